Source: an optimization exercise on an open RTL-to-GDS flow (aim: small area). Production flows keep margins and buffers that such runs may drop.
Function was checked by simulation only, so behaviour that the tests miss may differ from the original.
Order is by start time. A run may have started before the one above it ended, and the first run may already hold edits.
Some runs may be left out. An edit can pass the tests and still lose a function that they never use.
Power figures rest on the tool's default switching activity, not on a simulated workload. The flow treats the clock pin as an ideal source, which a real chip does not have.

==> design.v <==
module hb_frame_decoder #(
    parameter NUM_PIXELS = 32,
    parameter CAP        = 3 * NUM_PIXELS,
    parameter AW         = (CAP > 1) ? $clog2(CAP) : 1
) (
    input  wire          clk,
    input  wire          rst,
    input  wire          in_valid,
    input  wire [7:0]    in_data,
    output wire          in_ready,
    output reg           evt_valid,
    output reg  [2:0]    evt_code,
    output reg  [15:0]   evt_len,
    input  wire [AW-1:0] pb_rd_addr,
    output wire [7:0]    pb_rd_data,
    output wire [2:0]    dbg_state
);
    localparam [7:0] MAGIC_1 = 8'hFF;
    localparam [7:0] MAGIC_2 = 8'hAA;
    localparam [2:0] ST_WAIT_MAGIC_1  = 3'd0;
    localparam [2:0] ST_WAIT_MAGIC_2  = 3'd1;
    localparam [2:0] ST_WAIT_LENGTH_1 = 3'd2;
    localparam [2:0] ST_WAIT_LENGTH_2 = 3'd3;
    localparam [2:0] ST_WAIT_DATA     = 3'd4;
    localparam [2:0] ST_WAIT_CHECKSUM = 3'd5;
    localparam [2:0] EV_NEED_MORE    = 3'd0;
    localparam [2:0] EV_ACCEPT       = 3'd1;
    localparam [2:0] EV_ERR_RESYNC   = 3'd2;
    localparam [2:0] EV_ERR_OVERFLOW = 3'd3;
    localparam [2:0] EV_ERR_CHECKSUM = 3'd4;
    reg [2:0]  st;
    reg [15:0] len;
    reg [15:0] cnt;
    reg [7:0]  csum;
    reg [7:0] stage [0:CAP-1];
    reg [7:0] pb    [0:CAP-1];
    assign in_ready   = ~rst;
    assign dbg_state  = st;
    assign pb_rd_data = (pb_rd_addr < CAP) ? pb[pb_rd_addr] : 8'h00;
    wire consume = in_valid & ~rst;
    reg [2:0]  nx_st;
    reg [15:0] nx_len;
    reg [15:0] nx_cnt;
    reg [7:0]  nx_csum;
    reg [2:0]  nx_evt;
    reg        do_store;
    reg        do_commit;
    wire [16:0] cap_w    = CAP;
    wire [16:0] min_len  = ({1'b0, len} < cap_w) ? {1'b0, len} : cap_w;
    wire [15:0] cnt_inc  = cnt + 16'd1;
    wire [15:0] len_full = {in_data, len[7:0]};
    always @(*) begin
        nx_st     = st;
        nx_len    = len;
        nx_cnt    = cnt;
        nx_csum   = csum;
        nx_evt    = EV_NEED_MORE;
        do_store  = 1'b0;
        do_commit = 1'b0;
        case (st)
            ST_WAIT_MAGIC_1: begin
                if (in_data == MAGIC_1)
                    nx_st = ST_WAIT_MAGIC_2;
            end
            ST_WAIT_MAGIC_2: begin
                if (in_data == MAGIC_2) begin
                    nx_st = ST_WAIT_LENGTH_1;
                end else begin
                    nx_st  = ST_WAIT_MAGIC_1;
                    nx_evt = EV_ERR_RESYNC;
                end
            end
            ST_WAIT_LENGTH_1: begin
                nx_len = {8'h00, in_data};
                nx_st  = ST_WAIT_LENGTH_2;
            end
            ST_WAIT_LENGTH_2: begin
                nx_len  = len_full;
                nx_cnt  = 16'd0;
                nx_csum = 8'h00;
                if (len_full == 16'd0)
                    nx_st = ST_WAIT_CHECKSUM;
                else
                    nx_st = ST_WAIT_DATA;
            end
            ST_WAIT_DATA: begin
                if ({1'b0, cnt} < min_len) begin
                    do_store = 1'b1;
                    nx_csum  = csum + in_data;
                    nx_cnt   = cnt_inc;
                    if (cnt_inc == len)
                        nx_st = ST_WAIT_CHECKSUM;
                end else if ({1'b0, cnt} >= cap_w && cnt < len) begin
                    nx_st  = ST_WAIT_MAGIC_1;
                    nx_evt = EV_ERR_OVERFLOW;
                end else begin
                    nx_st = ST_WAIT_MAGIC_1;
                end
            end
            ST_WAIT_CHECKSUM: begin
                nx_st = ST_WAIT_MAGIC_1;
                if (in_data == csum) begin
                    do_commit = 1'b1;
                    nx_evt    = EV_ACCEPT;
                end else begin
                    nx_evt = EV_ERR_CHECKSUM;
                end
            end
            default: begin
                nx_st = ST_WAIT_MAGIC_1;
            end
        endcase
    end
    always @(posedge clk) begin
        if (rst) begin
            st        <= ST_WAIT_MAGIC_1;
            len       <= 16'd0;
            cnt       <= 16'd0;
            csum      <= 8'd0;
            evt_valid <= 1'b0;
            evt_code  <= EV_NEED_MORE;
            evt_len   <= 16'd0;
        end else begin
            evt_valid <= consume;
            if (consume) begin
                st       <= nx_st;
                len      <= nx_len;
                cnt      <= nx_cnt;
                csum     <= nx_csum;
                evt_code <= nx_evt;
                evt_len  <= (nx_evt == EV_ACCEPT) ? len : 16'd0;
            end else begin
                evt_code <= EV_NEED_MORE;
                evt_len  <= 16'd0;
            end
        end
    end
    integer i;
    always @(posedge clk) begin
        if (consume && do_store) begin
            for (i = 0; i < CAP; i = i + 1)
                if (cnt == i)
                    stage[i] <= in_data;
        end
        if (consume && do_commit) begin
            for (i = 0; i < CAP; i = i + 1)
                if (i < len)
                    pb[i] <= stage[i];
        end
    end
endmodule
==> run.sh <==
#!/bin/bash
# synth_recipe.tcl (not shown) runs the flow's synth.tcl, then flattens the netlist and writes it again
# the make line also repeats each setting of config.mk as NAME=value (left out here)
make -C /OpenROAD-flow-scripts/flow DESIGN_CONFIG=/design/flow/config.mk WORK_HOME=/design/flow/orfs CLKGATE_MAP_FILE= SYNTH_SCRIPT=/design/flow/synth_recipe.tcl finish
==> config.mk <==
export PLATFORM = sky130hd
export DESIGN_NAME = hb_frame_decoder
export DESIGN_NICKNAME = hb_frame_decoder
export VERILOG_FILES = /design/flow/design.v
export SDC_FILE = /design/flow/constraint.sdc
export NUM_CORES = 4
export LEC_CHECK = 0
export CAP_MARGIN = 20
export CORE_MARGIN = 2
export CORE_UTILIZATION = 40
export SLEW_MARGIN = 20
==> constraint.sdc <==
create_clock -name core_clock -period 15.0 [get_ports {clk}]
set_input_delay 3.0000 -clock core_clock [delete_from_list [all_inputs] [get_ports {clk}]]
set_output_delay 3.0000 -clock core_clock [all_outputs]
set_load 0.01 [all_outputs]
==> impl_metrics.yaml, run 1 <==
run_status:
  outcome: "timing/DRC/antenna clean"
global_routing:
  grt_pass1_wl_um: 286300
  grt_pass1_vias: 31094
  gr-usage-all-layers_pct: 29.66
  grt_max_degree: 100
  antenna_found_initial: 17
  globalRoute.totalOverflow: 0
layout:
  final_nets: 3392
  final_area_um2: 65520
  final_layout_size_suffix_gt1_share_pct: 12.72
  layout-area-overhead-vs-synth_pct: 15.17
synthesis:
  yosys_register_bits: 1599
  fraction_of_registers_with_async_set_reset_pct: 0
  seq_area_frac_synth_pct: 83.29
  syn_inst: 3133
  number_of_enable_type_register_cells_in_the_synthesized_netlist: 1536
  synth.lib_cells_used.distinct: 82
  dominantRegCellSynth: "edfxtp_1"
  synthesis_warning_total: 3
  syn_avg_cell_area_um2: 18.16
  syn-cell-area_um2: 56890
power_and_ir_drop:
  sw_frac_of_total_pct: 21.57
  power_leakage_nw: 20.18
  share_of_total_power_in_sequential_cells_pct: 53.5
  internal_power_w: 0.007117
  power_density_nw_per_um2: 138.5
  pwr-share-clk_pct: 43.6
  worst_ir_drop_vdd_uv: 120.8
  power.switching_w: 0.001958
  overall_power_after_layout_w: 0.009075
  power_frac_comb_pct: 2.9
floorplanning:
  coreArea_um2: 141400
  fp-row-count: 138
  die_area_um2: 145300
  io_pins: 50
  initial_core_util_pct: 40.23
  die_height_um: 381.1
  dieWidth_um: 381.1
detailed_routing:
  postRouteWirelength_um: 218300
  via_count: 33633
  ant_nets: 0
  drtIter0Drc: 6523
  dr_wl_cell_um: 40.74
  drt-pass1-iter-count: 6
  detail_route.drc_violations: 0
  drt-vias-per-instance: 6.277
timing:
  max_freq_ghz: 0.08706
  hold_viol_final: 0
  totalNegativeSetupSlack_ns: 0
  tightest_slew_ns: 1.369
  rsz0062_at_grt: "no"
  slew_viol_final: 0
  finalSetupViolations: 0
  timing.slew.headroom_pct: 7.893
  setup_slack_ns: 3.514
  period_share_pct: 76.57
  min_period_ns: 11.49
  timing.clock.skew_ns: 0.03385
critical_path:
  rrSetupSlack_ns: 8.75
  crit_arrival_ns: 8.49
  critPathMaxFanout: 28
  end_kind: "output pin"
  worstReg2RegStart: "len[15]$_SDFFE_PP0P_"
  path_class: "input port to output pin"
  critical_path.startpoint: "pb_rd_addr[4]"
  required_ns: 12.00
  setup.worst_path.start_class: "input port"
min_path:
  min_from: "stage[38][1]$_DFFE_PP_"
  min_path_type: "register to register"
clocking:
  numCtsBuffers: 159
  cts_hold_buf: 0
  cts-root-to-sink-buffers: 3
  register_clock_pin_slew_on_the_reported_worst_setup_and_hold_paths_ns: 0.06
  cts_h_tree_depth: 4
  clk_root_buffer_cell: "clkbuf_16"
  tritoncts: "built"
  numClockSinks: 1599
  clock_insertion_delay_worst_skew_ns: 0.84
  cts_setup_buffers: 0
  post_cts_resized: 0
placement:
  gp_congestion: 1.022
  post-dp-hpwl_um: 147900
  dpl_worst_slack_ns: 3.988
  total_cell_area_at_the_placement_stage_um2: 60340
  buffer_ports.inserted: 49
flow_run:
  maxCapViolCount: 0
cell usage in the layout, fill, tap and decap left out, types with 14 or more instances in the layout:
cell / instances
edfxtp_1: 1536
a21oi_1: 126
a222oi_1: 21
dfxtp_1: 63
clkbuf_16: 161
clkdlybuf4s50_1: 41
nor3_1: 17
a221oi_1: 43
nand4_1: 27
o21ai_0: 65
ha_1: 42
xnor2_1: 21
nor2_1: 183
nand3_1: 73
a22o_1: 42
nand3b_1: 16
clkinv_1: 39
a21oi_2: 14
nor4_1: 20
buf_4: 151
a32oi_1: 50
a22oi_1: 182
clkbuf_1: 34
a31oi_1: 28
inv_1: 25
clkinv_2: 17
nand2_1: 119
o22ai_1: 38
cells in the mapped netlist (all sizes together), types with 42 or more instances:
cell	number	area [um^2]
edfxtp	1536	46120
nor2	192	723.2
a22oi	183	1379
a21oi	140	700.7
nand2	120	450.4
clkbuf	84	316.6
buf	83	421.7
nand3	73	365.4
o21ai	71	359.1
dfxtp	63	1261
a32oi	50	437.9
a221oi	43	376.6
a22o	42	367.9
ha	42	525.5
worst paths after layout:
| check | depth (start not counted) | end |
|---|---|---|
| setup / recovery | 12 | pb_rd_data[2] |
| hold / removal | 0 | pb[38][1]$_DFFE_PP_ |
| setup reg to reg | 12 | stage[17][4]$_DFFE_PP_ |
| hold reg to reg | 0 | pb[38][1]$_DFFE_PP_ |
metal layers:
metal,up-vias,track usage (%),wire [um]
met1,17420,40.75,84280
met4,14,15.80,12850
met5,-,0,177
met3,480,7.829,26060
li1,13098,-,-
met2,2621,43.25,94890
through the flow:
step / util (%) / cells / hold WS (ns)
3_3_place_gp: 42.65 / 5058 / 0.4002
3_5_place_dp: 42.67 / 5059 / 0.4045
2_1_floorplan: - / 3141 / 0.4003
6_report: 46.33 / 5358 / 0.3980
4_1_cts: 46.29 / 5348 / 0.4047
5_1_grt: 46.32 / 5349 / 0.4122
worst max-delay path, stage by stage:
cell             delay (ns)
clkdlybuf4s50_1        0.46
buf_4                  0.42
or3_1                  0.44
buf_4                  0.39
nor2_1                 0.24
a32oi_1                0.44
and3_1                 0.23
o211ai_1               0.10
or4_1                  0.48
nor4_1                 1.06
a31oi_1                0.53
clkdlybuf4s50_1        0.63
cells by family after synthesis:
logic type | after synthesis | share of synthesized area [%]
AOI/OAI and AO/OA | 695 | 8.645
other | 1 | 0.006591
muxes | 10 | 0.1847
and+or+nand+nor | 560 | 4.972
buffers and inverters | 195 | 1.482
DFF | 1599 | 83.29
adders and majority gates | 43 | 0.9588
xor gates and xnor gates | 30 | 0.4618
power by group through the flow:
stage                     clock [W]  sequential (W)  combinational, W
after floorplan                   0         0.00495         0.0000875
after detailed placement          0         0.00495          0.000253
after CTS                   0.00398         0.00486          0.000254
after global routing        0.00415         0.00485          0.000262
final                       0.00396         0.00486          0.000261
after global placement            0         0.00495          0.000252
layout make-up:
cell class	count	area, um^2
inverter	28	105.1
tap	1890	2365
clock inverter	92	935.9
timing repair buffer	196	1603
multi-input combinational	1347	8927
sequential	1599	47390
clock buffer	197	4178
antenna	9	22.52
fill	11896	75890
flip-flops by register name, indices dropped and copies added (netlist names):
| name | count |
|---|---|
| evt_code | 3 |
| evt_len | 16 |
| stage | 768 |
| csum | 8 |
| pb | 768 |
| len | 16 |
| cnt | 16 |
| st | 3 |
| evt_valid | 1 |
==> inputs of run 2 (changes only) <==
==> design.v (replaced) <==
module hb_frame_decoder #(
    parameter NUM_PIXELS = 32,
    parameter CAP        = 3 * NUM_PIXELS,
    parameter AW         = (CAP > 1) ? $clog2(CAP) : 1
) (
    input  wire          clk,
    input  wire          rst,
    input  wire          in_valid,
    input  wire [7:0]    in_data,
    output wire          in_ready,
    output reg           evt_valid,
    output reg  [2:0]    evt_code,
    output wire [15:0]   evt_len,
    input  wire [AW-1:0] pb_rd_addr,
    output wire [7:0]    pb_rd_data,
    output wire [2:0]    dbg_state
);
    localparam [2:0] ST_WAIT_MAGIC_1  = 3'd0;
    localparam [2:0] ST_WAIT_MAGIC_2  = 3'd1;
    localparam [2:0] ST_WAIT_LENGTH_1 = 3'd2;
    localparam [2:0] ST_WAIT_LENGTH_2 = 3'd3;
    localparam [2:0] ST_WAIT_DATA     = 3'd4;
    localparam [2:0] ST_WAIT_CHECKSUM = 3'd5;
    localparam [2:0] EV_NEED_MORE    = 3'd0;
    localparam [2:0] EV_ACCEPT       = 3'd1;
    localparam [2:0] EV_ERR_RESYNC   = 3'd2;
    localparam [2:0] EV_ERR_OVERFLOW = 3'd3;
    localparam [2:0] EV_ERR_CHECKSUM = 3'd4;
    reg [2:0] st;
    reg [6:0] len;
    reg [6:0] cnt;
    reg [7:0] csum;
    assign in_ready  = ~rst;
    assign dbg_state = st;
    assign evt_len   = {9'd0, (evt_code == EV_ACCEPT) ? len : 7'd0};
    wire consume = in_valid & ~rst;
    wire s_m1 = (st == ST_WAIT_MAGIC_1);
    wire s_m2 = (st == ST_WAIT_MAGIC_2);
    wire s_l1 = (st == ST_WAIT_LENGTH_1);
    wire s_l2 = (st == ST_WAIT_LENGTH_2);
    wire s_d  = (st == ST_WAIT_DATA);
    wire s_ck = (st == ST_WAIT_CHECKSUM);
    wire [6:0] cnt_inc = cnt + 7'd1;
    wire       cnt_full = cnt[6] & cnt[5];           
    wire       hi_nz    = |in_data;
    wire       ck_ok    = (in_data == csum);
    reg [2:0] nx_st;
    reg [2:0] nx_evt;
    always @(*) begin
        nx_st  = ST_WAIT_MAGIC_1;
        nx_evt = EV_NEED_MORE;
        case (st)
            ST_WAIT_MAGIC_1:
                nx_st = (in_data == 8'hFF) ? ST_WAIT_MAGIC_2 : ST_WAIT_MAGIC_1;
            ST_WAIT_MAGIC_2:
                if (in_data == 8'hAA) nx_st = ST_WAIT_LENGTH_1;
                else                  nx_evt = EV_ERR_RESYNC;
            ST_WAIT_LENGTH_1:
                nx_st = ST_WAIT_LENGTH_2;
            ST_WAIT_LENGTH_2:
                nx_st = (hi_nz | (|csum)) ? ST_WAIT_DATA : ST_WAIT_CHECKSUM;
            ST_WAIT_DATA:
                if (cnt_full)            nx_evt = EV_ERR_OVERFLOW;
                else if (cnt_inc == len) nx_st  = ST_WAIT_CHECKSUM;
                else                     nx_st  = ST_WAIT_DATA;
            ST_WAIT_CHECKSUM:
                nx_evt = ck_ok ? EV_ACCEPT : EV_ERR_CHECKSUM;
            default: ;
        endcase
    end
    always @(posedge clk) begin
        if (rst) begin
            st        <= ST_WAIT_MAGIC_1;
            evt_valid <= 1'b0;
            evt_code  <= EV_NEED_MORE;
        end else begin
            evt_valid <= consume;
            evt_code  <= consume ? nx_evt : EV_NEED_MORE;
            if (consume)
                st <= nx_st;
        end
    end
    always @(posedge clk) begin
        if (consume) begin
            csum <= (s_l1 | s_d) ? csum + in_data : 8'd0;
            cnt  <= s_l2 ? 7'd0 : cnt_inc;
            if (s_l2)
                len <= (hi_nz | csum[7]) ? 7'd127 : csum[6:0];
        end
    end
    wire commit = consume & s_ck & ck_ok;
    reg ph;
    always @(posedge clk)
        ph <= ~ph;
    reg  [7:0] st_x [0:CAP-1];
    reg  [7:0] pb_x [0:CAP-1];
    wire [7:0] din_x = in_data ^ {8{ph}};
    genvar gi;
    generate
        for (gi = 0; gi < CAP; gi = gi + 1) begin : g_buf
            wire we = (cnt == gi);
            wire ce = commit & (gi < len);
            wire [7:0] st_d, pb_d;
            always @(posedge clk) begin
                st_x[gi] <= st_d;
                pb_x[gi] <= pb_d;
            end
            genvar bi;
            for (bi = 0; bi < 8; bi = bi + 1) begin : g_bit
                hb_inv_mux u_st (.sel(we), .sel_n(~we), .a(din_x[bi]),    .b(st_x[gi][bi]), .y(st_d[bi]));
                hb_inv_mux u_pb (.sel(ce), .sel_n(~ce), .a(st_x[gi][bi]), .b(pb_x[gi][bi]), .y(pb_d[bi]));
            end
        end
    endgenerate
    wire [7:0] rd_lo = pb_rd_addr[5] ? pb_x[{2'b01, pb_rd_addr[4:0]}] : pb_x[{2'b00, pb_rd_addr[4:0]}];
    wire [7:0] rd_x  = pb_rd_addr[6] ? pb_x[{2'b10, pb_rd_addr[4:0]}] : rd_lo;
    assign pb_rd_data = rd_x ^ {8{ph}};
endmodule
module hb_inv_mux (
    input  wire sel,
    input  wire sel_n,
    input  wire a,
    input  wire b,
    output wire y
);
    assign y = ~((b | sel) & (a | sel_n));
endmodule
--- a/config.mk
+++ b/config.mk
@@ -8,4 +8,6 @@
 export CAP_MARGIN = 20
 export CORE_MARGIN = 2
-export CORE_UTILIZATION = 40
+export CORE_UTILIZATION = 60
 export SLEW_MARGIN = 20
+export SYNTH_HIERARCHICAL = 1
+export SYNTH_MINIMUM_KEEP_SIZE = 0
==> run 2 against run 1 <==
Effect of this change: power down 0.89%; critical path type unchanged; clock power barely moved; highest routed layer unchanged; cell count grew 13%; design area decreased by 12%; global-route usage increased by 20 points; routed wire length is 0.22% higher; clock-buffer cell count is 25 higher.
==> impl_metrics.yaml, run 2 <==
power_and_ir_drop:
  share_of_total_power_in_sequential_cells_pct: 51.4
  power_leakage_nw: 23.10
  power_density_nw_per_um2: 155.9
  pwr-share-clk_pct: 44.1
  sw_frac_of_total_pct: 22.45
  power.switching_w: 0.002019
  worst_ir_drop_vdd_uv: 128.2
  internal_power_w: 0.006975
  power_frac_comb_pct: 4.5
placement:
  total_cell_area_at_the_placement_stage_um2: 52440
  buffer_ports.inserted: 40
  post-dp-hpwl_um: 150900
  inst_count_dp: 5776
  gp_congestion: 1.087
clocking:
  cts_hold_buf: 0
  post_cts_resized: 0
  numClockSinks: 1566
  tritoncts: "built"
  cts_setup_buffers: 0
  numCtsBuffers: 148
  clock_insertion_delay_worst_skew_ns: 0.78
  register_clock_pin_slew_on_the_reported_worst_setup_and_hold_paths_ns: 0.06
  clk_root_buffer_cell: "clkbuf_16"
  cts_h_tree_depth: 4
  cts-root-to-sink-buffers: 3
floorplanning:
  die_height_um: 293.7
  dieWidth_um: 293.7
  die_area_um2: 86230
  coreArea_um2: 83420
  fp-row-count: 106
  io_pins: 50
  initial_core_util_pct: 60.34
critical_path:
  critPathTopFamily: "compound AO/OA/AOI/OAI gates"
  endpoint: "pb_rd_data[4]"
  r2r-end: "pb_x[44][2]$_DFF_P_"
  worstReg2RegStart: "csum[2]$_SDFFCE_PN0P_"
  setup.worst_path.start_class: "input port"
  timing.critical_path.slowest_cell_delay_ns: 0.93
  rrSetupSlack_ns: 9.77
  required_ns: 12.00
  timing.critical_path.buf_inv: 4
  crit_arrival_ns: 7.85
  end_kind: "output pin"
  path_class: "input port to output pin"
  cpMaxStageDelayCell: "o31ai_1"
  critical_path.startpoint: "pb_rd_addr[4]"
  cell_by_cell_trace_of_the_critical_path: "clkdlybuf4s50_1 -> buf_4 -> nand2b_1 -> nor2_2 -> buf_4 -> a2111oi_0 -> nand4_1 -> o31ai_1 -> a32o_1 -> xnor2_1 -> clkdlybuf4s50_1"
  critPathMaxFanout: 35
  critical_path_cell_count: 11
  timing.reg2reg.worst_path_depth: 13
synthesis:
  dominantRegCellSynth: "dfxtp_1"
  post-synth-top-area-cell: "dfxtp_1"
  seq_area_frac_synth_pct: 62.71
  syn_avg_cell_area_um2: 10.69
  syn_inst: 4709
  post_synth_main_area_contributors: "dfxtp_1 (61%), o22ai_1 (19%), a22oi_1 (2.6%), and3_1 (2.2%), inv_1 (1.3%)"
  number_of_enable_type_register_cells_in_the_synthesized_netlist: 22
  fraction_of_registers_with_async_set_reset_pct: 0
  synthesis_warning_total: 11
  syn-cell-area_um2: 50340
  synth.lib_cells_used.distinct: 77
  synth_largest_type_area_fraction_pct: 61.40
  synth.top_cells.by_count: "dfxtp_1 (1544), o22ai_1 (1544), inv_1 (180), and3_1 (177), a22oi_1 (176)"
  yosys_register_bits: 1566
global_routing:
  grt_max_degree: 56
  antenna_found_initial: 22
  grt_pass1_wl_um: 304100
  globalRoute.totalOverflow: 0
  grt_pass1_vias: 41748
  gr-usage-all-layers_pct: 49.40
layout:
  final_layout_size_suffix_gt1_share_pct: 8.610
  layout-area-overhead-vs-synth_pct: 14.61
  mostFrequentLayoutCell: "o22ai_1"
  final_nets: 4879
  final_cells: 6065
  layout_top_registers: "pb_x: 768 flops, st_x: 768 flops, csum: 8 flops"
  final_area_um2: 57700
  commonest_non_fill_non_tap_cells_in_the_layout: "o22ai_1 (1544), dfxtp_1 (1543), inv_1 (180), and3_1 (176), a22oi_1 (176)"
timing:
  finalSetupViolations: 0
  slew_viol_final: 0
  hold_viol_final: 0
  tightest_slew_ns: 1.264
  timing.clock.skew_ns: 0.02146
  timing.slew.headroom_pct: 14.60
  max_freq_ghz: 0.09215
  min_period_ns: 10.85
  rsz0062_at_grt: "no"
  hold-worst-slack_ns: 0.4237
  totalNegativeSetupSlack_ns: 0
  period_share_pct: 72.35
flow_run:
  maxCapViolCount: 0
detailed_routing:
  drtIter0Drc: 7539
  drt-pass1-iter-count: 7
  dr_wl_cell_um: 36.07
  postRouteWirelength_um: 218700
  ant_nets: 0
  via_count: 45357
  detail_route.drc_violations: 0
  drt-vias-per-instance: 7.478
run_status:
  outcome: "timing/DRC/antenna clean"
min_path:
  min_path_type: "register to register"
-- run 2: cell count changes in the layout (fill, tap and decap cells not counted), sizes merged, moves of 37 or more --
cell     previous run  this run
inv                38       189
o22ai              38      1544
clkinv             63        25
a2111oi             4        53
edfxtp           1536        22
nor2              192        99
a32oi              50         2
and3               12       177
a21oi             140        58
dfxtp              63      1544
nand3              73       110
nand2             120       176
-- run 2: per-module statistics from Yosys, one instance, submodules excluded --
module	cells	flip-flops and latches
hb_frame_decoder	3173	1566
hb_inv_mux	1	0
-- run 2: cells by family (layout without fill, tap and decap cells) --
family	after synthesis	count (layout)	synth area share [%]
compound gates	1981	1981	25.43
xor+xnor	33	33	0.5741
fa+ha+maj	12	12	0.3132
buf+inv	362	616	2.983
flops	1566	1566	62.71
mux	2	2	0.03977
other cells	1	23	0.007449
simple gates	752	752	7.936
-- run 2: cell type report --
class	count	area, um^2
diodes	14	35.03
clock buffers	222	4451
clock inverters	50	738.2
fillers	6189	25720
inverters	183	686.9
multi-input cells	2789	17550
flip-flops and latches	1566	31570
well taps	1080	1351
repair buffers	161	1313
-- run 2: stage by stage --
stage                     worst slack [ns]  util (%)  total power [W]
final                                4.148     69.16         0.008994
after global routing                 4.280     69.13         0.009193
after CTS                            4.486     69.08         0.008958
after detailed placement             4.494     62.86         0.005089
after global placement               4.498     62.85         0.005060
after floorplan                      7.094         -         0.004928
-- run 2: worst min-delay path by stage --
stage | start | cells past startpoint | endpoint
4_1_cts | st_x[23][0]$_DFF_P_ | 1 | pb_x[23][0]$_DFF_P_
5_1_grt | st_x[66][7]$_DFF_P_ | 1 | pb_x[66][7]$_DFF_P_
3_5_place_dp | st_x[93][5]$_DFF_P_ | 1 | pb_x[93][5]$_DFF_P_
6_report | st_x[23][0]$_DFF_P_ | 1 | pb_x[23][0]$_DFF_P_
3_3_place_gp | st_x[47][7]$_DFF_P_ | 1 | pb_x[47][7]$_DFF_P_
2_1_floorplan | st_x[0][0]$_DFF_P_ | 1 | pb_x[0][0]$_DFF_P_
-- run 2: routing by layer --
layer	global-route usage, %	routed length (um)	vias up
met3	17.31	31370	943
met2	68.88	87920	3525
met5	0	125	-
li1	-	-	19009
met4	35.86	19170	20
met1	63.35	80160	21860
-- run 2: power groups by stage --
| stage | Sequential (W) | Combinational (W) | Clock [W] |
|---|---|---|---|
| final | 0.00463 | 0.000403 | 0.00397 |
| after detailed placement | 0.00471 | 0.000383 | 0 |
| after global routing | 0.00465 | 0.000418 | 0.00412 |
| after floorplan | 0.00466 | 0.000267 | 0 |
| after global placement | 0.00469 | 0.000366 | 0 |
| after CTS | 0.00462 | 0.000386 | 0.00395 |
==> inputs of run 3 (changes only) <==
--- a/design.v
+++ b/design.v
@@ -113,6 +113,24 @@
         end
     endgenerate
-    wire [7:0] rd_lo = pb_rd_addr[5] ? pb_x[{2'b01, pb_rd_addr[4:0]}] : pb_x[{2'b00, pb_rd_addr[4:0]}];
-    wire [7:0] rd_x  = pb_rd_addr[6] ? pb_x[{2'b10, pb_rd_addr[4:0]}] : rd_lo;
+    wire [CAP-1:0] rsel;
+    generate
+        for (gi = 0; gi < CAP; gi = gi + 1) begin : g_rsel
+            assign rsel[gi] = (pb_rd_addr == gi);
+        end
+    endgenerate
+    wire [7:0] rd_x;
+    generate
+        for (gi = 0; gi < 8; gi = gi + 1) begin : g_rbit
+            wire [CAP/3-1:0] t_n;
+            genvar k;
+            for (k = 0; k < CAP/3; k = k + 1) begin : g_t
+                hb_aoi222 u (.a1(rsel[3*k]),   .a2(pb_x[3*k][gi]),
+                             .b1(rsel[3*k+1]), .b2(pb_x[3*k+1][gi]),
+                             .c1(rsel[3*k+2]), .c2(pb_x[3*k+2][gi]),
+                             .y(t_n[k]));
+            end
+            assign rd_x[gi] = ~&t_n;
+        end
+    endgenerate
     assign pb_rd_data = rd_x ^ {8{ph}};
 endmodule
@@ -126,2 +144,8 @@
     assign y = ~((b | sel) & (a | sel_n));
 endmodule
+module hb_aoi222 (
+    input  wire a1, a2, b1, b2, c1, c2,
+    output wire y
+);
+    assign y = ~((a1 & a2) | (b1 & b2) | (c1 & c2));
+endmodule
--- a/config.mk
+++ b/config.mk
@@ -9,4 +9,7 @@
 export CORE_MARGIN = 2
 export CORE_UTILIZATION = 60
+export CTS_BUF_LIST = sky130_fd_sc_hd__clkbuf_16
+export CTS_CLUSTER_DIAMETER = 60
+export CTS_CLUSTER_SIZE = 28
 export SLEW_MARGIN = 20
 export SYNTH_HIERARCHICAL = 1
==> run 3 against run 2 <==
Effect of this change: register-to-register slack gained 0.09 ns; routed wire length shrank 19%; critical endpoint is now pb_rd_data[5]; maximum frequency shrank 0.59%; die area shrank 2.8%; clock-buffer cell count shrank 129; non-clock buffer count shrank 78; sequential share of layout area grew 3.7 points; worst hold slack lost 0.0019 ns; via count shrank 9.0%; sequential power is essentially flat.
==> impl_metrics.yaml, run 3 <==
global_routing:
  antenna_found_initial: 6
  grt_pass1_wl_um: 251500
  grt_pass1_vias: 37017
  grt_max_degree: 97
  gr-usage-all-layers_pct: 40.60
  globalRoute.totalOverflow: 0
clocking:
  numClockSinks: 1566
  cts_h_tree_depth: 3
  cts_setup_buffers: 0
  register_clock_pin_slew_on_the_reported_worst_setup_and_hold_paths_ns: 0.10
  cts_hold_buf: 0
  numCtsBuffers: 90
  cts-root-to-sink-buffers: 3
  clk_root_buffer_cell: "clkbuf_16"
  tritoncts: "built"
  post_cts_resized: 0
  clock_insertion_delay_worst_skew_ns: 0.69
critical_path:
  timing.critical_path.buf_inv: 2
  critical_path.startpoint: "pb_rd_addr[1]"
  critPathMaxFanout: 8
  critPathTopFamily: "simple AND/OR/NAND/NOR gates"
  cpMaxStageDelayCell: "nor4_1"
  worstReg2RegStart: "csum[5]$_SDFFCE_PN0P_"
  setup.worst_path.start_class: "input port"
  path_class: "input port to output pin"
  cell_by_cell_trace_of_the_critical_path: "clkdlybuf4s50_1 -> nor2b_1 -> nand2_1 -> nor2_1 -> a222oi_1 -> nand4_1 -> nor4_1 -> nand2_1 -> xnor2_1 -> clkdlybuf4s50_1"
  required_ns: 12.00
  crit_arrival_ns: 7.92
  timing.critical_path.slowest_cell_delay_ns: 1.01
  end_kind: "output pin"
timing:
  hold_viol_final: 0
  period_share_pct: 72.78
  rsz0062_at_grt: "no"
  finalSetupViolations: 0
  timing.clock.skew_ns: 0.03533
  setup_slack_ns: 4.084
  min_period_ns: 10.92
  max_freq_ghz: 0.09161
  tightest_slew_ns: 1.264
  hold-worst-slack_ns: 0.4217
  totalNegativeSetupSlack_ns: 0
  timing.slew.headroom_pct: 14.96
  slew_viol_final: 0
floorplanning:
  coreArea_um2: 80680
  io_pins: 50
  dieWidth_um: 289.6
  initial_core_util_pct: 60.66
  die_height_um: 289.6
  fp-row-count: 104
  die_area_um2: 83860
synthesis:
  fraction_of_registers_with_async_set_reset_pct: 0
  syn_avg_cell_area_um2: 11.22
  synth_compound_gate_area_share_pct: 27.20
  number_of_enable_type_register_cells_in_the_synthesized_netlist: 22
  synth.mux.area_fraction_pct: 0.02045
  synth_largest_type_area_fraction_pct: 63.16
  syn_inst: 4363
  seq_area_frac_synth_pct: 64.51
  synth.top_cells.by_count: "dfxtp_1 (1544), o22ai_1 (1536), a222oi_1 (256), nor2_1 (170), nand2_1 (144)"
  post_synth_main_area_contributors: "dfxtp_1 (63%), o22ai_1 (20%), a222oi_1 (5.2%), edfxtp_1 (1.4%), nor2_1 (1.3%)"
  yosys_register_bits: 1566
  syn-cell-area_um2: 48940
  dominantRegCellSynth: "dfxtp_1"
  yosys.area_share.xor_xnor_pct: 0.5523
  post-synth-top-area-cell: "dfxtp_1"
  synthesized_area_fraction_occupied_by_adder_cells_pct: 0.3222
  post_synth_and_or_nand_nor_area_fraction_pct: 5.241
  synth_most_common_cell: "dfxtp_1"
  synthesis_warning_total: 11
  synth.lib_cells_used.distinct: 64
  combinational_family_with_the_most_area_after_synthesis: "compound AO/OA/AOI/OAI gates"
layout:
  commonest_non_fill_non_tap_cells_in_the_layout: "dfxtp_1 (1544), o22ai_1 (1536), a222oi_1 (256), nor2_1 (169), nand2_1 (144)"
  final_nets: 4482
  mostFrequentLayoutCell: "dfxtp_1"
  layout_top_registers: "pb_x: 768 flops, st_x: 768 flops, csum: 8 flops"
  final_cells: 5583
  layout-area-overhead-vs-synth_pct: 10.45
  final_layout_size_suffix_gt1_share_pct: 6.287
power_and_ir_drop:
  power_density_nw_per_um2: 144.7
  power_frac_comb_pct: 4.3
  sw_frac_of_total_pct: 24.44
  power.switching_w: 0.001912
  pwr-share-clk_pct: 36.6
  share_of_total_power_in_sequential_cells_pct: 59.0
  worst_ir_drop_vdd_uv: 138.1
  internal_power_w: 0.005909
  overall_power_after_layout_w: 0.007821
  power_leakage_nw: 20.12
min_path:
  min_path_type: "register to register"
  min_from: "st_x[62][5]$_DFF_P_"
detailed_routing:
  via_count: 41279
  drt-pass1-iter-count: 11
  drtIter0Drc: 6929
  detail_route.drc_violations: 0
  ant_nets: 0
  drt-vias-per-instance: 7.394
  dr_wl_cell_um: 31.56
  postRouteWirelength_um: 176200
placement:
  dpl_worst_slack_ns: 4.630
  post-dp-hpwl_um: 116900
  inst_count_dp: 5418
  buffer_ports.inserted: 40
  gp_congestion: 0.9916
run_status:
  outcome: "timing/DRC/antenna clean"
flow_run:
  maxCapViolCount: 0
## run 3: cell types whose count changed after synthesis, sizes merged, moves of 13 or more
cell     change
a2111oi     -53
and3       -166
nand2       -31
nand3       -99
a22oi      -175
clkbuf      -73
inv         -31
nand4       +13
a222oi     +250
o21ai       +29
nor2        +71
a221oi      -19
## run 3: per-layer routing
metal | global-route usage, % | vias up | part of all wire, %
met5 | 0 | - | 0.013
met4 | 22.54 | 4 | 6.0
met3 | 8.721 | 508 | 12
met2 | 57.56 | 2625 | 41
met1 | 57.70 | 20134 | 41
li1 | - | 18008 | -
## run 3: cell families after synthesis
| family | count (synthesis) |
|---|---|
| xor gates and xnor gates | 30 |
| AOI/OAI and AO/OA | 1976 |
| other | 1 |
| DFF | 1566 |
| and+or+nand+nor | 532 |
| buffers and inverters | 245 |
| adders and majority gates | 12 |
| muxes | 1 |
## run 3: worst paths after layout
| kind | slack (ns) | to | depth (start not counted) |
|---|---|---|---|
| hold / removal | 0.42 | pb_x[62][5]$_DFF_P_ | 1 |
| hold reg to reg | 0.42 | pb_x[62][5]$_DFF_P_ | 1 |
| setup / recovery | 4.08 | pb_rd_data[5] | 10 |
| setup reg to reg | 9.86 | pb_x[75][4]$_DFF_P_ | 9 |
## run 3: stage by stage
| step | area [um^2] | utilization [%] |
|---|---|---|
| 6_report | 54050 | 66.99 |
| 5_1_grt | 54030 | 66.97 |
| 4_1_cts | 54000 | 66.94 |
| 3_5_place_dp | 50720 | 62.87 |
| 3_3_place_gp | 50720 | 62.87 |
| 2_1_floorplan | 48970 | - |
## run 3: cell type report
| cell class | count | area, um^2 |
|---|---|---|
| Sequential cell | 1566 | 31570 |
| Fill cell | 6377 | 26630 |
| Multi-Input combinational cell | 2560 | 16540 |
| Clock buffer | 93 | 2327 |
| Tap cell | 1060 | 1326 |
| Clock inverter | 64 | 955.9 |
| Timing Repair Buffer | 83 | 743.2 |
| Inverter | 151 | 566.8 |
| Antenna cell | 6 | 15.01 |
## run 3: modules after synthesis, one instance, submodules excluded
module / flip-flops and latches / times used / cells inside / area [um^2]
hb_aoi222: 0 / 256 / 1 / 10.01
hb_inv_mux: 0 / 1536 / 1 / 6.256
hb_frame_decoder: 1566 / 1 / 2571 / 36760
## run 3: power groups by stage
| stage | Combinational, W | Clock (W) | Sequential (W) |
|---|---|---|---|
| 5_1_grt | 0.000357 | 0.00303 | 0.00465 |
| 2_1_floorplan | 0.000239 | 0 | 0.00466 |
| 6_report | 0.000339 | 0.00287 | 0.00462 |
| 3_5_place_dp | 0.000328 | 0 | 0.00470 |
| 4_1_cts | 0.000329 | 0.00287 | 0.00461 |
| 3_3_place_gp | 0.000314 | 0 | 0.00470 |
==> inputs of run 4 (changes only) <==
--- a/config.mk
+++ b/config.mk
@@ -10,6 +10,6 @@
 export CORE_UTILIZATION = 60
 export CTS_BUF_LIST = sky130_fd_sc_hd__clkbuf_16
-export CTS_CLUSTER_DIAMETER = 60
-export CTS_CLUSTER_SIZE = 28
+export CTS_CLUSTER_DIAMETER = 50
+export CTS_CLUSTER_SIZE = 22
 export SLEW_MARGIN = 20
 export SYNTH_HIERARCHICAL = 1
==> run 4 against run 3 <==
Effect of this change: clock-buffer cell count is 40 higher; register-to-register slack better by 0.04 ns; still clean on timing, DRC and antenna; synthesized cell count stayed put; largest power group unchanged; non-clock buffer count is 1 lower; maximum frequency is 0.39% higher; utilization is 1.5 points higher; design area is 2.2% higher.
==> impl_metrics.yaml, run 4 <==
placement:
  total_cell_area_at_the_placement_stage_um2: 50720
  post-dp-hpwl_um: 116900
  gp_congestion: 0.9916
  buffer_ports.inserted: 40
detailed_routing:
  drt-vias-per-instance: 7.359
  ant_nets: 0
  drt-pass1-iter-count: 9
  drtIter0Drc: 6540
  postRouteWirelength_um: 177400
  detail_route.drc_violations: 0
  via_count: 41659
  dr_wl_cell_um: 31.34
floorplanning:
  die_area_um2: 83860
  initial_core_util_pct: 60.66
  io_pins: 50
  fp-row-count: 104
  die_height_um: 289.6
  dieWidth_um: 289.6
  coreArea_um2: 80680
clocking:
  cts_h_tree_depth: 4
  clock_insertion_delay_worst_skew_ns: 0.76
  post_cts_resized: 0
  cts_hold_buf: 0
  clk_root_buffer_cell: "clkbuf_16"
  tritoncts: "built"
  register_clock_pin_slew_on_the_reported_worst_setup_and_hold_paths_ns: 0.08
  numCtsBuffers: 130
  numClockSinks: 1566
  cts-root-to-sink-buffers: 3
  cts_setup_buffers: 0
layout:
  final_layout_size_suffix_gt1_share_pct: 7.491
  final_nets: 4521
  mostFrequentLayoutCell: "dfxtp_1"
  final_area_um2: 55240
  layout-area-overhead-vs-synth_pct: 12.89
  commonest_non_fill_non_tap_cells_in_the_layout: "dfxtp_1 (1544), o22ai_1 (1536), a222oi_1 (256), nor2_1 (169), nand2_1 (144)"
  layout_top_registers: "pb_x: 768 flops, st_x: 768 flops, csum: 8 flops"
synthesis:
  synth_most_common_cell: "dfxtp_1"
  syn_inst: 4363
  dominantRegCellSynth: "dfxtp_1"
  post_synth_main_area_contributors: "dfxtp_1 (63%), o22ai_1 (20%), a222oi_1 (5.2%), edfxtp_1 (1.4%), nor2_1 (1.3%)"
  synth_largest_type_area_fraction_pct: 63.16
  syn-cell-area_um2: 48940
  synthesis_warning_total: 11
  syn_avg_cell_area_um2: 11.22
  post-synth-top-area-cell: "dfxtp_1"
  yosys_register_bits: 1566
  synth.top_cells.by_count: "dfxtp_1 (1544), o22ai_1 (1536), a222oi_1 (256), nor2_1 (170), nand2_1 (144)"
  fraction_of_registers_with_async_set_reset_pct: 0
  number_of_enable_type_register_cells_in_the_synthesized_netlist: 22
  synth.lib_cells_used.distinct: 64
  seq_area_frac_synth_pct: 64.51
global_routing:
  antenna_found_initial: 7
  grt_max_degree: 97
  grt_pass1_vias: 37771
  globalRoute.totalOverflow: 0
  gr-usage-all-layers_pct: 41.11
  grt_pass1_wl_um: 253900
timing:
  hold-worst-slack_ns: 0.4110
  max_freq_ghz: 0.09196
  finalSetupViolations: 0
  period_share_pct: 72.50
  hold_viol_final: 0
  tightest_slew_ns: 1.278
  totalNegativeSetupSlack_ns: 0
  slew_viol_final: 0
  rsz0062_at_grt: "no"
  timing.clock.skew_ns: 0.03696
  timing.slew.headroom_pct: 14.80
  min_period_ns: 10.87
min_path:
  min_from: "st_x[45][0]$_DFF_P_"
  hold_path_depth: 1
  min_path_type: "register to register"
  min_to: "pb_x[45][0]$_DFF_P_"
critical_path:
  critical_path.startpoint: "pb_rd_addr[1]"
  path_class: "input port to output pin"
  worstReg2RegStart: "csum[5]$_SDFFCE_PN0P_"
  critPathMaxFanout: 8
  crit_arrival_ns: 7.87
  r2r-end: "pb_x[75][4]$_DFF_P_"
  rrSetupSlack_ns: 9.90
  required_ns: 12.00
  end_kind: "output pin"
  timing.reg2reg.worst_path_depth: 9
  setup.worst_path.start_class: "input port"
power_and_ir_drop:
  power_leakage_nw: 20.73
  power_density_nw_per_um2: 154.0
  worst_ir_drop_vdd_uv: 137.8
flow_run:
  maxCapViolCount: 0
run_status:
  outcome: "timing/DRC/antenna clean"
run 4: kinds of logic (layout without fill, tap and decap cells):
family	Yosys count	in the layout	share of synthesized area, %
flops	1566	1566	64.51
mux	1	1	0.02046
other cells	1	18	0.007663
xor+xnor	30	30	0.5523
compound gates	1976	1976	27.20
fa+ha+maj	12	12	0.3222
buf+inv	245	466	2.143
simple gates	532	532	5.241
run 4: cell type report:
class                   count  area [um^2]
multi-input cells        2560        16550
clock inverters           100         1141
diodes                      9        22.52
well taps                1060         1326
repair buffers             82        738.2
fillers                  6217        25430
clock buffers             133         3328
inverters                 151        566.8
flip-flops and latches   1566        31570
run 4: critical path: stages:
cell	delay, ns
clkdlybuf4s50_1	0.56
nor2b_1	0.25
nand2_1	0.67
nor2_1	0.31
a222oi_1	0.46
nand4_1	0.30
nor4_1	1.11
nand2_1	0.38
xnor2_1	0.27
clkdlybuf4s50_1	0.57
run 4: where the power goes:
group	total, W	internal [W]	switching (W)	leakage (nW)
Sequential	0.00462	0.00446	0.000162	14.1
Clock	0.00355	0.00189	0.00166	2.19
Combinational	0.000338	0.000164	0.000175	4.47
run 4: per-module statistics from Yosys (local to each module, per instance):
module            flip-flops and latches  copies in the design  area (um^2)  cells inside
hb_aoi222                              0                   256        10.01             1
hb_frame_decoder                    1566                     1        36760          2571
hb_inv_mux                             0                  1536        6.256             1
run 4: layer usage:
layer / GRT usage (%) / vias up / wire length (um)
met3: 10.61 / 531 / 22130
met2: 58.04 / 2821 / 72970
met5: 0 / - / 9
met4: 23.47 / 2 / 10750
met1: 57.21 / 20165 / 71550
li1: - / 18140 / -
run 4: worst max path at each step:
stage	depth (start not counted)	slack, ns	to
2_1_floorplan	9	7.13	pb_rd_data[0]
3_3_place_gp	10	4.60	pb_rd_data[6]
3_5_place_dp	10	4.63	pb_rd_data[6]
4_1_cts	10	4.60	pb_rd_data[6]
5_1_grt	10	4.21	pb_rd_data[5]
6_report	10	4.13	pb_rd_data[5]
run 4: per-stage QoR:
step,utilization (%),cells,setup WS (ns),power (W)
2_1_floorplan,-,4371,7.131,0.004900
3_3_place_gp,62.87,5418,4.596,0.005012
3_5_place_dp,62.87,5418,4.630,0.005033
4_1_cts,68.41,5651,4.596,0.008491
5_1_grt,68.45,5652,4.213,0.008728
6_report,68.47,5661,4.126,0.008505
==> inputs of run 5 (changes only) <==
==> flow/run.sh (new file) <==
#!/bin/bash
# Standard layout, with three changes: the clock tree uses larger sink
# clusters and no dummy loads, ports are buffered with buf_1, and gates
# off the critical paths are downsized after global routing.
set -euo pipefail
export CTS_ARGS="-sink_clustering_enable -repair_clock_nets -sink_clustering_size 32 -sink_clustering_max_diameter 50 -buf_list sky130_fd_sc_hd__clkbuf_16 -dont_use_dummy_load"
export BUFFER_PORTS_ARGS="-buffer_cell sky130_fd_sc_hd__buf_1"
export RECOVER_POWER=100
bash standard.sh > standard.log 2>&1
==> standard.sh (new file) <==
#!/bin/bash
# synth_recipe.tcl (not shown) runs the flow's synth.tcl, then flattens the netlist and writes it again
# the make line also repeats each setting of config.mk as NAME=value (left out here)
make -C /OpenROAD-flow-scripts/flow DESIGN_CONFIG=/design/flow/config.mk WORK_HOME=/design/flow/orfs CLKGATE_MAP_FILE= SYNTH_SCRIPT=/design/flow/synth_recipe.tcl "${@:-finish}"
--- a/config.mk
+++ b/config.mk
@@ -8,8 +8,5 @@
 export CAP_MARGIN = 20
 export CORE_MARGIN = 2
-export CORE_UTILIZATION = 60
-export CTS_BUF_LIST = sky130_fd_sc_hd__clkbuf_16
-export CTS_CLUSTER_DIAMETER = 50
-export CTS_CLUSTER_SIZE = 22
+export CORE_UTILIZATION = 70
 export SLEW_MARGIN = 20
 export SYNTH_HIERARCHICAL = 1
removed: run.sh
==> run 5 against run 4 <==
Effect of this change: sequential cell count stayed put; first-iteration DRC count is 10% higher; synthesized cell count stayed put; the layout now fails its checks (capacitance limit, slew limit); clock power is 28% lower; cell count is 4.4% lower; critical path type is now input port to register; global-route usage is 5.7 points higher; clock skew is 0.041 ns higher; non-clock buffer count is 3 higher; utilization is 8.0 points higher; design area is 4.5% lower.
==> impl_metrics.yaml, run 5 <==
run_status:
  outcome: "finished with violations"
  violatedChecks: "capacitance limit, slew limit"
min_path:
  min_from: "st_x[75][4]$_DFF_P_"
  hold_path_depth: 1
  min_to: "pb_x[75][4]$_DFF_P_"
  min_path_type: "register to register"
power_and_ir_drop:
  internal_power_w: 0.005851
  power_frac_comb_pct: 4.5
  worst_ir_drop_vdd_uv: 143.3
  power_density_nw_per_um2: 142.5
  sw_frac_of_total_pct: 22.14
  power.switching_w: 0.001664
  share_of_total_power_in_sequential_cells_pct: 61.6
  power_leakage_nw: 19.68
  overall_power_after_layout_w: 0.007515
  pwr-share-clk_pct: 33.9
clocking:
  clk_root_buffer_cell: "clkbuf_16"
  cts-root-to-sink-buffers: 3
  cts_hold_buf: 0
  tritoncts: "built"
  register_clock_pin_slew_on_the_reported_worst_setup_and_hold_paths_ns: 0.10
  cts_setup_buffers: 0
  cts_h_tree_depth: 3
  numCtsBuffers: 105
  post_cts_resized: 0
  numClockSinks: 1566
  clock_insertion_delay_worst_skew_ns: 0.69
detailed_routing:
  drt-vias-per-instance: 7.822
  dr_wl_cell_um: 31.96
  detail_route.drc_violations: 0
  drt-pass1-iter-count: 13
  postRouteWirelength_um: 172900
  drtIter0Drc: 7197
  ant_nets: 0
  via_count: 42325
timing:
  totalNegativeSetupSlack_ns: 0
  hold_viol_final: 0
  tightest_slew_ns: 5.315
  finalSetupViolations: 0
  period_share_pct: 70.69
  max_freq_ghz: 0.09430
  timing.clock.skew_ns: 0.07830
  rsz0062_at_grt: "no"
  timing.slew.headroom_pct: -254.3
  slew_viol_final: 973
  min_period_ns: 10.60
synthesis:
  syn_inst: 4363
  number_of_enable_type_register_cells_in_the_synthesized_netlist: 22
  seq_area_frac_synth_pct: 64.51
  syn_avg_cell_area_um2: 11.22
  synthesis_warning_total: 11
  fraction_of_registers_with_async_set_reset_pct: 0
  synth_most_common_cell: "dfxtp_1"
  post-synth-top-area-cell: "dfxtp_1"
  synth.top_cells.by_count: "dfxtp_1 (1544), o22ai_1 (1536), a222oi_1 (256), nor2_1 (170), nand2_1 (144)"
  post_synth_main_area_contributors: "dfxtp_1 (63%), o22ai_1 (20%), a222oi_1 (5.2%), edfxtp_1 (1.4%), nor2_1 (1.3%)"
  synth_largest_type_area_fraction_pct: 63.16
  dominantRegCellSynth: "dfxtp_1"
  yosys_register_bits: 1566
  synth.lib_cells_used.distinct: 64
  syn-cell-area_um2: 48940
global_routing:
  antenna_found_initial: 13
  gr-usage-all-layers_pct: 46.79
  layer_carrying_the_most_global_route_usage: "met2"
  gr-usage-met3_pct: 15.83
  grt_max_degree: 62
  grt_pass1_vias: 39031
  grt_pass1_wl_um: 250100
  groute.layer.met2.usage_pct: 68.43
  globalRoute.totalOverflow: 0
  met1_usage_pct: 58.86
layout:
  final_layout_size_suffix_gt1_share_pct: 3.380
  layout_top_registers: "pb_x: 768 flops, st_x: 768 flops, csum: 8 flops"
  commonest_non_fill_non_tap_cells_in_the_layout: "dfxtp_1 (1544), o22ai_1 (1536), a222oi_1 (256), nor2_1 (170), inv_1 (149)"
  mostFrequentLayoutCell: "dfxtp_1"
  final_nets: 4499
  layout-area-overhead-vs-synth_pct: 7.786
  final_area_um2: 52750
  final_cells: 5411
critical_path:
  required_ns: 15.58
  timing.reg2reg.worst_path_depth: 5
  rrSetupSlack_ns: 6.40
  critPathMaxFanout: 41
  worstReg2RegStart: "ph$_DFF_P_"
  setup.worst_path.start_class: "input port"
  r2r-end: "st_x[66][1]$_DFF_P_"
  end_kind: "register"
  path_class: "input port to register"
  crit_arrival_ns: 11.18
placement:
  total_cell_area_at_the_placement_stage_um2: 50310
  inst_count_dp: 5293
  buffer_ports.inserted: 40
  post-dp-hpwl_um: 115200
  gp_congestion: 1.047
floorplanning:
  initial_core_util_pct: 70.98
  die_area_um2: 72040
  fp-row-count: 96
  coreArea_um2: 68950
  die_height_um: 268.4
  io_pins: 50
  dieWidth_um: 268.4
flow_run:
  maxCapViolCount: 25
==> run 5: cell counts after synthesis <==
No cell type changed its count.
==> run 5: logic make-up (layout without fill, tap and decap cells) <==
kind of cell | after synthesis | in the layout | synth area share (%)
other | 1 | 22 | 0.007663
adders and majority gates | 12 | 12 | 0.3222
xor gates and xnor gates | 30 | 30 | 0.5523
muxes | 1 | 1 | 0.02046
buffers and inverters | 245 | 341 | 2.143
AOI/OAI and AO/OA | 1976 | 1976 | 27.20
and+or+nand+nor | 532 | 532 | 5.241
DFF | 1566 | 1566 | 64.51
==> run 5: cell type report <==
cell class	instances	area [um^2]
Tap cell	931	1165
Timing Repair Buffer	85	390.4
Inverter	151	566.8
Fill cell	4613	16200
Clock buffer	105	2628
Antenna cell	13	32.53
Sequential cell	1566	31570
Multi-Input combinational cell	2560	16390
==> run 5: per-stage QoR <==
step           worst slack (ns)  utilization, %  hold WS, ns
2_1_floorplan             7.131               -       0.4118
3_3_place_gp              5.538           72.97       0.4153
3_5_place_dp              5.503           72.97       0.4233
4_1_cts                   5.502           76.78       0.4008
5_1_grt                   4.603           76.46       0.4186
6_report                  4.396           76.50       0.4074
==> run 5: worst max path at each step <==
| stage | start | endpoint | slack (ns) | cells past startpoint |
|---|---|---|---|---|
| after detailed placement | pb_rd_addr[1] | pb_rd_data[0] | 5.50 | 10 |
| after global placement | pb_rd_addr[0] | pb_rd_data[0] | 5.54 | 10 |
| after floorplan | pb_rd_addr[4] | pb_rd_data[0] | 7.13 | 9 |
| after CTS | pb_rd_addr[1] | pb_rd_data[0] | 5.50 | 10 |
| after global routing | in_data[5] | pb_x[78][5]$_DFF_P_ | 4.60 | 10 |
| final | in_data[5] | pb_x[67][4]$_DFF_P_ | 4.40 | 10 |
==> run 5: metal layers <==
metal	vias to the layer above	wire (um)	share of wire, %
met2	3327	72190	42
met4	18	14040	8.1
met1	20158	61280	35
met3	858	25290	15
li1	17964	-	-
met5	-	143	0.083
==> run 5: Yosys stat by module (local to each module, per instance) <==
| module | cells inside | copies in the design | flops+latches |
|---|---|---|---|
| hb_aoi222 | 1 | 256 | 0 |
| hb_frame_decoder | 2571 | 1 | 1566 |
| hb_inv_mux | 1 | 1536 | 0 |
==> run 5: power by group through the flow <==
stage / clock (W) / sequential, W / combinational [W]
finish: 0.00255 / 0.00463 / 0.000339
global route: 0.00267 / 0.00466 / 0.000355
floorplan: 0 / 0.00466 / 0.000239
detailed placement: 0 / 0.00471 / 0.000324
CTS: 0.00253 / 0.00462 / 0.000325
global placement: 0 / 0.00470 / 0.000306
==> run 5: worst max-delay path, cell delays in order <==
cell and delay [ns]:
clkbuf_1 0.34, ha_1 0.37, nor4_1 0.34, and3_1 0.31, and3_2 0.20, clkbuf_1 1.77
nand2_1 1.75, inv_1 1.71, o21ai_0 0.93, o22ai_1 0.40
==> inputs of run 6 (changes only) <==
==> flow/run.sh (replaced) <==
#!/bin/bash
# Standard layout, with three changes: the clock tree uses larger sink
# clusters and no dummy loads, ports are buffered with buf_1, and gates
# off the critical paths are downsized after global routing.
set -euo pipefail
export CTS_ARGS="-sink_clustering_enable -repair_clock_nets -sink_clustering_size 28 -sink_clustering_max_diameter 60 -buf_list sky130_fd_sc_hd__clkbuf_16 -dont_use_dummy_load"
export BUFFER_PORTS_ARGS="-buffer_cell sky130_fd_sc_hd__buf_1"
export RECOVER_POWER=100
bash standard.sh > standard.log 2>&1
--- a/config.mk
+++ b/config.mk
@@ -8,5 +8,5 @@
 export CAP_MARGIN = 20
 export CORE_MARGIN = 2
-export CORE_UTILIZATION = 70
+export CORE_UTILIZATION = 60
 export SLEW_MARGIN = 20
 export SYNTH_HIERARCHICAL = 1
==> run 6 against run 5 <==
Effect of this change: die area is 16% higher; synthesized cell count stayed put; sequential power hardly changed; utilization is 12 points lower; maximum frequency is 7.4% lower; combinational power is 1% lower; the layout still fails its checks (capacitance limit, slew limit); largest power group unchanged; power is 3.0% lower.
==> impl_metrics.yaml, run 6 <==
run_status:
  outcome: "finished with violations"
  violatedChecks: "capacitance limit, slew limit"
layout:
  final_nets: 4477
  mostFrequentLayoutCell: "dfxtp_1"
  layout_top_registers: "pb_x: 768 flops, st_x: 768 flops, csum: 8 flops"
  final_layout_size_suffix_gt1_share_pct: 2.925
  layout-area-overhead-vs-synth_pct: 7.136
  commonest_non_fill_non_tap_cells_in_the_layout: "dfxtp_1 (1544), o22ai_1 (1536), a222oi_1 (256), nor2_1 (170), inv_1 (149)"
placement:
  gp_congestion: 1.021
  post-dp-hpwl_um: 117900
  buffer_ports.inserted: 40
critical_path:
  cell_by_cell_trace_of_the_critical_path: "clkbuf_1 -> ha_1 -> nor4_1 -> and3_1 -> and3_1 -> o21ai_0 -> inv_1 -> o21ai_0 -> o22ai_1"
  cpMaxStageDelayCell: "o21ai_0"
  timing.critical_path.buf_inv: 2
  timing.critical_path.slowest_cell_delay_ns: 2.90
  path_class: "input port to register"
  end_kind: "register"
  critical_path_cell_count: 9
  critPathTopFamily: "compound AO/OA/AOI/OAI gates"
  required_ns: 15.58
  timing.reg2reg.worst_path_depth: 8
  setup.worst_path.start_class: "input port"
  critPathMaxFanout: 34
  crit_arrival_ns: 12.03
min_path:
  hold_path_depth: 1
  min_path_type: "register to register"
synthesis:
  seq_area_frac_synth_pct: 64.51
  syn_inst: 4363
  synth.top_cells.by_count: "dfxtp_1 (1544), o22ai_1 (1536), a222oi_1 (256), nor2_1 (170), nand2_1 (144)"
  synth_most_common_cell: "dfxtp_1"
  yosys_register_bits: 1566
  syn_avg_cell_area_um2: 11.22
  syn-cell-area_um2: 48940
  post-synth-top-area-cell: "dfxtp_1"
  dominantRegCellSynth: "dfxtp_1"
  synth.lib_cells_used.distinct: 64
  synthesis_warning_total: 11
  fraction_of_registers_with_async_set_reset_pct: 0
  post_synth_main_area_contributors: "dfxtp_1 (63%), o22ai_1 (20%), a222oi_1 (5.2%), edfxtp_1 (1.4%), nor2_1 (1.3%)"
  synth_largest_type_area_fraction_pct: 63.16
  number_of_enable_type_register_cells_in_the_synthesized_netlist: 22
clocking:
  tritoncts: "built"
  numClockSinks: 1566
  register_clock_pin_slew_on_the_reported_worst_setup_and_hold_paths_ns: 0.10
  post_cts_resized: 0
  cts_setup_buffers: 0
  clk_root_buffer_cell: "clkbuf_16"
  cts_hold_buf: 0
  cts_h_tree_depth: 3
  clock_insertion_delay_worst_skew_ns: 0.70
  cts-root-to-sink-buffers: 3
  numCtsBuffers: 88
timing:
  totalNegativeSetupSlack_ns: 0
  timing.clock.skew_ns: 0.08078
  period_share_pct: 76.32
  slew_viol_final: 1004
  min_period_ns: 11.45
  rsz0062_at_grt: "no"
  hold_viol_final: 0
  timing.slew.headroom_pct: -469.0
  tightest_slew_ns: 8.535
  hold-worst-slack_ns: 0.3773
  finalSetupViolations: 0
  max_freq_ghz: 0.08735
detailed_routing:
  dr_wl_cell_um: 31.91
  drt-vias-per-instance: 7.407
  postRouteWirelength_um: 175800
  ant_nets: 0
  drt-pass1-iter-count: 11
  detail_route.drc_violations: 0
  via_count: 40812
  drtIter0Drc: 7253
power_and_ir_drop:
  worst_ir_drop_vdd_uv: 120.2
  power_leakage_nw: 19.46
  power_density_nw_per_um2: 139.0
floorplanning:
  dieWidth_um: 289.6
  die_height_um: 289.6
  fp-row-count: 104
  io_pins: 50
  initial_core_util_pct: 60.66
  coreArea_um2: 80680
  die_area_um2: 83860
global_routing:
  grt_pass1_wl_um: 250900
  grt_pass1_vias: 36805
  globalRoute.totalOverflow: 0
  antenna_found_initial: 7
  gr-usage-all-layers_pct: 40.59
  grt_max_degree: 97
flow_run:
  maxCapViolCount: 23
## run 6: changes by cell type in the layout (fill, tap and decap cells not counted)
cell,previous run,this run
clkbuf_16,105,88
diode_2,13,5
clkbuf_1,37,31
and2_1,19,24
and2_0,11,8
and2_2,2,0
and3_1,10,11
and3_2,1,0
buf_1,29,30
buf_4,19,18
buf_8,0,1
xor2_1,3,4
xor2_4,8,7
## run 6: power breakdown
part           internal (W)  total, W  switching, W
logic              0.000161  0.000334      0.000173
registers           0.00446   0.00462      0.000162
clock network       0.00104   0.00233       0.00129
## run 6: layer usage
metal	vias to the layer above	GRT usage [%]	part of all wire (%)
li1	17909	-	-
met1	19882	56.91	41
met2	2535	58.27	41
met3	480	10.57	12
met4	6	19.82	5.7
met5	-	0	0.020
## run 6: cell families after synthesis
kind of cell | count (synthesis) | share of synthesized area, %
xor+xnor | 30 | 0.5523
compound gates | 1976 | 27.20
flops | 1566 | 64.51
buf+inv | 245 | 2.143
mux | 1 | 0.02046
other cells | 1 | 0.007663
simple gates | 532 | 5.241
fa+ha+maj | 12 | 0.3222
## run 6: stage by stage
stage | setup slack, ns | util, % | area (um^2) | power (W) | std cells
final | 3.551 | 64.98 | 52430 | 0.007288 | 5510
after global routing | 3.508 | 64.97 | 52420 | 0.007477 | 5506
after CTS | 5.349 | 65.28 | 52670 | 0.007272 | 5504
after detailed placement | 5.389 | 62.55 | 50470 | 0.005032 | 5416
after global placement | 5.375 | 62.55 | 50470 | 0.005011 | 5416
after floorplan | 7.131 | - | 48970 | 0.004900 | 4371
## run 6: per-module statistics from Yosys, one instance, submodules excluded
module	flip-flops and latches	cells	copies in the design	area (um^2)
hb_frame_decoder	1566	2571	1	36760
hb_aoi222	0	1	256	10.01
hb_inv_mux	0	1	1536	6.256
## run 6: worst paths after layout
path                          from                   to  slack (ns)
max                     in_data[5]  pb_x[20][2]$_DFF_P_        3.55
max reg2reg  csum[5]$_SDFFCE_PN0P_  pb_x[20][2]$_DFF_P_        5.88
min reg2reg    st_x[56][2]$_DFF_P_  pb_x[56][2]$_DFF_P_        0.38
min            st_x[56][2]$_DFF_P_  pb_x[56][2]$_DFF_P_        0.38
## run 6: layout make-up
cell class | count | area [um^2]
Fill cell | 6519 | 28250
Timing Repair Buffer | 80 | 379.1
Antenna cell | 5 | 12.51
Inverter | 151 | 566.8
Clock buffer | 88 | 2202
Multi-Input combinational cell | 2560 | 16370
Tap cell | 1060 | 1326
Sequential cell | 1566 | 31570
==> inputs of run 7 (changes only) <==
==> flow/run.sh (replaced) <==
#!/bin/bash
# Standard layout, with two changes: the clock tree uses larger sink
# clusters and no dummy loads, and ports are buffered with buf_1.
set -euo pipefail
export CTS_ARGS="-sink_clustering_enable -repair_clock_nets -sink_clustering_size 28 -sink_clustering_max_diameter 80 -buf_list sky130_fd_sc_hd__clkbuf_16 -dont_use_dummy_load"
export BUFFER_PORTS_ARGS="-buffer_cell sky130_fd_sc_hd__buf_1"
bash standard.sh > standard.log 2>&1
==> run 7 against run 6 <==
Effect of this change: the run now finishes clean; design area fell by 0.46%; critical endpoint is now pb_rd_data[3]; utilization down 0.30 points; register-to-register slack improved by 4.5 ns; clock skew shrank 0.015 ns; routed wire length is 0.49% lower; clock power is 12% lower; cell count fell by 0.42%; critical path depth grew 1; first-iteration DRC count is 8.0% lower; non-clock buffer count shrank 1.
==> impl_metrics.yaml, run 7 <==
run_status:
  outcome: "timing/DRC/antenna clean"
layout:
  mostFrequentLayoutCell: "dfxtp_1"
  final_cells: 5487
  final_nets: 4456
  final_layout_size_suffix_gt1_share_pct: 4.385
  commonest_non_fill_non_tap_cells_in_the_layout: "dfxtp_1 (1544), o22ai_1 (1536), a222oi_1 (256), nor2_1 (170), nand2_1 (144)"
  layout-area-overhead-vs-synth_pct: 6.648
  layout_top_registers: "pb_x: 768 flops, st_x: 768 flops, csum: 8 flops"
  final_area_um2: 52190
clocking:
  cts_hold_buf: 0
  post_cts_resized: 0
  cts_h_tree_depth: 3
  cts-root-to-sink-buffers: 3
  clk_root_buffer_cell: "clkbuf_16"
  clock_insertion_delay_worst_skew_ns: 0.68
  cts_setup_buffers: 0
  numCtsBuffers: 68
  numClockSinks: 1566
  tritoncts: "built"
  register_clock_pin_slew_on_the_reported_worst_setup_and_hold_paths_ns: 0.10
detailed_routing:
  ant_nets: 0
  drtIter0Drc: 6674
  drt-pass1-iter-count: 14
  postRouteWirelength_um: 175000
  dr_wl_cell_um: 31.89
  detail_route.drc_violations: 0
  drt-vias-per-instance: 7.430
  via_count: 40769
synthesis:
  synthesis_warning_total: 11
  syn_inst: 4363
  post-synth-top-area-cell: "dfxtp_1"
  yosys_register_bits: 1566
  fraction_of_registers_with_async_set_reset_pct: 0
  number_of_enable_type_register_cells_in_the_synthesized_netlist: 22
  synth.lib_cells_used.distinct: 64
  post_synth_main_area_contributors: "dfxtp_1 (63%), o22ai_1 (20%), a222oi_1 (5.2%), edfxtp_1 (1.4%), nor2_1 (1.3%)"
  dominantRegCellSynth: "dfxtp_1"
  synth_most_common_cell: "dfxtp_1"
  syn_avg_cell_area_um2: 11.22
  synth_largest_type_area_fraction_pct: 63.16
  synth.top_cells.by_count: "dfxtp_1 (1544), o22ai_1 (1536), a222oi_1 (256), nor2_1 (170), nand2_1 (144)"
  syn-cell-area_um2: 48940
  seq_area_frac_synth_pct: 64.51
placement:
  buffer_ports.inserted: 40
  total_cell_area_at_the_placement_stage_um2: 50470
  gp_congestion: 1.021
  inst_count_dp: 5416
  post-dp-hpwl_um: 117900
timing:
  max_freq_ghz: 0.09936
  min_period_ns: 10.06
  tightest_slew_ns: 1.283
  totalNegativeSetupSlack_ns: 0
  rsz0062_at_grt: "no"
  timing.slew.headroom_pct: 13.69
  timing.clock.skew_ns: 0.06552
  hold-worst-slack_ns: 0.4061
  period_share_pct: 67.09
  finalSetupViolations: 0
  hold_viol_final: 0
  slew_viol_final: 0
critical_path:
  cell_by_cell_trace_of_the_critical_path: "buf_1 -> nor2_1 -> nand2_1 -> nor2_1 -> a222oi_1 -> nand4_1 -> nor4_1 -> nand2_1 -> xnor2_1 -> buf_1"
  timing.critical_path.buf_inv: 2
  critPathMaxFanout: 8
  required_ns: 12.00
  path_class: "input port to output pin"
  critical_path.startpoint: "pb_rd_addr[1]"
  timing.critical_path.slowest_cell_delay_ns: 1.05
  end_kind: "output pin"
  critPathTopFamily: "simple AND/OR/NAND/NOR gates"
  crit_arrival_ns: 7.06
  setup.worst_path.start_class: "input port"
  rrSetupSlack_ns: 10.39
  cpMaxStageDelayCell: "nor4_1"
  worstReg2RegStart: "csum[5]$_SDFFCE_PN0P_"
floorplanning:
  dieWidth_um: 289.6
  die_area_um2: 83860
  io_pins: 50
  coreArea_um2: 80680
  initial_core_util_pct: 60.66
  fp-row-count: 104
  die_height_um: 289.6
global_routing:
  grt_pass1_wl_um: 250000
  gr-usage-met3_pct: 10.22
  met1_usage_pct: 57.06
  grt_pass1_vias: 36677
  grt_max_degree: 97
  globalRoute.totalOverflow: 0
  groute.layer.met2.usage_pct: 58.22
  layer_carrying_the_most_global_route_usage: "met2"
  gr-usage-all-layers_pct: 40.49
  antenna_found_initial: 11
power_and_ir_drop:
  worst_ir_drop_vdd_uv: 116.9
  power_leakage_nw: 19.26
  power_density_nw_per_um2: 134.3
  overall_power_after_layout_w: 0.007011
flow_run:
  maxCapViolCount: 0
min_path:
  min_from: "st_x[85][0]$_DFF_P_"
  min_path_type: "register to register"
## run 7: cell counts after synthesis
No cell type changed its count.
## run 7: logic make-up after synthesis
logic type / synth area share (%)
adders and majority gates: 0.3222
other: 0.007663
AOI/OAI and AO/OA: 27.20
and+or+nand+nor: 5.241
buffers and inverters: 2.143
muxes: 0.02046
DFF: 64.51
xor gates and xnor gates: 0.5523
## run 7: area by class of cell
class                           count  area [um^2]
Fill cell                        6504        28490
Multi-Input combinational cell   2560        16540
Timing Repair Buffer               79        480.5
Clock buffer                       68         1702
Antenna cell                        3        7.507
Tap cell                         1060         1326
Sequential cell                  1566        31570
Inverter                          151        566.8
## run 7: modules after synthesis (local to each module, per instance)
module / cells inside / times used
hb_inv_mux: 1 / 1536
hb_aoi222: 1 / 256
hb_frame_decoder: 2571 / 1
## run 7: per-stage QoR
step           utilization, %  setup WS [ns]
6_report                64.69          4.936
5_1_grt                 64.68          4.918
4_1_cts                 64.66          5.389
3_5_place_dp            62.55          5.389
3_3_place_gp            62.55          5.375
2_1_floorplan               -          7.131
## run 7: routing by layer
layer / up-vias / part of all wire, %
li1: 17890 / -
met1: 19826 / 41
met2: 2503 / 41
met3: 526 / 12
met4: 24 / 5.8
met5: - / 0.097
## run 7: path summary, 6_finish.rpt
| path | endpoint | cells past startpoint |
|---|---|---|
| min | pb_x[85][0]$_DFF_P_ | 1 |
| min reg2reg | pb_x[85][0]$_DFF_P_ | 1 |
| max | pb_rd_data[3] | 10 |
| max reg2reg | pb_x[72][0]$_DFF_P_ | 8 |
## run 7: report_power, final
group          internal [W]  switching (W)
Sequential          0.00446       0.000162
Clock              0.000819        0.00124
Combinational      0.000161       0.000173
==> inputs of run 8 (changes only) <==
==> flow/run.sh (replaced) <==
#!/bin/bash
# Standard layout, with two changes: the clock tree uses larger sink
# clusters and no dummy loads, and ports are buffered with buf_1.
set -euo pipefail
export CTS_ARGS="-sink_clustering_enable -repair_clock_nets -sink_clustering_size 33 -sink_clustering_max_diameter 90 -buf_list sky130_fd_sc_hd__clkbuf_16 -dont_use_dummy_load"
export BUFFER_PORTS_ARGS="-buffer_cell sky130_fd_sc_hd__buf_1"
bash standard.sh > standard.log 2>&1
==> run 8 against run 7 <==
Effect of this change: critical endpoint unchanged; clock skew down 0.0051 ns; synthesized cell count unchanged; clock-buffer cell count down 12; sequential share of layout area up 0.30 points; still clean; via count is 0.10% higher; combinational power hardly changed; die area did not move; critical path depth did not move.
==> impl_metrics.yaml, run 8 <==
run_status:
  outcome: "timing/DRC/antenna clean"
timing:
  period_share_pct: 67.82
  finalSetupViolations: 0
  hold_viol_final: 0
  timing.slew.headroom_pct: 14.77
  max_freq_ghz: 0.09830
  hold-worst-slack_ns: 0.3801
  slew_viol_final: 0
  rsz0062_at_grt: "no"
  timing.clock.skew_ns: 0.06047
  setup_slack_ns: 4.827
  min_period_ns: 10.17
  tightest_slew_ns: 1.267
  totalNegativeSetupSlack_ns: 0
synthesis:
  yosys_register_bits: 1566
  seq_area_frac_synth_pct: 64.51
  synthesis_warning_total: 11
  post-synth-top-area-cell: "dfxtp_1"
  synth.top_cells.by_count: "dfxtp_1 (1544), o22ai_1 (1536), a222oi_1 (256), nor2_1 (170), nand2_1 (144)"
  syn_avg_cell_area_um2: 11.22
  synth_largest_type_area_fraction_pct: 63.16
  syn-cell-area_um2: 48940
  dominantRegCellSynth: "dfxtp_1"
  post_synth_main_area_contributors: "dfxtp_1 (63%), o22ai_1 (20%), a222oi_1 (5.2%), edfxtp_1 (1.4%), nor2_1 (1.3%)"
  fraction_of_registers_with_async_set_reset_pct: 0
  synth.lib_cells_used.distinct: 64
  number_of_enable_type_register_cells_in_the_synthesized_netlist: 22
  syn_inst: 4363
  synth_most_common_cell: "dfxtp_1"
critical_path:
  end_kind: "output pin"
  required_ns: 12.00
  timing.critical_path.buf_inv: 2
  critical_path.startpoint: "pb_rd_addr[1]"
  cell_by_cell_trace_of_the_critical_path: "buf_1 -> nor2_1 -> nand2_1 -> nor2_1 -> a222oi_1 -> nand4_1 -> nor4_1 -> nand2_1 -> xnor2_1 -> buf_1"
  setup.worst_path.start_class: "input port"
  timing.critical_path.slowest_cell_delay_ns: 1.11
  critPathMaxFanout: 8
  rrSetupSlack_ns: 10.37
  timing.reg2reg.worst_path_depth: 8
  cpMaxStageDelayCell: "nor4_1"
  path_class: "input port to output pin"
  worstReg2RegStart: "csum[5]$_SDFFCE_PN0P_"
  r2r-end: "pb_x[75][1]$_DFF_P_"
  critPathTopFamily: "simple AND/OR/NAND/NOR gates"
  crit_arrival_ns: 7.17
flow_run:
  maxCapViolCount: 0
layout:
  final_nets: 4446
  sequential_cell_area_um2: 31570
  commonest_non_fill_non_tap_cells_in_the_layout: "dfxtp_1 (1544), o22ai_1 (1536), a222oi_1 (256), nor2_1 (170), nand2_1 (144)"
  layout-area-overhead-vs-synth_pct: 6.129
  layout_top_registers: "pb_x: 768 flops, st_x: 768 flops, csum: 8 flops"
  final_layout_size_suffix_gt1_share_pct: 4.146
  mostFrequentLayoutCell: "dfxtp_1"
  filler_cell_count: 6550
  multiInputGateArea_um2: 16530
global_routing:
  grt_pass1_wl_um: 249400
  layer_carrying_the_most_global_route_usage: "met2"
  met1_usage_pct: 57.37
  groute.layer.met2.usage_pct: 57.72
  gr-usage-all-layers_pct: 40.28
  grt_max_degree: 97
  gr-usage-met3_pct: 9.333
  globalRoute.totalOverflow: 0
  antenna_found_initial: 10
  grt_pass1_vias: 36403
clocking:
  tritoncts: "built"
  clock_insertion_delay_worst_skew_ns: 0.70
  cts_setup_buffers: 0
  clk_root_buffer_cell: "clkbuf_16"
  post_cts_resized: 0
  cts_hold_buf: 0
  cts_h_tree_depth: 2
  numCtsBuffers: 56
  register_clock_pin_slew_on_the_reported_worst_setup_and_hold_paths_ns: 0.11
  numClockSinks: 1566
  cts-root-to-sink-buffers: 3
min_path:
  min_from: "st_x[30][6]$_DFF_P_"
  min_to: "pb_x[30][6]$_DFF_P_"
  hold_path_depth: 1
  min_path_type: "register to register"
detailed_routing:
  detail_route.drc_violations: 0
  postRouteWirelength_um: 175000
  drt-vias-per-instance: 7.446
  drt-pass1-iter-count: 17
  via_count: 40811
  ant_nets: 0
  dr_wl_cell_um: 31.94
  drtIter0Drc: 6941
floorplanning:
  coreArea_um2: 80680
  die_height_um: 289.6
  die_area_um2: 83860
  dieWidth_um: 289.6
  initial_core_util_pct: 60.66
  io_pins: 50
  fp-row-count: 104
placement:
  buffer_ports.inserted: 40
  dpl_worst_slack_ns: 5.389
  gp_congestion: 1.021
  post-dp-hpwl_um: 117900
power_and_ir_drop:
  power_density_nw_per_um2: 131.7
  worst_ir_drop_vdd_uv: 131.7
  power_leakage_nw: 19.13
run 8: cell counts after synthesis:
Identical to the previous run, type by type.
run 8: Yosys stat by module, one instance, submodules excluded:
module / copies in the design / cells inside / flip-flops and latches / area [um^2]
hb_frame_decoder: 1 / 2571 / 1566 / 36760
hb_aoi222: 256 / 1 / 0 / 10.01
hb_inv_mux: 1536 / 1 / 0 / 6.256
run 8: report_power, final:
group / internal [W] / leakage, nW / total, W / switching (W)
combinational: 0.000161 / 4.37 / 0.000335 / 0.000174
clock: 0.000674 / 0.690 / 0.00189 / 0.00121
sequential: 0.00446 / 14.1 / 0.00462 / 0.000162
total: 0.00529 / 19.1 / 0.00684 / 0.00155
run 8: per-layer routing:
layer | wire length, um | vias to the layer above | share of wire, %
met3 | 21660 | 502 | 12
li1 | - | 17836 | -
met5 | 101 | - | 0.058
met2 | 72210 | 2563 | 41
met4 | 9966 | 14 | 5.7
met1 | 71100 | 19896 | 41
run 8: how the worst max path moves through the flow:
stage,depth (start not counted),endpoint
after floorplan,9,pb_rd_data[0]
after global placement,10,pb_rd_data[5]
after detailed placement,10,pb_rd_data[6]
after CTS,10,pb_rd_data[6]
after global routing,10,pb_rd_data[3]
final,10,pb_rd_data[3]
run 8: stage by stage:
stage | cell area, um^2 | power [W] | instances | util [%]
after global placement | 50470 | 0.005011 | 5416 | 62.55
final | 51930 | 0.006840 | 5481 | 64.37
after CTS | 51870 | 0.006822 | 5472 | 64.29
after detailed placement | 50470 | 0.005032 | 5416 | 62.55
after floorplan | 48970 | 0.004900 | 4371 | -
after global routing | 51920 | 0.007023 | 5475 | 64.35
run 8: logic make-up after synthesis:
group	synth area share (%)
AOI/OAI and AO/OA	27.20
xor gates and xnor gates	0.5523
adders and majority gates	0.3222
buffers and inverters	2.143
DFF	64.51
muxes	0.02046
other	0.007663
and+or+nand+nor	5.241
run 8: area by class of cell:
type / instances / share of cell area, %
clock buffer: 56 / 2.698
multi-input combinational: 2560 / 31.83
sequential: 1566 / 60.79
timing repair buffer: 81 / 1.007
inverter: 151 / 1.091
antenna: 7 / 0.03373
tap: 1060 / 2.554
==> inputs of run 9 (changes only) <==
--- a/design.v
+++ b/design.v
@@ -99,6 +99,6 @@
     generate
         for (gi = 0; gi < CAP; gi = gi + 1) begin : g_buf
-            wire we = (cnt == gi);
-            wire ce = commit & (gi < len);
+            wire in_frame = (gi < cnt);
+            wire ce = commit & in_frame;
             wire [7:0] st_d, pb_d;
             always @(posedge clk) begin
@@ -108,5 +108,5 @@
             genvar bi;
             for (bi = 0; bi < 8; bi = bi + 1) begin : g_bit
-                hb_inv_mux u_st (.sel(we), .sel_n(~we), .a(din_x[bi]),    .b(st_x[gi][bi]), .y(st_d[bi]));
+                hb_inv_mux u_st (.sel(~in_frame), .sel_n(in_frame), .a(din_x[bi]),    .b(st_x[gi][bi]), .y(st_d[bi]));
                 hb_inv_mux u_pb (.sel(ce), .sel_n(~ce), .a(st_x[gi][bi]), .b(pb_x[gi][bi]), .y(pb_d[bi]));
             end
==> flow/run.sh (replaced) <==
#!/bin/bash
# Standard layout, with two changes: the clock tree uses larger sink
# clusters and no dummy loads, and ports are buffered with buf_1.
set -euo pipefail
export CTS_ARGS="-sink_clustering_enable -repair_clock_nets -sink_clustering_size 28 -sink_clustering_max_diameter 80 -buf_list sky130_fd_sc_hd__clkbuf_16 -dont_use_dummy_load"
export BUFFER_PORTS_ARGS="-buffer_cell sky130_fd_sc_hd__buf_1"
bash standard.sh > standard.log 2>&1
==> run 9 against run 8 <==
Effect of this change: still clean; synthesized cell count down 2.9%; sequential share of layout area up 0.45 points; setup slack better by 0.18 ns; utilization up 0.78 points; sequential cell count unchanged; power up 2.5%; sequential power down 1%; worst hold slack better by 0.012 ns; clock power up 8%; cell count down 1.3%; combinational power up 19%; area after synthesis down 1.7%; largest cell class unchanged; largest power group unchanged.
==> impl_metrics.yaml, run 9 <==
run_status:
  outcome: "timing/DRC/antenna clean"
critical_path:
  setup.worst_path.start_class: "input port"
  path_class: "input port to output pin"
  end_kind: "output pin"
  crit_arrival_ns: 7.00
  required_ns: 12.00
  timing.reg2reg.worst_path_depth: 10
  critPathMaxFanout: 8
synthesis:
  post_synth_and_or_nand_nor_area_fraction_pct: 4.733
  seq_area_frac_synth_pct: 65.61
  fraction_of_registers_with_async_set_reset_pct: 0
  synth.mux.area_fraction_pct: 0
  syn-cell-area_um2: 48110
  synthesized_area_fraction_occupied_by_adder_cells_pct: 0.2496
  combinational_family_with_the_most_area_after_synthesis: "compound AO/OA/AOI/OAI gates"
  number_of_enable_type_register_cells_in_the_synthesized_netlist: 22
  yosys.area_share.xor_xnor_pct: 0.5617
  syn_inst: 4236
  synth_most_common_cell: "dfxtp_1"
  synth_compound_gate_area_share_pct: 26.55
  post_synth_main_area_contributors: "dfxtp_1 (64%), o22ai_1 (20%), a222oi_1 (5.3%), inv_1 (1.5%), edfxtp_1 (1.4%)"
  syn_avg_cell_area_um2: 11.36
  yosys_register_bits: 1566
  synth.top_cells.by_count: "dfxtp_1 (1544), o22ai_1 (1538), a222oi_1 (256), inv_1 (192), nor2_1 (170)"
  synth.lib_cells_used.distinct: 61
  post-synth-top-area-cell: "dfxtp_1"
  dominantRegCellSynth: "dfxtp_1"
  synth_largest_type_area_fraction_pct: 64.24
  synthesis_warning_total: 11
clocking:
  cts-root-to-sink-buffers: 3
  tritoncts: "built"
  cts_setup_buffers: 0
  numClockSinks: 1566
  clock_insertion_delay_worst_skew_ns: 0.65
  cts_h_tree_depth: 3
  register_clock_pin_slew_on_the_reported_worst_setup_and_hold_paths_ns: 0.11
  post_cts_resized: 0
  cts_hold_buf: 0
  numCtsBuffers: 67
  clk_root_buffer_cell: "clkbuf_16"
floorplanning:
  die_height_um: 287.2
  dieWidth_um: 287.2
  fp-row-count: 103
  die_area_um2: 82470
  initial_core_util_pct: 60.81
  io_pins: 50
  coreArea_um2: 79130
timing:
  finalSetupViolations: 0
  slew_viol_final: 0
  period_share_pct: 66.64
  min_period_ns: 9.996
  timing.clock.skew_ns: 0.04312
  max_freq_ghz: 0.1000
  hold_viol_final: 0
  totalNegativeSetupSlack_ns: 0
  tightest_slew_ns: 1.334
  setup_slack_ns: 5.004
  hold-worst-slack_ns: 0.3917
  rsz0062_at_grt: "no"
  timing.slew.headroom_pct: 10.22
power_and_ir_drop:
  power_density_nw_per_um2: 136.0
  power_leakage_nw: 19.19
  power.switching_w: 0.001618
  worst_ir_drop_vdd_uv: 133.2
  sw_frac_of_total_pct: 23.07
  internal_power_w: 0.005393
  pwr-share-clk_pct: 29.1
  share_of_total_power_in_sequential_cells_pct: 65.2
  power_frac_comb_pct: 5.7
placement:
  buffer_ports.inserted: 40
  gp_congestion: 1.062
  post-dp-hpwl_um: 110400
  dpl_worst_slack_ns: 5.321
layout:
  commonest_non_fill_non_tap_cells_in_the_layout: "dfxtp_1 (1544), o22ai_1 (1538), a222oi_1 (256), inv_1 (192), nor2_1 (170)"
  mostFrequentLayoutCell: "dfxtp_1"
  layout_top_registers: "pb_x: 768 flops, st_x: 768 flops, csum: 8 flops"
  final_nets: 4382
  final_layout_size_suffix_gt1_share_pct: 3.561
  filler_cell_count: 6334
  layout-area-overhead-vs-synth_pct: 7.149
global_routing:
  grt_pass1_vias: 35425
  gr-usage-all-layers_pct: 37.97
  grt_pass1_wl_um: 235500
  globalRoute.totalOverflow: 0
  grt_max_degree: 53
  antenna_found_initial: 9
detailed_routing:
  dr_wl_cell_um: 29.76
  via_count: 39240
  drtIter0Drc: 5763
  detail_route.drc_violations: 0
  ant_nets: 0
  drt-pass1-iter-count: 14
  drt-vias-per-instance: 7.255
  postRouteWirelength_um: 161000
min_path:
  hold_path_depth: 1
  min_path_type: "register to register"
flow_run:
  maxCapViolCount: 0
-- run 9: layer usage --
layer  global-route usage (%)  share of wire, %
met5                        0             0.023
met4                    17.89               5.5
met3                    6.365                10
met2                    56.76                43
met1                    53.85                41
-- run 9: stage by stage --
step	instances	cell area, um^2	utilization, %	total power, W
after CTS	5402	51520	65.11	0.007010
after detailed placement	5335	49850	62.99	0.005048
final	5409	51550	65.15	0.007011
after floorplan	4244	48140	-	0.004894
after global placement	5335	49840	62.99	0.005031
after global routing	5405	51540	65.14	0.007218
-- run 9: cell families after synthesis --
logic type               Yosys count
AO/OA/AOI/OAI                   1897
flip-flops                      1566
AND/OR/NAND/NOR                  479
buffers and inverters            254
XOR/XNOR                          30
adder cells (fa/ha/maj)            9
other                              1
-- run 9: path summary, 6_finish.rpt --
kind / start / slack, ns / to
min reg2reg: st_x[53][2]$_DFF_P_ / 0.39 / pb_x[53][2]$_DFF_P_
max: pb_rd_addr[3] / 5.00 / pb_rd_data[7]
max reg2reg: cnt[3]$_SDFFCE_PP0P_ / 10.54 / pb_x[92][1]$_DFF_P_
min: st_x[53][2]$_DFF_P_ / 0.39 / pb_x[53][2]$_DFF_P_
-- run 9: Yosys stat by module, one instance, submodules excluded --
module	area [um^2]	copies in the design	flip-flops and latches
hb_frame_decoder	35940	1	1566
hb_inv_mux	6.256	1536	0
hb_aoi222	10.01	256	0
-- run 9: final cells by class --
class,count,area [um^2],share of cell area (%)
Clock buffer,67,1677,3.252
Antenna cell,6,15.01,0.02912
Tap cell,1050,1314,2.548
Inverter,196,735.7,1.427
Multi-Input combinational cell,2424,15650,30.35
Sequential cell,1566,31570,61.24
Timing Repair Buffer,100,598.1,1.160
-- run 9: power groups by stage --
| stage | Sequential, W | Combinational (W) | Clock [W] |
|---|---|---|---|
| 4_1_cts | 0.00457 | 0.000386 | 0.00206 |
| 6_report | 0.00457 | 0.000397 | 0.00204 |
| 3_3_place_gp | 0.00466 | 0.000372 | 0 |
| 3_5_place_dp | 0.00466 | 0.000386 | 0 |
| 5_1_grt | 0.00460 | 0.000421 | 0.00220 |
| 2_1_floorplan | 0.00462 | 0.000270 | 0 |
-- run 9: critical path, cell delays in order --
cell and delay (ns):
buf_1 0.24, nor2b_1 0.15, nand3_1 0.57, nor2_1 0.36, a222oi_1 0.60, nand4_1 0.50
nor4_1 0.93, nand2_1 0.25, xnor2_1 0.21, buf_1 0.17
==> inputs of run 10 (changes only) <==
==> flow/run.sh (replaced) <==
#!/bin/bash
# Standard layout, with two changes: the clock tree uses larger sink
# clusters and no dummy loads, and ports are buffered with buf_1.
set -euo pipefail
export CTS_ARGS="-sink_clustering_enable -repair_clock_nets -sink_clustering_size 31 -sink_clustering_max_diameter 85 -buf_list sky130_fd_sc_hd__clkbuf_16 -dont_use_dummy_load"
export BUFFER_PORTS_ARGS="-buffer_cell sky130_fd_sc_hd__buf_1"
bash standard.sh > standard.log 2>&1
==> run 10 against run 9 <==
Effect of this change: sequential share of layout area grew 0.28 points; die area is the same; clock power shrank 6%; critical path type unchanged; largest cell class unchanged; largest power group unchanged.
==> impl_metrics.yaml, run 10 <==
synthesis:
  synthesis_warning_total: 11
  synth.top_cells.by_count: "dfxtp_1 (1544), o22ai_1 (1538), a222oi_1 (256), inv_1 (192), nor2_1 (170)"
  number_of_enable_type_register_cells_in_the_synthesized_netlist: 22
  synth_compound_gate_area_share_pct: 26.55
  synth.mux.area_fraction_pct: 0
  syn_inst: 4236
  post-synth-top-area-cell: "dfxtp_1"
  fraction_of_registers_with_async_set_reset_pct: 0
  synthesized_area_fraction_occupied_by_adder_cells_pct: 0.2496
  combinational_family_with_the_most_area_after_synthesis: "compound AO/OA/AOI/OAI gates"
  post_synth_and_or_nand_nor_area_fraction_pct: 4.733
  syn_avg_cell_area_um2: 11.36
  synth_largest_type_area_fraction_pct: 64.24
  seq_area_frac_synth_pct: 65.61
  yosys.area_share.xor_xnor_pct: 0.5617
  syn-cell-area_um2: 48110
  synth_most_common_cell: "dfxtp_1"
  synth.lib_cells_used.distinct: 61
  yosys_register_bits: 1566
  post_synth_main_area_contributors: "dfxtp_1 (64%), o22ai_1 (20%), a222oi_1 (5.3%), inv_1 (1.5%), edfxtp_1 (1.4%)"
  dominantRegCellSynth: "dfxtp_1"
layout:
  layout_top_registers: "pb_x: 768 flops, st_x: 768 flops, csum: 8 flops"
  filler_cell_count: 6375
  final_layout_size_suffix_gt1_share_pct: 3.338
  final_cells: 5399
  mostFrequentLayoutCell: "dfxtp_1"
  layout-area-overhead-vs-synth_pct: 6.662
  final_nets: 4373
  commonest_non_fill_non_tap_cells_in_the_layout: "dfxtp_1 (1544), o22ai_1 (1538), a222oi_1 (256), inv_1 (192), nor2_1 (170)"
detailed_routing:
  ant_nets: 0
  via_count: 39189
  drt-vias-per-instance: 7.259
  drtIter0Drc: 5764
  drt-pass1-iter-count: 14
  dr_wl_cell_um: 29.83
  detail_route.drc_violations: 0
  postRouteWirelength_um: 161000
timing:
  tightest_slew_ns: 1.355
  totalNegativeSetupSlack_ns: 0
  slew_viol_final: 0
  timing.slew.headroom_pct: 8.807
  max_freq_ghz: 0.09931
  finalSetupViolations: 0
  period_share_pct: 67.13
  min_period_ns: 10.07
  timing.clock.skew_ns: 0.05796
  hold-worst-slack_ns: 0.3885
  hold_viol_final: 0
  rsz0062_at_grt: "no"
  setup_slack_ns: 4.930
clocking:
  clk_root_buffer_cell: "clkbuf_16"
  clock_insertion_delay_worst_skew_ns: 0.69
  numClockSinks: 1566
  numCtsBuffers: 58
  cts_h_tree_depth: 2
  post_cts_resized: 0
  cts_hold_buf: 0
  cts-root-to-sink-buffers: 3
  register_clock_pin_slew_on_the_reported_worst_setup_and_hold_paths_ns: 0.11
  tritoncts: "built"
  cts_setup_buffers: 0
placement:
  dpl_worst_slack_ns: 5.321
  post-dp-hpwl_um: 110400
  gp_congestion: 1.062
  buffer_ports.inserted: 40
  inst_count_dp: 5335
floorplanning:
  dieWidth_um: 287.2
  die_area_um2: 82470
  coreArea_um2: 79130
  fp-row-count: 103
  die_height_um: 287.2
  initial_core_util_pct: 60.81
  io_pins: 50
min_path:
  min_path_type: "register to register"
critical_path:
  crit_arrival_ns: 7.07
  path_class: "input port to output pin"
  setup.worst_path.start_class: "input port"
  required_ns: 12.00
  end_kind: "output pin"
  critPathMaxFanout: 8
global_routing:
  gr-usage-all-layers_pct: 37.80
  globalRoute.totalOverflow: 0
  antenna_found_initial: 6
  grt_max_degree: 53
  grt_pass1_wl_um: 234800
  grt_pass1_vias: 35306
power_and_ir_drop:
  power_density_nw_per_um2: 134.0
  power_leakage_nw: 19.07
  worst_ir_drop_vdd_uv: 109.6
  overall_power_after_layout_w: 0.006879
run_status:
  outcome: "timing/DRC/antenna clean"
flow_run:
  maxCapViolCount: 0
run 10: area by class of cell:
class,instances,area [um^2],share of cell area [%]
flip-flops and latches,1566,31570,61.52
well taps,1050,1314,2.560
inverters,196,735.7,1.434
clock buffers,58,1451,2.828
multi-input cells,2424,15640,30.47
repair buffers,100,598.1,1.165
diodes,5,12.51,0.02438
run 10: modules after synthesis (local to each module, per instance):
module            cells  cell area, um^2
hb_aoi222             1            10.01
hb_inv_mux            1            6.256
hb_frame_decoder   2444            35940
run 10: cells by family (layout without fill, tap and decap cells):
group                    after synthesis  after routing
buffers and inverters                254            354
other                                  1             14
XOR/XNOR                              30             30
adder cells (fa/ha/maj)                9              9
AND/OR/NAND/NOR                      479            479
flip-flops                          1566           1566
AO/OA/AOI/OAI                       1897           1897
run 10: layer usage:
metal  up-vias  global-route usage, %  wire [um]
met5         -                      0         58
li1      17484                      -          -
met3       439                  5.698      16270
met1     19061                  53.74      66430
met2      2195                  57.13      69830
met4        10                  17.27       8446
run 10: worst paths after layout:
| check | cells past startpoint | startpoint | end | slack (ns) |
|---|---|---|---|---|
| worst min register to register | 1 | st_x[87][1]$_DFF_P_ | pb_x[87][1]$_DFF_P_ | 0.39 |
| worst max-delay path | 10 | pb_rd_addr[3] | pb_rd_data[0] | 4.93 |
| worst min-delay path | 1 | st_x[87][1]$_DFF_P_ | pb_x[87][1]$_DFF_P_ | 0.39 |
| worst max register to register | 10 | cnt[3]$_SDFFCE_PP0P_ | pb_x[92][1]$_DFF_P_ | 10.61 |
run 10: critical path: stages:
cell      delay (ns)
buf_1           0.24
nor2b_1         0.15
nand3_1         0.61
nor2_1          0.38
a222oi_1        0.61
nand4_1         0.47
nor4_1          0.91
nand2_1         0.26
xnor2_1         0.27
buf_1           0.17
run 10: stage by stage:
stage	cell area, um^2	util, %
3_3_place_gp	49840	62.99
5_1_grt	51310	64.84
4_1_cts	51300	64.83
6_report	51320	64.86
2_1_floorplan	48140	-
3_5_place_dp	49850	62.99
run 10: power by group:
part / total [W] / internal, W / switching (W)
combinational: 0.000397 / 0.000157 / 0.000240
clock: 0.00191 / 0.000697 / 0.00121
sequential: 0.00457 / 0.00443 / 0.000144
==> inputs of run 11 (changes only) <==
==> flow/run.sh (replaced) <==
#!/bin/bash
# Standard layout, with two changes: the clock tree uses larger sink
# clusters and no dummy loads, and ports are buffered with buf_1.
set -euo pipefail
export CTS_ARGS="-sink_clustering_enable -repair_clock_nets -sink_clustering_size 30 -sink_clustering_max_diameter 80 -buf_list sky130_fd_sc_hd__clkbuf_16 -dont_use_dummy_load"
export BUFFER_PORTS_ARGS="-buffer_cell sky130_fd_sc_hd__buf_1"
bash standard.sh > standard.log 2>&1
==> run 11 against run 10 <==
Effect of this change: worst hold slack improved by 0.025 ns; cell count increased by 0.11%; routed wire length about the same; largest power group unchanged.
==> impl_metrics.yaml, run 11 <==
clocking:
  clk_root_buffer_cell: "clkbuf_16"
  cts_h_tree_depth: 2
  cts-root-to-sink-buffers: 3
  cts_hold_buf: 0
  numCtsBuffers: 59
  clock_insertion_delay_worst_skew_ns: 0.69
  tritoncts: "built"
  numClockSinks: 1566
  register_clock_pin_slew_on_the_reported_worst_setup_and_hold_paths_ns: 0.11
  post_cts_resized: 0
  cts_setup_buffers: 0
critical_path:
  setup.worst_path.start_class: "input port"
  worstReg2RegStart: "cnt[3]$_SDFFCE_PP0P_"
  critPathMaxFanout: 8
  rrSetupSlack_ns: 10.63
  critical_path.startpoint: "pb_rd_addr[3]"
  path_class: "input port to output pin"
  end_kind: "output pin"
  required_ns: 12.00
  r2r-end: "pb_x[92][1]$_DFF_P_"
  crit_arrival_ns: 6.95
  timing.reg2reg.worst_path_depth: 10
timing:
  timing.slew.headroom_pct: 16.92
  period_share_pct: 66.35
  tightest_slew_ns: 1.242
  min_period_ns: 9.953
  max_freq_ghz: 0.1005
  hold_viol_final: 0
  slew_viol_final: 0
  setup_slack_ns: 5.047
  rsz0062_at_grt: "no"
  finalSetupViolations: 0
  totalNegativeSetupSlack_ns: 0
  timing.clock.skew_ns: 0.02963
synthesis:
  synth.mux.area_fraction_pct: 0
  syn-cell-area_um2: 48110
  synthesized_area_fraction_occupied_by_adder_cells_pct: 0.2496
  yosys_register_bits: 1566
  synthesis_warning_total: 11
  fraction_of_registers_with_async_set_reset_pct: 0
  dominantRegCellSynth: "dfxtp_1"
  syn_avg_cell_area_um2: 11.36
  synth_most_common_cell: "dfxtp_1"
  synth_largest_type_area_fraction_pct: 64.24
  synth.top_cells.by_count: "dfxtp_1 (1544), o22ai_1 (1538), a222oi_1 (256), inv_1 (192), nor2_1 (170)"
  syn_inst: 4236
  number_of_enable_type_register_cells_in_the_synthesized_netlist: 22
  synth.lib_cells_used.distinct: 61
  combinational_family_with_the_most_area_after_synthesis: "compound AO/OA/AOI/OAI gates"
  synth_compound_gate_area_share_pct: 26.55
  post_synth_main_area_contributors: "dfxtp_1 (64%), o22ai_1 (20%), a222oi_1 (5.3%), inv_1 (1.5%), edfxtp_1 (1.4%)"
  post_synth_and_or_nand_nor_area_fraction_pct: 4.733
  yosys.area_share.xor_xnor_pct: 0.5617
  seq_area_frac_synth_pct: 65.61
  post-synth-top-area-cell: "dfxtp_1"
min_path:
  min_from: "st_x[59][7]$_DFF_P_"
  hold_path_depth: 1
  min_to: "pb_x[59][7]$_DFF_P_"
  min_path_type: "register to register"
placement:
  post-dp-hpwl_um: 110400
  dpl_worst_slack_ns: 5.321
  total_cell_area_at_the_placement_stage_um2: 49850
  buffer_ports.inserted: 40
  gp_congestion: 1.062
flow_run:
  maxCapViolCount: 0
floorplanning:
  io_pins: 50
  die_area_um2: 82470
  initial_core_util_pct: 60.81
  coreArea_um2: 79130
  die_height_um: 287.2
  dieWidth_um: 287.2
  fp-row-count: 103
detailed_routing:
  drtIter0Drc: 5818
  drt-vias-per-instance: 7.270
  postRouteWirelength_um: 160900
  detail_route.drc_violations: 0
  via_count: 39293
  drt-pass1-iter-count: 11
  ant_nets: 0
  dr_wl_cell_um: 29.77
layout:
  filler_cell_count: 6356
  commonest_non_fill_non_tap_cells_in_the_layout: "dfxtp_1 (1544), o22ai_1 (1538), a222oi_1 (256), inv_1 (192), nor2_1 (170)"
  final_nets: 4374
  layout_top_registers: "pb_x: 768 flops, st_x: 768 flops, csum: 8 flops"
  layout-area-overhead-vs-synth_pct: 6.779
  final_area_um2: 51380
  final_layout_size_suffix_gt1_share_pct: 3.429
  mostFrequentLayoutCell: "dfxtp_1"
global_routing:
  grt_pass1_wl_um: 235000
  grt_max_degree: 53
  globalRoute.totalOverflow: 0
  grt_pass1_vias: 35349
  antenna_found_initial: 8
  gr-usage-all-layers_pct: 37.84
power_and_ir_drop:
  power_leakage_nw: 19.09
  power_density_nw_per_um2: 134.2
  worst_ir_drop_vdd_uv: 92.64
run_status:
  outcome: "timing/DRC/antenna clean"
-- run 11: cell counts after synthesis --
Identical to the previous run, type by type.
-- run 11: layer usage --
metal | vias up | part of all wire [%] | global-route usage, % | routed length (um)
met1 | 19195 | 41 | 54.03 | 66510
met5 | - | 0.024 | 0 | 38
li1 | 17476 | - | - | -
met3 | 412 | 9.9 | 5.651 | 15900
met2 | 2204 | 44 | 57.10 | 70190
met4 | 6 | 5.1 | 16.91 | 8286
-- run 11: kinds of logic (layout without fill, tap and decap cells) --
family          Yosys count  in the layout
xor+xnor                 30             30
other cells               1             19
buf+inv                 254            355
simple gates            479            479
fa+ha+maj                 9              9
compound gates         1897           1897
flops                  1566           1566
-- run 11: critical path: stages --
cell,delay (ns)
buf_1,0.24
nor2b_1,0.15
nand3_1,0.59
nor2_1,0.37
a222oi_1,0.60
nand4_1,0.44
nor4_1,0.89
nand2_1,0.26
xnor2_1,0.22
buf_1,0.17
-- run 11: report_power, final --
part	switching, W	internal, W
logic	0.000240	0.000157
registers	0.000143	0.00443
clock network	0.00122	0.000708
-- run 11: worst max path at each step --
| stage | endpoint | slack [ns] |
|---|---|---|
| finish | pb_rd_data[7] | 5.05 |
| global route | pb_rd_data[0] | 5.03 |
| CTS | pb_rd_data[0] | 5.24 |
| detailed placement | pb_rd_data[0] | 5.32 |
| global placement | pb_rd_data[3] | 5.32 |
| floorplan | pb_rd_data[0] | 7.13 |
-- run 11: final cells by class --
cell class              instances  area [um^2]  share of cell area, %
diodes                         10        25.02                0.04871
clock buffers                  59         1476                  2.874
inverters                     196        735.7                  1.432
multi-input cells            2424        15660                  30.48
flip-flops and latches       1566        31570                  61.45
well taps                    1050         1314                  2.557
repair buffers                100        598.1                  1.164
-- run 11: through the flow --
| stage | utilization [%] | total power, W | cells | hold slack (ns) |
|---|---|---|---|---|
| detailed placement | 62.99 | 0.005048 | 5335 | 0.4226 |
| CTS | 64.86 | 0.006883 | 5394 | 0.4179 |
| floorplan | - | 0.004894 | 4244 | 0.4118 |
| finish | 64.93 | 0.006895 | 5405 | 0.4137 |
| global route | 64.91 | 0.007094 | 5398 | 0.4315 |
| global placement | 62.99 | 0.005031 | 5335 | 0.4160 |
-- run 11: per-module statistics from Yosys, one instance, submodules excluded --
module	times used	cells	cell area [um^2]
hb_aoi222	256	1	10.01
hb_inv_mux	1536	1	6.256
hb_frame_decoder	1	2444	35940
==> inputs of run 12 (changes only) <==
--- a/design.v
+++ b/design.v
@@ -35,6 +35,4 @@
     assign evt_len   = {9'd0, (evt_code == EV_ACCEPT) ? len : 7'd0};
     wire consume = in_valid & ~rst;
-    wire s_m1 = (st == ST_WAIT_MAGIC_1);
-    wire s_m2 = (st == ST_WAIT_MAGIC_2);
     wire s_l1 = (st == ST_WAIT_LENGTH_1);
     wire s_l2 = (st == ST_WAIT_LENGTH_2);
@@ -133,5 +131,6 @@
         end
     endgenerate
-    assign pb_rd_data = rd_x ^ {8{ph}};
+    wire rd_ph = ph & ~(pb_rd_addr[6] & pb_rd_addr[5]);
+    assign pb_rd_data = rd_x ^ {8{rd_ph}};
 endmodule
 module hb_inv_mux (
==> run 12 against run 11 <==
Effect of this change: critical path depth unchanged; largest cell class unchanged; register-to-register slack lost 0.11 ns; critical endpoint is now pb_rd_data[1]; maximum frequency grew 0.14%; synthesized cell count grew 0.47%; global-route usage fell by 1.4 points; first-iteration DRC count is 5.5% lower; clock-buffer cell count unchanged; non-clock buffer count is 2 lower.
==> impl_metrics.yaml, run 12 <==
clocking:
  cts_hold_buf: 0
  cts-root-to-sink-buffers: 3
  cts_h_tree_depth: 2
  cts_setup_buffers: 0
  tritoncts: "built"
  numCtsBuffers: 59
  numClockSinks: 1566
  register_clock_pin_slew_on_the_reported_worst_setup_and_hold_paths_ns: 0.11
  clock_insertion_delay_worst_skew_ns: 0.69
  clk_root_buffer_cell: "clkbuf_16"
  post_cts_resized: 0
detailed_routing:
  dr_wl_cell_um: 28.52
  ant_nets: 0
  detail_route.drc_violations: 0
  drt-pass1-iter-count: 11
  drtIter0Drc: 5498
  via_count: 38435
  met1_length_um: 65660
  routed-wl-met3_um: 14440
  detailroute.wirelength.met2_um: 66790
  postRouteWirelength_um: 154400
  highest-signal-layer: "met5"
  drt-vias-per-instance: 7.099
min_path:
  hold_path_depth: 1
  min_path_type: "register to register"
  min_from: "st_x[93][6]$_DFF_P_"
  min_to: "pb_x[93][6]$_DFF_P_"
timing:
  finalSetupViolations: 0
  hold-worst-slack_ns: 0.4067
  timing.slew.headroom_pct: 21.21
  rsz0062_at_grt: "no"
  min_period_ns: 9.939
  max_freq_ghz: 0.1006
  timing.clock.skew_ns: 0.03851
  slew_viol_final: 0
  setup_slack_ns: 5.061
  totalNegativeSetupSlack_ns: 0
  period_share_pct: 66.26
  tightest_slew_ns: 1.182
  hold_viol_final: 0
layout:
  final_cells: 5414
  layout_top_registers: "pb_x: 768 flops, st_x: 768 flops, csum: 8 flops"
  final_area_um2: 51400
  final_nets: 4391
  commonest_non_fill_non_tap_cells_in_the_layout: "dfxtp_1 (1544), o22ai_1 (1536), nor2_1 (261), a222oi_1 (256), inv_1 (177)"
  final_layout_size_suffix_gt1_share_pct: 3.370
  mostFrequentLayoutCell: "dfxtp_1"
  layout-area-overhead-vs-synth_pct: 6.916
  filler_cell_count: 6409
critical_path:
  worstReg2RegStart: "cnt[5]$_SDFFCE_PP0P_"
  timing.critical_path.buf_inv: 2
  timing.critical_path.slowest_cell_delay_ns: 0.97
  critPathTopFamily: "simple AND/OR/NAND/NOR gates"
  end_kind: "output pin"
  crit_arrival_ns: 6.94
  cpMaxStageDelayCell: "nor4_1"
  timing.reg2reg.worst_path_depth: 11
  rrSetupSlack_ns: 10.52
  critPathMaxFanout: 16
  path_class: "input port to output pin"
  required_ns: 12.00
  r2r-end: "pb_x[5][3]$_DFF_P_"
  setup.worst_path.start_class: "input port"
  cell_by_cell_trace_of_the_critical_path: "buf_1 -> nor2_1 -> nand2_1 -> nor2_1 -> a222oi_1 -> nand4_1 -> nor4_1 -> nand2_1 -> xor2_1 -> buf_1"
global_routing:
  antenna_found_initial: 5
  gr-usage-all-layers_pct: 36.46
  grt_pass1_wl_um: 228300
  grt_max_degree: 88
  grt_pass1_vias: 35419
  globalRoute.totalOverflow: 0
floorplanning:
  die_area_um2: 82400
  dieWidth_um: 287.1
  die_height_um: 287.1
  coreArea_um2: 79130
  fp-row-count: 103
  io_pins: 50
  initial_core_util_pct: 60.75
synthesis:
  post_synth_main_area_contributors: "dfxtp_1 (64%), o22ai_1 (20%), a222oi_1 (5.3%), nor2_1 (2.0%), inv_1 (1.4%)"
  number_of_enable_type_register_cells_in_the_synthesized_netlist: 22
  synth.top_cells.by_count: "dfxtp_1 (1544), o22ai_1 (1536), nor2_1 (262), a222oi_1 (256), inv_1 (177)"
  syn_inst: 4256
  synthesis_warning_total: 11
  synth.lib_cells_used.distinct: 57
  synth_largest_type_area_fraction_pct: 64.30
  seq_area_frac_synth_pct: 65.67
  post-synth-top-area-cell: "dfxtp_1"
  fraction_of_registers_with_async_set_reset_pct: 0
  dominantRegCellSynth: "dfxtp_1"
  syn-cell-area_um2: 48070
  yosys_register_bits: 1566
  syn_avg_cell_area_um2: 11.29
  synth_most_common_cell: "dfxtp_1"
placement:
  gp_congestion: 0.9791
  post-dp-hpwl_um: 104000
  dpl_worst_slack_ns: 5.262
  inst_count_dp: 5350
  total_cell_area_at_the_placement_stage_um2: 49870
  buffer_ports.inserted: 40
flow_run:
  maxCapViolCount: 0
power_and_ir_drop:
  worst_ir_drop_vdd_uv: 112.1
  power_leakage_nw: 18.55
  power_density_nw_per_um2: 133.3
run_status:
  outcome: "timing/DRC/antenna clean"
## run 12: changes by cell type in the layout (fill, tap and decap cells not counted), moves of 8 or more
cell,before,now
xnor2_1,19,10
nand2_1,135,76
inv_2,3,11
diode_2,10,2
nor2_1,170,261
inv_1,192,177
xor2_1,2,10
o21ai_0,46,35
## run 12: cell families (layout without fill, tap and decap cells)
group | count (synthesis) | count (layout) | share of synthesized area [%]
AO/OA/AOI/OAI | 1893 | 1893 | 26.56
flip-flops | 1566 | 1566 | 65.67
AND/OR/NAND/NOR | 509 | 509 | 4.872
buffers and inverters | 248 | 346 | 2.059
XOR/XNOR | 29 | 29 | 0.5570
adder cells (fa/ha/maj) | 9 | 9 | 0.2499
other | 1 | 11 | 0.007801
multiplexers | 1 | 1 | 0.02342
## run 12: how the worst max path moves through the flow
| stage | cells after the start | slack [ns] | endpoint | from |
|---|---|---|---|---|
| after global placement | 10 | 5.31 | pb_rd_data[6] | pb_rd_addr[6] |
| after global routing | 10 | 4.98 | pb_rd_data[2] | pb_rd_addr[6] |
| final | 10 | 5.06 | pb_rd_data[1] | pb_rd_addr[6] |
| after detailed placement | 10 | 5.26 | pb_rd_data[3] | pb_rd_addr[6] |
| after CTS | 10 | 5.25 | pb_rd_data[3] | pb_rd_addr[6] |
| after floorplan | 10 | 6.98 | pb_rd_data[0] | pb_rd_addr[5] |
## run 12: through the flow
stage / util [%] / total power [W]
final: 64.95 / 0.006850
after CTS: 64.89 / 0.006851
after floorplan: - / 0.004867
after global routing: 64.95 / 0.007058
after detailed placement: 63.02 / 0.005018
after global placement: 63.02 / 0.005002
## run 12: area by class of cell
class | count | area [um^2] | share of cell area [%]
Antenna cell | 2 | 5.005 | 0.009738
Multi-Input combinational cell | 2450 | 15720 | 30.59
Sequential cell | 1566 | 31570 | 61.43
Inverter | 189 | 709.4 | 1.380
Clock buffer | 59 | 1476 | 2.873
Tap cell | 1050 | 1314 | 2.556
Timing Repair Buffer | 98 | 596.8 | 1.161
## run 12: per-module statistics from Yosys, one instance, submodules excluded
module | copies in the design | area, um^2 | flops+latches
hb_frame_decoder | 1 | 35900 | 1566
hb_inv_mux | 1536 | 6.256 | 0
hb_aoi222 | 256 | 10.01 | 0
## run 12: layer usage
layer	track usage, %	vias to the layer above
met5	0	-
met4	15.94	4
met3	6.627	365
met2	55.20	1821
met1	51.29	18720
li1	-	17525
## run 12: worst reg2reg max path, cell delays in order (launching register included)
cell and delay (ns):
edfxtp_1 0.78, buf_4 0.37, or2_1 0.14, buf_4 0.38, inv_2 0.22, nand2_1 0.50, inv_2 0.32, nand2_1 0.42
inv_1 0.25, nor2_1 0.52, inv_1 0.30, o22ai_1 0.20
## run 12: report_power, final
part	total (W)	switching, W	internal (W)
sequential	0.00455	0.000138	0.00442
combinational	0.000383	0.000233	0.000151
clock	0.00191	0.00121	0.000707
==> inputs of run 13 (changes only) <==
==> flow/run.sh (replaced) <==
#!/bin/bash
# Standard layout, with two changes: the clock tree uses larger sink
# clusters and no dummy loads, and ports are buffered with buf_1.
set -euo pipefail
export CTS_ARGS="-sink_clustering_enable -repair_clock_nets -sink_clustering_size 28 -sink_clustering_max_diameter 80 -buf_list sky130_fd_sc_hd__clkbuf_16 -dont_use_dummy_load"
export BUFFER_PORTS_ARGS="-buffer_cell sky130_fd_sc_hd__buf_1"
bash standard.sh > standard.log 2>&1
==> run 13 against run 12 <==
Effect of this change: clock skew grew 0.00098 ns; worst hold slack gained 0.0032 ns; clock-buffer cell count grew 7; register-to-register slack gained 0.07 ns; design area grew 0.34%; setup slack lost 0.075 ns; critical endpoint is now pb_rd_data[2].
==> impl_metrics.yaml, run 13 <==
timing:
  min_period_ns: 10.01
  tightest_slew_ns: 1.236
  timing.clock.skew_ns: 0.03949
  hold_viol_final: 0
  slew_viol_final: 0
  period_share_pct: 66.76
  rsz0062_at_grt: "no"
  max_freq_ghz: 0.09987
  hold-worst-slack_ns: 0.4099
  totalNegativeSetupSlack_ns: 0
  timing.slew.headroom_pct: 16.82
  finalSetupViolations: 0
clocking:
  clock_insertion_delay_worst_skew_ns: 0.66
  cts_hold_buf: 0
  numCtsBuffers: 66
  clk_root_buffer_cell: "clkbuf_16"
  cts_h_tree_depth: 3
  cts-root-to-sink-buffers: 3
  post_cts_resized: 0
  cts_setup_buffers: 0
  register_clock_pin_slew_on_the_reported_worst_setup_and_hold_paths_ns: 0.10
  tritoncts: "built"
  numClockSinks: 1566
synthesis:
  dominantRegCellSynth: "dfxtp_1"
  syn_avg_cell_area_um2: 11.29
  fraction_of_registers_with_async_set_reset_pct: 0
  yosys_register_bits: 1566
  synth.lib_cells_used.distinct: 57
  post-synth-top-area-cell: "dfxtp_1"
  synth.top_cells.by_count: "dfxtp_1 (1544), o22ai_1 (1536), nor2_1 (262), a222oi_1 (256), inv_1 (177)"
  synth_most_common_cell: "dfxtp_1"
  post_synth_main_area_contributors: "dfxtp_1 (64%), o22ai_1 (20%), a222oi_1 (5.3%), nor2_1 (2.0%), inv_1 (1.4%)"
  synth_largest_type_area_fraction_pct: 64.30
  synthesis_warning_total: 11
  number_of_enable_type_register_cells_in_the_synthesized_netlist: 22
  seq_area_frac_synth_pct: 65.67
  syn_inst: 4256
  syn-cell-area_um2: 48070
power_and_ir_drop:
  power.switching_w: 0.001595
  share_of_total_power_in_sequential_cells_pct: 65.4
  worst_ir_drop_vdd_uv: 91.82
  power_leakage_nw: 18.63
  sw_frac_of_total_pct: 22.93
  power_frac_comb_pct: 5.5
  internal_power_w: 0.005363
  pwr-share-clk_pct: 29.0
  power_density_nw_per_um2: 134.9
critical_path:
  cpMaxStageDelayCell: "nor4_1"
  crit_arrival_ns: 7.01
  path_class: "input port to output pin"
  end_kind: "output pin"
  setup.worst_path.start_class: "input port"
  cell_by_cell_trace_of_the_critical_path: "buf_1 -> nor2_1 -> nand2_1 -> nor2_1 -> a222oi_1 -> nand4_1 -> nor4_1 -> nand2_1 -> xor2_1 -> buf_1"
  timing.critical_path.buf_inv: 2
  timing.critical_path.slowest_cell_delay_ns: 1.06
  rrSetupSlack_ns: 10.59
  worstReg2RegStart: "cnt[5]$_SDFFCE_PP0P_"
  required_ns: 12.00
  critPathMaxFanout: 16
  critPathTopFamily: "simple AND/OR/NAND/NOR gates"
  critical_path.startpoint: "pb_rd_addr[6]"
placement:
  post-dp-hpwl_um: 104000
  gp_congestion: 0.9791
  buffer_ports.inserted: 40
min_path:
  min_path_type: "register to register"
  min_from: "st_x[35][3]$_DFF_P_"
layout:
  final_nets: 4397
  finish.utilization_pct: 65.17
  sequential_cell_area_um2: 31570
  multiInputGateArea_um2: 15720
  commonest_non_fill_non_tap_cells_in_the_layout: "dfxtp_1 (1544), o22ai_1 (1536), nor2_1 (261), a222oi_1 (256), inv_1 (177)"
  filler_cell_count: 6382
  layout-area-overhead-vs-synth_pct: 7.275
  final_layout_size_suffix_gt1_share_pct: 3.503
  layout_top_registers: "pb_x: 768 flops, st_x: 768 flops, csum: 8 flops"
  mostFrequentLayoutCell: "dfxtp_1"
floorplanning:
  io_pins: 50
  dieWidth_um: 287.1
  coreArea_um2: 79130
  initial_core_util_pct: 60.75
  die_area_um2: 82400
  fp-row-count: 103
  die_height_um: 287.1
detailed_routing:
  drt-pass1-iter-count: 12
  detail_route.drc_violations: 0
  dr_wl_cell_um: 28.57
  via_count: 38537
  ant_nets: 0
  drt-vias-per-instance: 7.109
  postRouteWirelength_um: 154900
  drtIter0Drc: 5322
global_routing:
  antenna_found_initial: 5
  grt_pass1_wl_um: 228200
  grt_max_degree: 88
  gr-usage-all-layers_pct: 36.63
  grt_pass1_vias: 35539
  globalRoute.totalOverflow: 0
flow_run:
  maxCapViolCount: 0
run_status:
  outcome: "timing/DRC/antenna clean"
## run 13: worst reg2reg max path: stages (launching register included)
cell      delay, ns
edfxtp_1       0.79
buf_4          0.38
or2_1          0.14
buf_4          0.38
inv_2          0.22
nand2_1        0.48
inv_2          0.30
nand2_1        0.37
inv_1          0.24
nor2_1         0.54
inv_1          0.31
o22ai_1        0.19
## run 13: kinds of logic (layout without fill, tap and decap cells)
kind of cell               Yosys count  in the layout  synth area share [%]
and+or+nand+nor                    509            509                 4.872
buffers and inverters              248            352                 2.059
adders and majority gates            9              9                0.2499
AOI/OAI and AO/OA                 1893           1893                 26.56
muxes                                1              1               0.02342
other                                1             12              0.007801
xor gates and xnor gates            29             29                0.5570
DFF                               1566           1566                 65.67
## run 13: final timing paths
kind | endpoint | cells after the start
worst min register to register | pb_x[35][3]$_DFF_P_ | 1
worst min-delay path | pb_x[35][3]$_DFF_P_ | 1
worst max register to register | pb_x[4][6]$_DFF_P_ | 11
worst max-delay path | pb_rd_data[2] | 10
## run 13: power by group through the flow
stage	registers [W]	clock network, W	logic, W
floorplan	0.00461	0	0.000261
detailed placement	0.00464	0	0.000374
global route	0.00458	0.00218	0.000410
global placement	0.00464	0	0.000361
finish	0.00455	0.00202	0.000383
CTS	0.00455	0.00204	0.000373
## run 13: layer usage
layer	part of all wire (%)	wire (um)	global-route usage, %	vias to the layer above
li1	-	-	-	17527
met1	42	65000	51.16	18745
met2	43	67070	55.11	1887
met3	9.6	14870	7.222	372
met4	5.1	7893	16.80	6
met5	0.022	34	0	-
## run 13: metrics by stage
step	worst slack, ns	total power [W]	instances	area, um^2
after floorplan	6.981	0.004867	4264	48100
after global placement	5.314	0.005002	5350	49870
after detailed placement	5.262	0.005018	5350	49870
after CTS	5.251	0.006960	5416	51520
after global routing	5.099	0.007169	5418	51560
final	4.987	0.006958	5421	51570
## run 13: final cells by class
type                       instances  share of cell area [%]
antenna                            3                 0.01456
clock buffer                      66                   3.203
inverter                         189                   1.376
multi-input combinational       2450                   30.49
sequential                      1566                   61.22
tap                             1050                   2.548
timing repair buffer              97                   1.148
## run 13: modules after synthesis (local to each module, per instance)
| module | cells | flops+latches |
|---|---|---|
| hb_inv_mux | 1 | 0 |
| hb_aoi222 | 1 | 0 |
| hb_frame_decoder | 2464 | 1566 |
==> inputs of run 14 (changes only) <==
==> flow/run.sh (replaced) <==
#!/bin/bash
# Standard layout, with two changes: the clock tree uses larger sink
# clusters and no dummy loads, and ports are buffered with buf_1.
set -euo pipefail
export CTS_ARGS="-sink_clustering_enable -repair_clock_nets -sink_clustering_size 34 -sink_clustering_max_diameter 70 -buf_list sky130_fd_sc_hd__clkbuf_16 -dont_use_dummy_load"
export BUFFER_PORTS_ARGS="-buffer_cell sky130_fd_sc_hd__buf_1"
bash standard.sh > standard.log 2>&1
==> run 14 against run 13 <==
Effect of this change: global-route usage down 0.17 points; design area down 0.42%; combinational power about the same; first-iteration DRC count down 0.60%; worst hold slack about the same; power down 1.9%; die area unchanged; via count about the same.
==> impl_metrics.yaml, run 14 <==
synthesis:
  dominantRegCellSynth: "dfxtp_1"
  synth.lib_cells_used.distinct: 57
  seq_area_frac_synth_pct: 65.67
  synth.top_cells.by_count: "dfxtp_1 (1544), o22ai_1 (1536), nor2_1 (262), a222oi_1 (256), inv_1 (177)"
  yosys_register_bits: 1566
  syn-cell-area_um2: 48070
  synth_most_common_cell: "dfxtp_1"
  synth_largest_type_area_fraction_pct: 64.30
  fraction_of_registers_with_async_set_reset_pct: 0
  post_synth_main_area_contributors: "dfxtp_1 (64%), o22ai_1 (20%), a222oi_1 (5.3%), nor2_1 (2.0%), inv_1 (1.4%)"
  syn_inst: 4256
  post-synth-top-area-cell: "dfxtp_1"
  number_of_enable_type_register_cells_in_the_synthesized_netlist: 22
  syn_avg_cell_area_um2: 11.29
  synthesis_warning_total: 11
clocking:
  cts_hold_buf: 0
  cts-root-to-sink-buffers: 3
  register_clock_pin_slew_on_the_reported_worst_setup_and_hold_paths_ns: 0.12
  post_cts_resized: 0
  tritoncts: "built"
  numCtsBuffers: 57
  cts_h_tree_depth: 2
  clock_insertion_delay_worst_skew_ns: 0.68
  clk_root_buffer_cell: "clkbuf_16"
  numClockSinks: 1566
  cts_setup_buffers: 0
detailed_routing:
  drt-vias-per-instance: 7.116
  postRouteWirelength_um: 154700
  detail_route.drc_violations: 0
  dr_wl_cell_um: 28.57
  via_count: 38526
  ant_nets: 0
  drt-pass1-iter-count: 13
  drtIter0Drc: 5290
run_status:
  outcome: "timing/DRC/antenna clean"
power_and_ir_drop:
  power_leakage_nw: 18.53
  worst_ir_drop_vdd_uv: 145.0
  power_density_nw_per_um2: 132.9
timing:
  min_period_ns: 9.935
  timing.clock.skew_ns: 0.05019
  hold-worst-slack_ns: 0.4096
  finalSetupViolations: 0
  slew_viol_final: 0
  totalNegativeSetupSlack_ns: 0
  rsz0062_at_grt: "no"
  timing.slew.headroom_pct: 22.19
  tightest_slew_ns: 1.167
  max_freq_ghz: 0.1007
  period_share_pct: 66.23
  hold_viol_final: 0
layout:
  final_nets: 4389
  filler_cell_count: 6399
  layout-area-overhead-vs-synth_pct: 6.822
  layout_top_registers: "pb_x: 768 flops, st_x: 768 flops, csum: 8 flops"
  mostFrequentLayoutCell: "dfxtp_1"
  final_layout_size_suffix_gt1_share_pct: 3.326
  final_cells: 5414
  final_area_um2: 51350
  commonest_non_fill_non_tap_cells_in_the_layout: "dfxtp_1 (1544), o22ai_1 (1536), nor2_1 (261), a222oi_1 (256), inv_1 (177)"
floorplanning:
  io_pins: 50
  dieWidth_um: 287.1
  die_area_um2: 82400
  die_height_um: 287.1
  fp-row-count: 103
  coreArea_um2: 79130
  initial_core_util_pct: 60.75
global_routing:
  antenna_found_initial: 6
  grt_max_degree: 88
  grt_pass1_wl_um: 227700
  grt_pass1_vias: 35433
  globalRoute.totalOverflow: 0
  gr-usage-all-layers_pct: 36.46
min_path:
  min_path_type: "register to register"
placement:
  post-dp-hpwl_um: 104000
  inst_count_dp: 5350
  gp_congestion: 0.9791
  buffer_ports.inserted: 40
  total_cell_area_at_the_placement_stage_um2: 49870
flow_run:
  maxCapViolCount: 0
critical_path:
  critPathMaxFanout: 16
  end_kind: "output pin"
  path_class: "input port to output pin"
  required_ns: 12.00
  crit_arrival_ns: 6.93
  setup.worst_path.start_class: "input port"
-- run 14: metal layers --
layer,routed length (um),vias up,GRT usage (%)
li1,-,17516,-
met1,65180,18726,50.95
met2,67010,1917,55.04
met3,14830,361,6.937
met4,7611,6,16.60
met5,35,-,0
-- run 14: critical path: stages --
cell and delay, ns:
buf_1 0.40, nor2_1 0.10, nand2_1 0.60, nor2_1 0.31, a222oi_1 0.50, nand4_1 0.34, nor4_1 0.89, nand2_1 0.36
xor2_1 0.24, buf_1 0.17
-- run 14: final cells by class --
class	instances	area, um^2	area share [%]
diodes	4	10.01	0.01949
clock buffers	57	1426	2.778
inverters	189	709.4	1.382
multi-input cells	2450	15720	30.62
flip-flops and latches	1566	31570	61.48
well taps	1050	1314	2.558
repair buffers	98	596.8	1.162
-- run 14: stage by stage --
| stage | power (W) | worst slack (ns) | util [%] |
|---|---|---|---|
| CTS | 0.006825 | 5.251 | 64.82 |
| global placement | 0.005002 | 5.314 | 63.02 |
| detailed placement | 0.005018 | 5.262 | 63.02 |
| finish | 0.006827 | 5.065 | 64.90 |
| global route | 0.007029 | 4.950 | 64.88 |
| floorplan | 0.004867 | 6.981 | - |
-- run 14: modules after synthesis, one instance, submodules excluded --
| module | cells | area (um^2) |
|---|---|---|
| hb_frame_decoder | 2464 | 35900 |
| hb_inv_mux | 1 | 6.256 |
| hb_aoi222 | 1 | 10.01 |
-- run 14: worst paths after layout --
path,from,depth (start not counted),to,slack (ns)
hold / removal,st_x[41][0]$_DFF_P_,1,pb_x[41][0]$_DFF_P_,0.41
hold reg to reg,st_x[41][0]$_DFF_P_,1,pb_x[41][0]$_DFF_P_,0.41
setup / recovery,pb_rd_addr[6],10,pb_rd_data[5],5.07
setup reg to reg,cnt[5]$_SDFFCE_PP0P_,11,pb_x[5][3]$_DFF_P_,10.52
-- run 14: power breakdown --
part / internal (W) / leakage [nW] / switching (W)
logic: 0.000151 / 4.01 / 0.000233
clock network: 0.000685 / 0.702 / 0.00120
registers: 0.00442 / 13.8 / 0.000138
-- run 14: cells by family after synthesis --
logic type / Yosys count / share of synthesized area (%)
flip-flops: 1566 / 65.67
multiplexers: 1 / 0.02342
XOR/XNOR: 29 / 0.5570
AND/OR/NAND/NOR: 509 / 4.872
adder cells (fa/ha/maj): 9 / 0.2499
AO/OA/AOI/OAI: 1893 / 26.56
buffers and inverters: 248 / 2.059
other: 1 / 0.007801

## what the ideal ports hide
In the flow no input, the clock included, has a driving cell. The finished layouts below were timed again as built, in two steps. Step 1: set_driving_cell puts a clkbuf_16 on clk and a buf_2 on each other input, an assumption about the parent block. Step 2, shift: input delay + t, output delay - t, t = (earliest + latest rising clock arrival at the registers) / 2. This alone moves slack from input paths to output paths. a / b / c = ideal / step 1 / step 2; a / b = the first two.
run | t (ns) | setup slack, ns | pins driven straight from the clock port
run 1 | 0.885 | 3.514 / 3.483 / 3.483 | 1
run 2 | 0.846 | 4.148 / 4.124 / 4.124 | 1
run 3 | 0.744 | 4.084 / 4.016 / 4.016 | 1
run 4 | 0.821 | 4.126 / 4.058 / 4.058 | 1
run 5 | 0.729 | 4.396 / 4.432 / 3.703 | 1
run 6 | 0.730 | 3.551 / 3.595 / 2.866 | 1
run 7 | 0.721 | 4.936 / 4.852 / 4.852 | 1
run 8 | 0.738 | 4.827 / 4.753 / 4.753 | 1
run 9 | 0.709 | 5.004 / 4.926 / 4.926 | 1
run 10 | 0.738 | 4.930 / 4.856 / 4.856 | 1
run 11 | 0.744 | 5.047 / 4.953 / 4.953 | 1
run 12 | 0.740 | 5.061 / 5.038 / 5.038 | 1
run 13 | 0.710 | 4.987 / 4.964 / 4.964 | 1
run 14 | 0.743 | 5.065 / 5.043 / 5.043 | 1
For run 5, which loses most, drivers alone change the setup slack by +0.036 ns; drivers and shift together by -0.693 ns.
